Source: an optimization exercise on an open RTL-to-GDS flow (aim: small area, a short achievable clock period and few clock cycles per item). Production flows keep margins and buffers that such runs may drop. In this exercise RTL edits were held to simulation tests only and were not proved equivalent to the original. The runs stand in the order in which they began. Some may have run side by side, so a run need not build on the results above it, and the first need not be the original design. The series may have gaps, and a smaller design here may also do less where the tests do not look.

==> flow/design.v <==
module vcpu_alu (
    input  wire        clk,
    input  wire        rst,         
    input  wire        start,
    input  wire [7:0]  opcode,
    input  wire [1:0]  size,        
    input  wire [63:0] a,           
    input  wire [63:0] b,           
    output wire        in_ready,
    output reg         done,
    output reg  [63:0] result,      
    output reg         result_we,   
    output reg  [4:0]  flags,       
    output reg  [4:0]  flags_we,    
    output reg         div_zero     
);
    localparam [7:0] OP_LSR = 8'h10, OP_LSL = 8'h11, OP_ASR = 8'h12, OP_ASL = 8'h13;
    localparam [7:0] OP_MOV = 8'h20, OP_ADD = 8'h21, OP_SUB = 8'h22, OP_MUL = 8'h23;
    localparam [7:0] OP_DIV = 8'h24, OP_CMP = 8'h25;
    localparam [1:0] S_IDLE = 2'd0, S_MUL = 2'd1, S_DIV = 2'd2, S_FIN = 2'd3;
    function [6:0] width_of(input [1:0] s);
        case (s)
            2'd0: width_of = 7'd8;
            2'd1: width_of = 7'd16;
            2'd2: width_of = 7'd32;
            default: width_of = 7'd64;
        endcase
    endfunction
    function [63:0] mask_of(input [1:0] s);
        case (s)
            2'd0: mask_of = 64'h0000_0000_0000_00ff;
            2'd1: mask_of = 64'h0000_0000_0000_ffff;
            2'd2: mask_of = 64'h0000_0000_ffff_ffff;
            default: mask_of = 64'hffff_ffff_ffff_ffff;
        endcase
    endfunction
    function sign_of(input [63:0] v, input [1:0] s);
        case (s)
            2'd0: sign_of = v[7];
            2'd1: sign_of = v[15];
            2'd2: sign_of = v[31];
            default: sign_of = v[63];
        endcase
    endfunction
    wire [63:0] mask = mask_of(size);
    wire [6:0]  w    = width_of(size);
    wire [63:0] av   = a & mask;
    wire [63:0] bv   = b & mask;
    wire        a_s  = sign_of(av, size);
    wire        b_s  = sign_of(bv, size);
    wire [64:0] sum_full  = {1'b0, av} + {1'b0, bv};
    wire [64:0] diff_full = {1'b0, av} - {1'b0, bv};
    wire [63:0] sum_r     = sum_full[63:0] & mask;
    wire [63:0] diff_r    = diff_full[63:0] & mask;
    wire        add_c     = (size == 2'd3) ? sum_full[64] : ((sum_full[63:0] & ~mask) != 64'd0);
    wire        sub_c     = (bv > av);
    wire        add_v     = (a_s == b_s) && (sign_of(sum_r, size) != a_s);
    wire        sub_v     = (a_s != b_s) && (sign_of(diff_r, size) != a_s);
    wire        n_zero  = (bv == 64'd0);
    wire        n_ge_w  = (bv >= {57'd0, w});
    wire        n_le_w  = (bv <= {57'd0, w});
    wire [5:0]  n6      = bv[5:0];
    wire [63:0] a_sext  = a_s ? (av | ~mask) : av;
    wire [63:0] lsr_r   = n_ge_w ? 64'd0 : (av >> n6);
    wire [63:0] lsl_r   = n_ge_w ? 64'd0 : ((av << n6) & mask);
    wire signed [63:0] a_sext_s = a_sext;
    wire signed [63:0] asr_sh   = a_sext_s >>> n6;
    wire [63:0] asr_r   = n_ge_w ? (a_s ? mask : 64'd0) : (asr_sh & mask);
    wire [6:0]  wm_n    = w - {1'b0, n6};              
    wire        r_c     = n_zero ? 1'b0 : (n_le_w ? av[n6 - 6'd1] : 1'b0);    
    wire        ra_c    = n_zero ? 1'b0 : (n_le_w ? av[n6 - 6'd1] : a_s);    
    wire        l_c     = n_zero ? 1'b0 : (n_le_w ? av[wm_n[5:0]] : 1'b0);    
    wire [6:0]  top_sh   = w - 7'd1 - {1'b0, n6};
    wire [63:0] asl_top  = av >> top_sh[5:0];
    wire [63:0] asl_ones = (n6 == 6'd63) ? 64'hffff_ffff_ffff_ffff
                                         : ((64'd1 << (n6 + 6'd1)) - 64'd1);
    wire        asl_v    = n_zero ? 1'b0 :
                           (n_ge_w ? (av != 64'd0)
                                   : !((asl_top == 64'd0) || (asl_top == asl_ones)));
    reg  [1:0]  state;
    reg  [6:0]  count;
    reg  [1:0]  op_size;
    reg         op_is_div;
    reg  [63:0] op_a;        
    reg  [63:0] md_b;        
    reg  [63:0] hi;          
    reg  [63:0] lo;          
    wire [64:0] mul_sum  = {1'b0, hi} + (lo[0] ? {1'b0, md_b} : 65'd0);
    wire [64:0] rem_sh   = {hi, lo[63]};
    wire [65:0] rem_sub  = {1'b0, rem_sh} - {2'b0, md_b};
    wire        rem_ge   = !rem_sub[65];
    assign in_ready = (state == S_IDLE);
    wire [63:0] op_mask  = mask_of(op_size);
    wire [6:0]  op_w     = width_of(op_size);
    wire [6:0]  lo_sh    = 7'd64 - op_w;
    wire [63:0] mul_r    = (lo >> lo_sh[5:0]) & op_mask;   
    wire        mul_ovf  = (hi != 64'd0);
    wire [63:0] div_r    = lo & op_mask;
    always @(posedge clk) begin
        if (rst) begin
            state     <= S_IDLE;
            done      <= 1'b0;
            result    <= 64'd0;
            result_we <= 1'b0;
            flags     <= 5'd0;
            flags_we  <= 5'd0;
            div_zero  <= 1'b0;
        end else begin
            done <= 1'b0;
            case (state)
            S_IDLE: begin
                if (start) begin
                    done      <= 1'b1;
                    result    <= a;
                    result_we <= 1'b0;
                    flags     <= 5'd0;
                    flags_we  <= 5'd0;
                    div_zero  <= 1'b0;
                    case (opcode)
                    OP_MOV: begin
                        result    <= (a & ~mask) | bv;
                        result_we <= 1'b1;
                        flags     <= {1'b0, b_s, (bv == 64'd0), 1'b0, 1'b0};
                        flags_we  <= 5'b01100;
                    end
                    OP_ADD: begin
                        result    <= (a & ~mask) | sum_r;
                        result_we <= 1'b1;
                        flags     <= {add_c, sign_of(sum_r, size), (sum_r == 64'd0), add_v, add_c};
                        flags_we  <= 5'b11111;
                    end
                    OP_SUB, OP_CMP: begin
                        result    <= (opcode == OP_SUB) ? ((a & ~mask) | diff_r) : a;
                        result_we <= (opcode == OP_SUB);
                        flags     <= {sub_c, sign_of(diff_r, size), (diff_r == 64'd0), sub_v, sub_c};
                        flags_we  <= 5'b11111;
                    end
                    OP_LSR: begin
                        result    <= (a & ~mask) | lsr_r;
                        result_we <= 1'b1;
                        flags     <= {r_c, sign_of(lsr_r, size), (lsr_r == 64'd0), 1'b0, r_c};
                        flags_we  <= 5'b11111;
                    end
                    OP_LSL, OP_ASL: begin
                        result    <= (a & ~mask) | lsl_r;
                        result_we <= 1'b1;
                        flags     <= {l_c, sign_of(lsl_r, size), (lsl_r == 64'd0),
                                      (opcode == OP_ASL) ? asl_v : 1'b0, l_c};
                        flags_we  <= 5'b11111;
                    end
                    OP_ASR: begin
                        result    <= (a & ~mask) | asr_r;
                        result_we <= 1'b1;
                        flags     <= {ra_c, sign_of(asr_r, size), (asr_r == 64'd0), 1'b0, ra_c};
                        flags_we  <= 5'b11111;
                    end
                    OP_MUL: begin
                        done    <= 1'b0;
                        state   <= S_MUL;
                        count   <= w;
                        op_size <= size;
                        op_a    <= a;
                        op_is_div <= 1'b0;
                        md_b    <= bv;
                        hi      <= 64'd0;
                        lo      <= av;
                    end
                    OP_DIV: begin
                        if (bv == 64'd0) begin
                            div_zero <= 1'b1;
                        end else begin
                            done    <= 1'b0;
                            state   <= S_DIV;
                            count   <= w;
                            op_size <= size;
                            op_a    <= a;
                            op_is_div <= 1'b1;
                            md_b    <= bv;
                            hi      <= 64'd0;
                            lo      <= av << (7'd64 - w);
                        end
                    end
                    default: ;   
                    endcase
                end
            end
            S_MUL: begin
                {hi, lo} <= {mul_sum, lo[63:1]};
                count    <= count - 7'd1;
                if (count == 7'd1)
                    state <= S_FIN;
            end
            S_DIV: begin
                hi    <= rem_ge ? rem_sub[63:0] : rem_sh[63:0];
                lo    <= {lo[62:0], rem_ge};
                count <= count - 7'd1;
                if (count == 7'd1)
                    state <= S_FIN;
            end
            S_FIN: begin
                state     <= S_IDLE;
                done      <= 1'b1;
                result_we <= 1'b1;
                div_zero  <= 1'b0;
                flags_we  <= 5'b11111;
                if (op_is_div) begin
                    result <= (op_a & ~op_mask) | div_r;
                    flags  <= {1'b0, sign_of(div_r, op_size), (div_r == 64'd0), 1'b0, 1'b0};
                end else begin
                    result <= (op_a & ~op_mask) | mul_r;
                    flags  <= {mul_ovf, sign_of(mul_r, op_size), (mul_r == 64'd0), mul_ovf, mul_ovf};
                end
            end
            default: state <= S_IDLE;
            endcase
        end
    end
endmodule
==> flow/run.sh <==
#!/bin/bash
# synth_recipe.tcl (not shown) runs the flow's synth.tcl, then flattens the netlist and writes it again
# the make line also repeats each setting of config.mk as NAME=value (left out here)
make -C /OpenROAD-flow-scripts/flow DESIGN_CONFIG=/design/flow/config.mk WORK_HOME=/design/flow/orfs CLKGATE_MAP_FILE= SYNTH_SCRIPT=/design/flow/synth_recipe.tcl finish
==> flow/config.mk <==
export PLATFORM = sky130hd
export DESIGN_NAME = vcpu_alu
export DESIGN_NICKNAME = vcpu_alu
export VERILOG_FILES = /design/flow/design.v
export SDC_FILE = /design/flow/constraint.sdc
export NUM_CORES = 4
export LEC_CHECK = 0
export CAP_MARGIN = 20
export CORE_MARGIN = 2
export CORE_UTILIZATION = 25
export SLEW_MARGIN = 20
==> flow/constraint.sdc <==
create_clock -name core_clock -period 7.5 [get_ports {clk}]
set_input_delay 1.5000 -clock core_clock [delete_from_list [all_inputs] [get_ports {clk}]]
set_output_delay 1.5000 -clock core_clock [all_outputs]
set_load 0.01 [all_outputs]
==> results of run 1 <==
cells by family after synthesis:
group	synth area share [%]
simple gates	21.71
xor+xnor	4.635
flops	16.65
mux	11.03
buf+inv	6.703
compound gates	32.87
fa+ha+maj	6.397
synth_stat cells (all sizes together) (101+ instances only):
master  count  area share (%)
a22oi     129             1.8
nand3     243             2.2
ha        276             6.2
mux2      120             2.4
a21o      139             1.9
o21ai     473             4.3
edfxtp    258              14
a211oi    132             1.8
and2      131             1.5
o22ai     165             1.9
nand2     759             5.1
nor3      170             1.5
nor2      592             4.0
mux4      102             4.2
xnor2     204             3.2
a21oi     642             5.8
mux2i     242             4.4
o211ai    101             1.4
inv       285             1.9
buf       121             1.3
clkbuf    505             3.4
nor4      105             1.2
critical path, delay by kind of cell:
family          cells  cell delay [ns]
mux                 1             0.30
simple gates        5             1.08
compound gates      8             3.05
buf+inv             6             1.94
state kept, by name, summed over array words and instances, names as in the netlist, 2 cells and up:
register and cells:
count 7, flags 4, flags_we 2, hi 64
lo 64, md_b 64, op_a 56, op_size 2
result 64, state 2
worst min-delay path by stage:
| stage | startpoint | end | slack (ns) |
|---|---|---|---|
| after floorplan | state[0] | state[0] | 0.47 |
| after global placement | result[44] | result[44] | 0.44 |
| after detailed placement | result[0] | result[0] | 0.45 |
| after CTS | result[0] | result[0] | 0.45 |
| after global routing | result[31] | result[31] | 0.47 |
| final | result[0] | result[0] | 0.46 |
what timing repair did:
action	4_1_cts	5_1_grt
gates resized for setup	0	2
hold buffers	0	0
setup buffers	0	0
endpoints found under the setup margin	0	2
through the flow:
step                      utilization [%]  area [sq um]  worst slack (ns)  hold WS (ns)
after floorplan                         -         55770          0.002386        0.4658
after global placement              31.93         70780           -0.3353        0.4400
after detailed placement            31.94         70790           -0.4197        0.4465
after CTS                           32.61         72280            0.1868        0.4547
after global routing                32.64         72340            0.1465        0.4722
final                               32.67         72420            0.1791        0.4569
layout make-up:
cell class	count	area [sq um]	share of cell area, %
antenna	39	97.59	0.1348
clock buffer	56	1207	1.667
clock inverter	20	289.0	0.3991
inverter	294	1107	1.529
multi-input combinational	6254	42830	59.15
sequential	333	9249	12.77
tap	2975	3722	5.140
timing repair buffer	1688	13910	19.21
per-layer routing:
metal | global-route usage (%) | vias to the layer above | wire length (um)
met5 | 0 | - | 242
met4 | 30.69 | 38 | 43430
met3 | 10.29 | 1294 | 47540
met2 | 59.46 | 5256 | 197900
met1 | 49.23 | 37200 | 182100
li1 | - | 30930 | -
==> flow_summary.toml, run 1 <==
[run_status]
status = "no timing/DRC/antenna violations"

[synth]
yosysSeqAreaShare_pct = 16.65
synth.avg_cell_area_sq_um = 7.400
syn_nets = 7929
syn_area_sq_um = 55550
synth-edff-count = 258
synth_flop_cell = "edfxtp_1"
synthArstFlopShare_pct = 0
ys_warn_count = 1
synth-seq-cells = 333
synth_cell_type_count = 112
syn_inst = 7507

[timing]
setup_tns_ns = 0
fin_crit_sh_pct = 97.61
fmax_ghz = 0.1366
drv_slew = 0
tightest_slew_ns = 1.285
maxSlewHeadroom_pct = 13.57
setup_viol = 0
hold_viol = 0
finClkSkew_ns = 0.05223
fin_crit_ns = 7.321
rsz0062_at_grt = "no"

[global_route]
antenna_found_initial = 65
overflow = 0
grt_pass1_wl_um = 623800
grtUsageTotal_pct = 39.99
grt_pass1_vias = 70150
grt_max_degree = 100

[die]
start_util_pct = 25.06
die_x_um = 475.4
die_height_um = 475.4
coreArea_sq_um = 221700
die_area_sq_um = 226000
ios = 219
rows = 173

[placed_design]
io_buffers = 218
dp_cells = 11540
place_congestion = 1.135
hpwl_um = 386500

[worst_setup_path]
endpoint = "flags[2]"
endpoint_kind = "register"
criticalPathCategory = "input pin to register"
crit_fanout = 7
crit_required_ns = 8.07
rr_worst_depth = 17
startpoint = "a[36]"
startpoint_type = "input pin"
reg2reg_from = "lo[0]"
crit_top_cell = "buf_4"
regToRegEndpoint = "hi[63]"
arrival_ns = 7.89
r2r_setup_slack_ns = 1.67
cp_slowest_stage_delay_ns = 0.99
crit_chain = "clkdlybuf4s50_1, buf_4, mux2_2, a22oi_1, a21oi_1, buf_4, o31ai_1, a21o_1, o311ai_0, a2111o_1, nor4_1, buf_4, nand4b_1, buf_4, nor2_1, or4_1, o21ai_0, buf_4, o211ai_1, nand2b_1"
cpMaxStageDelayCell = "o31ai_1"

[worst_hold_path]
whs_path_depth = 2
hold_class = "register to register"

[final_layout]
most-common-layout-cells = "buf_4, nand2_1, a21oi_1"
fillers = 24070
drive_above_1_share_pct = 21.97
fin_cells = 11660
nNetsFinal = 9034
area_growth_pct = 30.36
final_common_cell = "buf_4"

[clock_tree]
cts_tree = "built"
clk_path_buf_depth = 3
cts_root_buf = "clkbuf_16"
clock-sinks = 333
clock_latency_ns = 0.64
htree_levels = 2
clkTransAtPathRegs_ns = 0.06
cts_buffers = 41

[route]
ant_nets = 0
drc = 0
wl_per_cell_um = 40.41
vias_per_cell = 6.409
drtPass1Iterations = 8
vias = 74730
first_iter_violations = 11520
routed_wl_um = 471100

[flow_run]
cap_viol_max_count = 0
Testbench counts, summed over its fixed seeds: cycles 127,915, ops 12,000.
Power of run 1 is not shown: the default activity estimate is doubtful for this run.
==> inputs of run 2 (changes only) <==
==> flow/design.v (replaced) <==
module vcpu_alu (
    input  wire        clk,
    input  wire        rst,         
    input  wire        start,
    input  wire [7:0]  opcode,
    input  wire [1:0]  size,        
    input  wire [63:0] a,           
    input  wire [63:0] b,           
    output wire        in_ready,
    output reg         done,
    output reg  [63:0] result,      
    output reg         result_we,   
    output reg  [4:0]  flags,       
    output reg  [4:0]  flags_we,    
    output reg         div_zero     
);
    localparam [7:0] OP_LSR = 8'h10, OP_LSL = 8'h11, OP_ASR = 8'h12, OP_ASL = 8'h13;
    localparam [7:0] OP_MOV = 8'h20, OP_ADD = 8'h21, OP_SUB = 8'h22, OP_MUL = 8'h23;
    localparam [7:0] OP_DIV = 8'h24, OP_CMP = 8'h25;
    localparam [1:0] S_IDLE = 2'd0, S_MUL = 2'd1, S_MULF = 2'd2, S_DIV = 2'd3;
    function [63:0] mask_of(input [1:0] s);
        case (s)
            2'd0: mask_of = 64'h0000_0000_0000_00ff;
            2'd1: mask_of = 64'h0000_0000_0000_ffff;
            2'd2: mask_of = 64'h0000_0000_ffff_ffff;
            default: mask_of = 64'hffff_ffff_ffff_ffff;
        endcase
    endfunction
    function top_of(input [63:0] v, input [1:0] s);    
        case (s)
            2'd0: top_of = v[7];
            2'd1: top_of = v[15];
            2'd2: top_of = v[31];
            default: top_of = v[63];
        endcase
    endfunction
    function top1(input [63:0] v, input [3:0] z);      
        top1 = (v[7] & z[0]) | (v[15] & z[1]) | (v[31] & z[2]) | (v[63] & z[3]);
    endfunction
    function [6:0] width_of(input [1:0] s);
        case (s)
            2'd0: width_of = 7'd8;
            2'd1: width_of = 7'd16;
            2'd2: width_of = 7'd32;
            default: width_of = 7'd64;
        endcase
    endfunction
    function [63:0] rev64(input [63:0] v);
        integer i;
        for (i = 0; i < 64; i = i + 1) rev64[i] = v[63 - i];
    endfunction
    reg  [1:0]  st;
    reg         rdy;
    reg         x_v;                         
    reg  [3:0]  x_sz;    
    reg  [2:0]  x_mk;    
    reg  [2:0]  x_emk;   
    reg         x_inv;   
    reg         x_mov, x_add, x_sub, x_cmp, x_mul, x_div;
    reg         x_lsr, x_lsl, x_asr, x_asl;
    reg  [6:0]  x_lza;   
    reg  [6:0]  x_tza;   
    reg  [5:0]  x_dsh;   
    reg         x_bz;    
    reg         x_nge;   
    reg         x_neq;   
    reg         x_dq;    
    reg         x_swap;  
    reg         x_ml;    
    reg  [63:0] xa;      
    reg  [63:0] xb;      
    reg         xs;      
    reg  [63:0] pa;      
    reg  [63:0] qb;      
    reg         lost;    
    reg         blost;   
    reg  [5:0]  cnt;     
    assign in_ready = rdy;
    wire acc = start & rdy;
    wire [63:0] in_mask = mask_of(size);
    wire [63:0] am      = a & in_mask;
    wire [63:0] bm      = b & in_mask;
    wire        i_asl   = (opcode == OP_ASL);
    wire        i_mul   = (opcode == OP_MUL);
    wire        i_div   = (opcode == OP_DIV);
    wire        i_as    = top_of(a, size);
    wire [63:0] i_t     = (a ^ {64{i_asl & i_as}}) & in_mask;
    wire [6:0]  i_lza, i_lzb, i_tza;
    vcpu_alu_lzc64 u_lza (.v(i_t),       .lz(i_lza));
    vcpu_alu_lzc64 u_lzb (.v(bm),        .lz(i_lzb));
    vcpu_alu_lzc64 u_tza (.v(rev64(am)), .lz(i_tza));
    wire        i_bz    = (bm == 64'd0);
    wire        i_dq    = i_bz | (am < bm);
    wire [6:0]  i_w     = width_of(size);
    reg         i_nge;
    always @(*) begin
        case (size)
            2'd0: i_nge = |bm[63:3];
            2'd1: i_nge = |bm[63:4];
            2'd2: i_nge = |bm[63:5];
            default: i_nge = |bm[63:6];
        endcase
    end
    wire        i_neq   = (bm == {57'd0, i_w});
    wire        i_swap  = (i_lzb[6:2] > i_lza[6:2]);
    wire        idle  = (st == S_IDLE);
    wire        divi  = (st == S_DIV);
    wire [63:0] mask  = {{32{x_mk[2]}}, {16{x_mk[1]}}, {8{x_mk[0]}}, 8'hff};
    wire [6:0]  w7    = {x_sz[3], x_sz[2], x_sz[1], x_sz[0], 3'b000};
    wire [63:0] av    = xa & mask;
    wire        a_s   = top1(xa, x_sz);
    wire        b_s   = top1(xb, x_sz);
    wire        inv   = x_inv;
    wire [63:0] emask = {{32{x_emk[2]}}, {16{x_emk[1]}}, {8{x_emk[0]}}, 8'hff};
    wire [63:0] a_op  = xa & emask;
    wire [63:0] b_op  = (xb ^ {64{inv}}) & emask;
    wire [64:0] sum   = {1'b0, a_op} + {1'b0, b_op} + {64'd0, inv};
    wire        c_w   = (sum[8] & x_sz[0]) | (sum[16] & x_sz[1]) |
                        (sum[32] & x_sz[2]) | (sum[64] & x_sz[3]);   
    wire        s_s   = top1(sum[63:0], x_sz);
    wire [63:0] z_p   = a_op ^ b_op;
    wire [63:0] z_k   = {a_op[62:0] | b_op[62:0], inv};
    wire        s_z   = &((z_p ~^ z_k) | ~mask);
    wire        ar_v  = (a_s == top1(b_op, x_sz)) & (s_s != a_s);
    wire        sh_left = x_lsl | x_asl | x_div;
    wire        fill   = x_asr & a_s;
    wire [63:0] sh_in  = x_div ? rev64(xb) : sh_left ? rev64(av) : (av | ({64{fill}} & ~mask));
    wire [5:0]  sh_amt = x_div ? x_dsh : xb[5:0];
    wire signed [65:0] sh_x = {fill, sh_in, 1'b0};
    wire [65:0] sh_y   = sh_x >>> sh_amt;
    wire [63:0] sh_o   = sh_left ? rev64(sh_y[64:1]) : sh_y[64:1];
    wire        c_lft  = (sh_y[56] & x_sz[0]) | (sh_y[48] & x_sz[1]) |
                         (sh_y[32] & x_sz[2]) | (sh_y[0] & x_sz[3]);
    wire        x_left = x_lsl | x_asl;
    wire        sh_c   = x_nge ? (x_asr ? a_s : (x_neq & (x_lsr ? a_s : xa[0])))
                               : (x_left ? c_lft : sh_y[0]);
    wire [63:0] sh_r   = x_nge ? ({64{fill}} & mask) : (sh_o & mask);
    wire [7:0]  lza_n  = {1'b0, x_lza} + {2'b0, xb[5:0]};
    wire [7:0]  tza_n  = {1'b0, x_tza} + {2'b0, xb[5:0]};
    wire        sh_n   = x_left ? (~x_nge & top1(sh_o, x_sz))
                                : (x_asr ? a_s : (a_s & x_bz));
    wire        sh_z   = x_left ? (x_nge | (tza_n >= {1'b0, w7}))
                                : (~fill & (x_nge | (lza_n >= 8'd64)));
    wire [6:0]  v_lim  = {1'b0, xb[5:0]} + (7'd64 - w7);
    wire        asl_v  = ~x_bz & (x_nge ? (a_s | ~x_lza[6]) : (x_lza <= v_lim));
    wire        mfirst = idle;               
    wire [63:0] m_a    = mfirst ? (x_swap ? xb : av) : pa;
    wire [63:0] m_b    = mfirst ? (x_swap ? av : xb) : qb;
    wire [63:0] m_s    = mfirst ? 64'd0 : xa;
    wire [63:0] m_c    = mfirst ? 64'd0 : xb;
    wire [63:0] r0 = m_a[0] ? m_b         : 64'd0;
    wire [63:0] r1 = m_a[1] ? {m_b[62:0], 1'b0} : 64'd0;
    wire [63:0] r2 = m_a[2] ? {m_b[61:0], 2'b0} : 64'd0;
    wire [63:0] r3 = m_a[3] ? {m_b[60:0], 3'b0} : 64'd0;
    wire [63:0] f1s = m_s ^ m_c ^ r0;
    wire [63:0] f1c = (m_s & m_c) | (m_s & r0) | (m_c & r0);
    wire [63:0] f2s = r1 ^ r2 ^ r3;
    wire [63:0] f2c = (r1 & r2) | (r1 & r3) | (r2 & r3);
    wire [63:0] f1cs = {f1c[62:0], 1'b0};
    wire [63:0] f2cs = {f2c[62:0], 1'b0};
    wire [63:0] f3s = f1s ^ f1cs ^ f2s;
    wire [63:0] f3c = (f1s & f1cs) | (f1s & f2s) | (f1cs & f2s);
    wire [63:0] f3cs = {f3c[62:0], 1'b0};
    wire [63:0] f4s = f3s ^ f3cs ^ f2cs;
    wire [63:0] f4c = (f3s & f3cs) | (f3s & f2cs) | (f3cs & f2cs);
    wire [63:0] m_sn = f4s;
    wire [63:0] m_cn = {f4c[62:0], 1'b0};
    wire        m_drop = f1c[63] | f2c[63] | f3c[63] | f4c[63]
                       | (m_a[1] & m_b[63]) | (m_a[2] & |m_b[63:62]) | (m_a[3] & |m_b[63:61])
                       | (blost & ~mfirst & |m_a[3:0]);
    wire [63:0] m_an   = {4'd0, m_a[63:4]};
    wire        m_last = mfirst ? x_ml : (pa[63:4] == 60'd0);
    wire        m_ovf  = lost | c_w | |((xa | xb) & ~mask);
    wire        d_neg  = xs ^ inv ^ sum[64];
    wire        q_bit  = ~d_neg;
    wire [63:0] q_new  = {pa[62:0], q_bit};
    wire        q_n    = top1(q_new, x_sz);
    reg  [63:0] r_val;           
    always @(*) begin
        if (st == S_MULF)       r_val = sum[63:0];
        else if (divi)          r_val = q_new;
        else if (x_mov)         r_val = xb;
        else if (x_add | x_sub) r_val = sum[63:0];
        else if (x_lsr | x_lsl | x_asr | x_asl) r_val = sh_r;
        else if (x_div & ~x_bz) r_val = 64'd0;
        else                    r_val = xa;
    end
    wire        r_up   = ~idle;          
    wire [63:0] merged = ((r_up ? result : xa) & ~mask) | (r_val & mask);
    wire        x_shift  = x_lsr | x_lsl | x_asr | x_asl;
    wire        m_step   = (idle & x_v & x_mul) | (st == S_MUL);
    wire        d_setup  = idle & x_v & x_div & ~x_dq;
    wire        d_step   = divi & (cnt != 6'd0);
    wire        d_last   = divi & (cnt == 6'd0);
    always @(posedge clk) begin
        x_mov  <= (opcode == OP_MOV);
        x_add  <= (opcode == OP_ADD);
        x_sub  <= (opcode == OP_SUB);
        x_cmp  <= (opcode == OP_CMP);
        x_mul  <= i_mul;
        x_div  <= i_div;
        x_lsr  <= (opcode == OP_LSR);
        x_lsl  <= (opcode == OP_LSL);
        x_asr  <= (opcode == OP_ASR);
        x_asl  <= i_asl;
        x_lza  <= i_lza;
        x_tza  <= i_tza;
        x_dsh  <= i_lzb[5:0] - i_lza[5:0];
        x_bz   <= i_bz;
        x_nge  <= i_nge;
        x_neq  <= i_neq;
        x_dq   <= i_dq;
        x_swap <= i_swap;
        x_ml   <= (i_lza >= 7'd60) | (i_lzb >= 7'd60);
        if (acc) begin
            x_sz   <= {size == 2'd3, size == 2'd2, size == 2'd1, size == 2'd0};
            x_mk   <= {size == 2'd3, size[1], size != 2'd0};
        end
        if (d_setup | d_step) begin
            x_emk <= 3'b111;
            x_inv <= d_setup | ~d_neg;
        end else if (acc) begin
            x_emk <= {size == 2'd3, size[1], size != 2'd0};
            x_inv <= (opcode == OP_SUB) | (opcode == OP_CMP);
        end else begin
            x_emk <= x_mk;
            x_inv <= 1'b0;
        end
    end
    always @(posedge clk) begin
        if (d_step)      xa <= sum[63:0];
        else if (m_step) xa <= m_sn;
        else if (d_setup) xa <= av;                     
        else             xa <= a;
        if (d_step)      xb <= {1'b0, xb[63:1]};
        else if (m_step) xb <= m_cn;
        else if (d_setup) xb <= sh_o;                   
        else             xb <= bm;
        xs    <= divi & d_neg;
        if (m_step)      pa <= m_an;
        else if (divi)   pa <= q_new;
        else             pa <= 64'd0;
        qb    <= {m_b[59:0], 4'd0};
        lost  <= ((st == S_MUL) & lost) | m_drop;
        blost <= ((st == S_MUL) & blost) | (|m_b[63:60]);
        cnt   <= divi ? cnt - 6'd1 : x_dsh;
        if (idle | (st == S_MULF) | d_last) result <= merged;
        result_we <= ~idle | x_mov | x_add | x_sub | x_shift | (x_div & ~x_bz);
        flags_we  <= ~idle ? 5'b11111 : x_mov ? 5'b01100 :
                     (x_add | x_sub | x_cmp | x_shift | (x_div & ~x_bz)) ? 5'b11111 : 5'b00000;
        div_zero  <= idle & x_div & x_bz;
        if (st == S_MULF)
            flags <= {m_ovf, s_s, s_z, m_ovf, m_ovf};
        else if (divi)
            flags <= {1'b0, q_n, 1'b0, 2'b00};
        else if (x_mov)
            flags <= {1'b0, b_s, x_bz, 2'b00};
        else if (x_add)
            flags <= {c_w, s_s, s_z, ar_v, c_w};
        else if (x_sub | x_cmp)
            flags <= {~c_w, s_s, s_z, ar_v, ~c_w};
        else if (x_shift)
            flags <= {sh_c, sh_n, sh_z, asl_v & x_asl, sh_c};
        else if (x_div & ~x_bz)
            flags <= 5'b00100;           
        else
            flags <= 5'd0;
    end
    always @(posedge clk) begin
        if (rst) begin
            st   <= S_IDLE;
            rdy  <= 1'b1;
            x_v  <= 1'b0;
            done <= 1'b0;
        end else begin
            x_v  <= acc;
            done <= 1'b0;
            case (st)
            S_IDLE: begin
                rdy <= 1'b1;
                if (x_v) begin
                    done <= ~x_mul & ~(x_div & ~x_dq);
                    if (x_mul) begin
                        st  <= m_last ? S_MULF : S_MUL;
                        rdy <= m_last;
                    end
                    if (x_div & ~x_dq) begin
                        st  <= S_DIV;
                        rdy <= (x_dsh == 6'd0);
                    end
                end
            end
            S_MUL: begin
                if (m_last) begin
                    st  <= S_MULF;
                    rdy <= 1'b1;
                end
            end
            S_MULF: begin
                done <= 1'b1;
                st   <= S_IDLE;
                rdy  <= 1'b1;
            end
            S_DIV: begin
                if (cnt == 6'd1) rdy <= 1'b1;
                if (cnt == 6'd0) begin
                    done <= 1'b1;
                    st   <= S_IDLE;
                end
            end
            endcase
            if (acc) rdy <= ~(i_mul | (i_div & ~i_dq));
        end
    end
endmodule
module vcpu_alu_lzc64 (
    input  wire [63:0] v,
    output wire [6:0]  lz
);
    wire [31:0] v1;  wire [31:0] c1;
    wire [15:0] v2;  wire [31:0] c2;
    wire [7:0]  v3;  wire [23:0] c3;
    wire [3:0]  v4;  wire [15:0] c4;
    wire [1:0]  v5;  wire [9:0]  c5;
    wire        v6;  wire [5:0]  c6;
    genvar i;
    generate
        for (i = 0; i < 32; i = i + 1) begin : g1
            assign v1[i] = v[2*i+1] | v[2*i];
            assign c1[i] = ~v[2*i+1];
        end
        for (i = 0; i < 16; i = i + 1) begin : g2
            assign v2[i] = v1[2*i+1] | v1[2*i];
            assign c2[2*i+1:2*i] = v1[2*i+1] ? {1'b0, c1[2*i+1]} : {1'b1, c1[2*i]};
        end
        for (i = 0; i < 8; i = i + 1) begin : g3
            assign v3[i] = v2[2*i+1] | v2[2*i];
            assign c3[3*i+2:3*i] = v2[2*i+1] ? {1'b0, c2[4*i+3:4*i+2]} : {1'b1, c2[4*i+1:4*i]};
        end
        for (i = 0; i < 4; i = i + 1) begin : g4
            assign v4[i] = v3[2*i+1] | v3[2*i];
            assign c4[4*i+3:4*i] = v3[2*i+1] ? {1'b0, c3[6*i+5:6*i+3]} : {1'b1, c3[6*i+2:6*i]};
        end
        for (i = 0; i < 2; i = i + 1) begin : g5
            assign v5[i] = v4[2*i+1] | v4[2*i];
            assign c5[5*i+4:5*i] = v4[2*i+1] ? {1'b0, c4[8*i+7:8*i+4]} : {1'b1, c4[8*i+3:8*i]};
        end
    endgenerate
    assign v6 = v5[1] | v5[0];
    assign c6 = v5[1] ? {1'b0, c5[9:5]} : {1'b1, c5[4:0]};
    assign lz = v6 ? {1'b0, c6} : 7'd64;
endmodule
--- a/flow/config.mk
+++ b/flow/config.mk
@@ -7,5 +7,7 @@
 export LEC_CHECK = 0
+export ABC_CLOCK_PERIOD_IN_PS = 4500
 export CAP_MARGIN = 20
 export CORE_MARGIN = 2
-export CORE_UTILIZATION = 25
+export CORE_UTILIZATION = 35
+export SETUP_SLACK_MARGIN = 3.0
 export SLEW_MARGIN = 20
==> flow_summary.toml, run 2 <==
[run_status]
status = "no timing/DRC/antenna violations"

[route]
routed_wl_um = 329400
wl_per_cell_um = 36.31
ant_nets = 0
drc = 0
drtPass1Iterations = 9
first_iter_violations = 9680
vias = 60280
vias_per_cell = 6.644

[synth]
synthArstFlopShare_pct = 0
synth-edff-count = 76
synth_cell_type_count = 104
synth_flop_cell = "dfxtp_1"
synth_comb_area_leader = "compound AO/OA/AOI/OAI gates"
synth_compound_area_share_pct = 28.29
synth_simple_gate_area_share_pct = 21.41
syn_nets = 7659
synthTopCellsByCount = "nand2_1, nor2_1, o21ai_0, inv_1, a21oi_1"
syn_area_sq_um = 50740
synth.top_cell.area_share_pct = 12.19
synth.largest_area_cell = "dfxtp_1"
ys_warn_count = 1
yosysSeqAreaShare_pct = 16.69
synth.area.mux_share_pct = 5.082
synth-adder-area-share_pct = 15.70
synth_area_leaders = "dfxtp_1, fa_1, o21ai_0"
synth.avg_cell_area_sq_um = 7.215
synth-seq-cells = 385
synth.most_common_cell = "nand2_1"
syn_inst = 7033
synthXorXnorAreaFrac_pct = 3.435

[global_route]
grt_pass1_wl_um = 446600
grt_pass1_vias = 55410
antenna_found_initial = 41
grtUsageTotal_pct = 42.86
overflow = 0
grt_max_degree = 154

[worst_setup_path]
endpoint_kind = "register"
cpMaxStageDelayCell = "o31ai_1"
arrival_ns = 5.29
path_buf_inv = 3
criticalPathCategory = "register to register"
reg2reg_from = "x_lsl"
crit_chain = "buf_6, or2_2, o2bb2ai_1, a31oi_2, a21oi_1, a211oi_2, o22ai_1, o21ai_0, buf_4, a221o_1, a21oi_1, o31ai_1, buf_4"
crit_required_ns = 8.03
r2r_setup_slack_ns = 2.74
startpoint_type = "register"
rr_worst_depth = 13
cp_slowest_stage_delay_ns = 0.52
crit_fanout = 15
crit_family = "compound AO/OA/AOI/OAI gates"

[clock_tree]
cts_tree = "built"
clock_latency_ns = 0.70
htree_levels = 2
clkTransAtPathRegs_ns = 0.06
cts_root_buf = "clkbuf_16"
clk_path_buf_depth = 3
cts_buffers = 55
clock-sinks = 385
cts_hold_buf = 0

[worst_hold_path]
min_to = "pa[19]"
hold_class = "register to register"
whs_path_depth = 2
hold_start = "pa[18]"

[final_layout]
final_common_cell = "nand2_1"
fillers = 14890
most-common-layout-cells = "nand2_1, nor2_1, inv_1"
area_growth_pct = 19.19
nNetsFinal = 7728
drive_above_1_share_pct = 13.46

[timing]
setup_tns_ns = 0
fmax_ghz = 0.2101
tightest_slew_ns = 1.345
fin_crit_sh_pct = 63.47
fin_crit_ns = 4.761
maxSlewHeadroom_pct = 9.668
drv_slew = 0
setup_viol = 0
finClkSkew_ns = 0.02672
rsz0062_at_grt = "yes"
hold_viol = 0

[placed_design]
place_congestion = 1.118
hpwl_um = 252700
io_buffers = 218

[flow_run]
cap_viol_max_count = 0

[die]
die_x_um = 384.8
start_util_pct = 35.28
die_height_um = 384.8
ios = 219
die_area_sq_um = 148000
coreArea_sq_um = 143800
rows = 139
==> run 2: cell count changes after synthesis, sizes merged, moves of 73 or more <==
cell,change
a21oi,-195
fa,+248
dfxtp,+234
edfxtp,-182
o21ai,+127
xnor2,-104
inv,+295
mux2,-83
o211ai,+145
o22ai,-119
nor2b,+75
mux4,-82
mux2i,-73
nor3,-92
==> run 2: routing by layer <==
layer	vias to the layer above	global-route usage [%]	part of all wire, %
met5	-	0.9097	0.16
met4	34	29.81	8.8
met3	1146	17.62	14
met2	4643	60.30	40
met1	29360	52.70	37
li1	25100	-	-
==> run 2: through the flow <==
stage	util, %	area, sq um	std cells	setup slack [ns]	hold WS (ns)
after floorplan	-	50850	7033	2.442	0.4603
final	42.05	60480	9073	2.739	0.5277
after global placement	38.27	55040	8789	0.8448	0.5097
after detailed placement	38.29	55080	8791	0.9383	0.5115
after CTS	40.87	58780	8978	2.804	0.5202
after global routing	42.02	60430	9055	2.764	0.5689
==> run 2: cells by family (layout without fill, tap and decap cells) <==
kind of cell	count (synthesis)	count (layout)
xor+xnor	199	199
buf+inv	1201	1311
fa+ha+maj	485	485
other cells	0	21
compound gates	2195	2197
simple gates	2342	2344
mux	226	228
flops	385	385
==> run 2: final cells by class <==
| cell class | instances | area [sq um] | share of cell area (%) |
|---|---|---|---|
| multi-input cells | 5453 | 39630 | 65.53 |
| flip-flops and latches | 385 | 8513 | 14.08 |
| repair buffers | 624 | 5864 | 9.697 |
| well taps | 1903 | 2381 | 3.937 |
| inverters | 583 | 2210 | 3.654 |
| clock buffers | 71 | 1478 | 2.443 |
| clock inverters | 33 | 346.6 | 0.5731 |
| diodes | 21 | 52.55 | 0.08689 |
==> run 2: how the worst max path moves through the flow <==
stage | endpoint | slack, ns | cells past startpoint | startpoint
after floorplan | x_dsh[5] | 2.44 | 21 | a[63]
after global placement | register | 0.84 | 14 | x_inv
after detailed placement | x_dsh[5] | 0.94 | 17 | a[7]
after CTS | x_dsh[5] | 2.80 | 19 | a[31]
after global routing | x_dsh[5] | 2.76 | 19 | size[1]
final | register | 2.74 | 13 | x_lsl
==> run 2: repair_timing <==
action / CTS / global route
setup buffers: 77 / 71
resized for setup: 302 / 240
cloned: 6 / 3
endpoints found under the setup margin: 221 / 130
pin swaps: 54 / 67
endpoints found under the hold margin: 0 / 0
==> run 2: tightest hold or removal path, cell delays in order, from the launching register on <==
cell and delay [ns]:
dfxtp_1 0.33, nand2_1 0.08, o21ai_0 0.06
Testbench counts for the RTL of run 2, summed over its fixed seeds: cycles 28,654, ops 12,000.
Power of run 2 is not shown: the default activity estimate is doubtful for this run.
==> inputs of run 3 (changes only) <==
--- a/flow/design.v
+++ b/flow/design.v
@@ -62,3 +62,5 @@
     reg  [6:0]  x_tza;   
-    reg  [5:0]  x_dsh;   
+    reg  [5:0]  x_n;     
+    reg         x_shl;   
+    reg         x_fill;  
     reg         x_bz;    
@@ -89,4 +91,13 @@
     vcpu_alu_lzc64 u_lza (.v(i_t),       .lz(i_lza));
+    wire [6:0]  i_lzd;                       
+    vcpu_alu_lzc64 u_lzd (.v(am),        .lz(i_lzd));
     vcpu_alu_lzc64 u_lzb (.v(bm),        .lz(i_lzb));
     vcpu_alu_lzc64 u_tza (.v(rev64(am)), .lz(i_tza));
+    wire        i_lsl   = (opcode == OP_LSL);
+    wire        i_lsr   = (opcode == OP_LSR);
+    wire        i_asr   = (opcode == OP_ASR);
+    wire [63:0] i_xb    = (i_lsl | i_asl) ? rev64(am) :
+                          i_div           ? rev64(bm) :
+                          i_lsr           ? am :
+                          i_asr           ? (am | ({64{i_as}} & ~in_mask)) : bm;
     wire        i_bz    = (bm == 64'd0);
@@ -104,3 +115,5 @@
     wire        i_neq   = (bm == {57'd0, i_w});
-    wire        i_swap  = (i_lzb[6:2] > i_lza[6:2]);
+    wire        i_sha   = (i_lzd >= 7'd60);
+    wire        i_shb   = (i_lzb >= 7'd60);
+    wire        i_swap  = ~i_sha & (i_shb | (i_lzb[6:2] > i_lzd[6:2]));
     wire        idle  = (st == S_IDLE);
@@ -116,3 +129,4 @@
     wire [63:0] b_op  = (xb ^ {64{inv}}) & emask;
-    wire [64:0] sum   = {1'b0, a_op} + {1'b0, b_op} + {64'd0, inv};
+    wire [65:0] sum2  = {1'b0, a_op, 1'b1} + {1'b0, b_op, inv};
+    wire [64:0] sum   = sum2[65:1];
     wire        c_w   = (sum[8] & x_sz[0]) | (sum[16] & x_sz[1]) |
@@ -124,6 +138,6 @@
     wire        ar_v  = (a_s == top1(b_op, x_sz)) & (s_s != a_s);
-    wire        sh_left = x_lsl | x_asl | x_div;
-    wire        fill   = x_asr & a_s;
-    wire [63:0] sh_in  = x_div ? rev64(xb) : sh_left ? rev64(av) : (av | ({64{fill}} & ~mask));
-    wire [5:0]  sh_amt = x_div ? x_dsh : xb[5:0];
+    wire        sh_left = x_shl;
+    wire        fill   = x_fill;
+    wire [63:0] sh_in  = xb;
+    wire [5:0]  sh_amt = x_n;
     wire signed [65:0] sh_x = {fill, sh_in, 1'b0};
@@ -136,5 +150,5 @@
                                : (x_left ? c_lft : sh_y[0]);
-    wire [63:0] sh_r   = x_nge ? ({64{fill}} & mask) : (sh_o & mask);
-    wire [7:0]  lza_n  = {1'b0, x_lza} + {2'b0, xb[5:0]};
-    wire [7:0]  tza_n  = {1'b0, x_tza} + {2'b0, xb[5:0]};
+    wire [63:0] sh_r   = x_nge ? {64{fill}} : sh_o;         
+    wire [7:0]  lza_n  = {1'b0, x_lza} + {2'b0, x_n};
+    wire [7:0]  tza_n  = {1'b0, x_tza} + {2'b0, x_n};
     wire        sh_n   = x_left ? (~x_nge & top1(sh_o, x_sz))
@@ -143,3 +157,3 @@
                                 : (~fill & (x_nge | (lza_n >= 8'd64)));
-    wire [6:0]  v_lim  = {1'b0, xb[5:0]} + (7'd64 - w7);
+    wire [6:0]  v_lim  = {1'b0, x_n} + (7'd64 - w7);
     wire        asl_v  = ~x_bz & (x_nge ? (a_s | ~x_lza[6]) : (x_lza <= v_lim));
@@ -177,14 +191,2 @@
     wire        q_n    = top1(q_new, x_sz);
-    reg  [63:0] r_val;           
-    always @(*) begin
-        if (st == S_MULF)       r_val = sum[63:0];
-        else if (divi)          r_val = q_new;
-        else if (x_mov)         r_val = xb;
-        else if (x_add | x_sub) r_val = sum[63:0];
-        else if (x_lsr | x_lsl | x_asr | x_asl) r_val = sh_r;
-        else if (x_div & ~x_bz) r_val = 64'd0;
-        else                    r_val = xa;
-    end
-    wire        r_up   = ~idle;          
-    wire [63:0] merged = ((r_up ? result : xa) & ~mask) | (r_val & mask);
     wire        x_shift  = x_lsr | x_lsl | x_asr | x_asl;
@@ -194,2 +196,14 @@
     wire        d_last   = divi & (cnt == 6'd0);
+    integer     k;
+    wire        rs_sum = (st == S_MULF) | (idle & (x_add | x_sub));
+    wire        rs_q   = divi;
+    wire        rs_b   = idle & x_mov;
+    wire        rs_sh  = idle & (x_lsr | x_lsl | x_asr | x_asl);
+    wire        rs_a   = idle & ~(x_mov | x_add | x_sub | x_lsr | x_lsl | x_asr | x_asl | (x_div & ~x_bz));
+    wire [63:0] r_val  = ({64{rs_sum}} & sum[63:0]) | ({64{rs_q}} & q_new) | ({64{rs_b}} & xb) |
+                         ({64{rs_sh}} & sh_r) | ({64{rs_a}} & xa);
+    wire [63:0] merged = (xa & ~mask) | (r_val & mask);
+    wire        r_fin  = (st == S_MULF) | d_last;
+    wire [63:0] r_en   = {{32{idle | (r_fin & x_mk[2])}}, {16{idle | (r_fin & x_mk[1])}},
+                          {8{idle | (r_fin & x_mk[0])}}, {8{idle | r_fin}}};
     always @(posedge clk) begin
@@ -207,3 +221,5 @@
         x_tza  <= i_tza;
-        x_dsh  <= i_lzb[5:0] - i_lza[5:0];
+        x_n    <= i_div ? (i_lzb[5:0] - i_lzd[5:0]) : bm[5:0];
+        x_shl  <= i_lsl | i_asl | i_div;
+        x_fill <= i_asr & i_as;
         x_bz   <= i_bz;
@@ -213,3 +229,3 @@
         x_swap <= i_swap;
-        x_ml   <= (i_lza >= 7'd60) | (i_lzb >= 7'd60);
+        x_ml   <= i_sha | i_shb;
         if (acc) begin
@@ -237,3 +253,3 @@
         else if (d_setup) xb <= sh_o;                   
-        else             xb <= bm;
+        else             xb <= i_xb;
         xs    <= divi & d_neg;
@@ -245,4 +261,5 @@
         blost <= ((st == S_MUL) & blost) | (|m_b[63:60]);
-        cnt   <= divi ? cnt - 6'd1 : x_dsh;
-        if (idle | (st == S_MULF) | d_last) result <= merged;
+        cnt   <= divi ? cnt - 6'd1 : x_n;
+        for (k = 0; k < 64; k = k + 1)
+            if (r_en[k]) result[k] <= merged[k];
         result_we <= ~idle | x_mov | x_add | x_sub | x_shift | (x_div & ~x_bz);
@@ -288,3 +305,3 @@
                         st  <= S_DIV;
-                        rdy <= (x_dsh == 6'd0);
+                        rdy <= (x_n == 6'd0);
                     end
--- a/flow/config.mk
+++ b/flow/config.mk
@@ -10,3 +10,3 @@
 export CORE_MARGIN = 2
-export CORE_UTILIZATION = 35
+export CORE_UTILIZATION = 30
 export SETUP_SLACK_MARGIN = 3.0
==> flow_summary.toml, run 3 <==
[die]
rows = 148
coreArea_sq_um = 162200
ios = 219
start_util_pct = 30.12
die_area_sq_um = 166100
die_x_um = 407.6
die_height_um = 407.6

[global_route]
grt_max_degree = 155
antenna_found_initial = 24
grt_pass1_wl_um = 379300
grtUsageTotal_pct = 31.32
grt_pass1_vias = 49750
overflow = 0

[worst_setup_path]
arrival_ns = 5.12
endpoint_kind = "register"
crit_top_cell = "o21ai_0"
criticalPathCategory = "input pin to register"
crit_fanout = 26
cpMaxStageDelayCell = "a211oi_1"
crit_chain = "clkdlybuf4s50_1, nor4b_4, nor4bb_2, nand2b_2, buf_4, o311ai_1, o21ai_0, nor2_1, a211oi_2, a211oi_1, o21ai_0"
cp_slowest_stage_delay_ns = 0.83
crit_required_ns = 8.04
startpoint_type = "input pin"

[synth]
synthArstFlopShare_pct = 0
synth.avg_cell_area_sq_um = 7.480
synthXorXnorAreaFrac_pct = 3.675
synth_compound_area_share_pct = 23.64
syn_area_sq_um = 48860
synth.area.mux_share_pct = 8.755
syn_nets = 7159
yosysSeqAreaShare_pct = 17.41
synth_comb_area_leader = "compound AO/OA/AOI/OAI gates"
synth_simple_gate_area_share_pct = 20.59
synth-seq-cells = 387
synth-edff-count = 76
synth_flop_cell = "dfxtp_1"
synth_cell_type_count = 100
synth.top_cell.area_share_pct = 12.74
synth.most_common_cell = "nand2_1"
synthTopCellsByCount = "nand2_1, inv_1, nor2_1, o21ai_0, clkbuf_1"
synth-adder-area-share_pct = 16.34
synth_area_leaders = "dfxtp_1, fa_1, ha_1"
ys_warn_count = 1
syn_inst = 6532
synth.largest_area_cell = "dfxtp_1"

[timing]
rsz0062_at_grt = "yes"
fmax_ghz = 0.2181
hold_viol = 0
fin_crit_sh_pct = 61.13
drv_slew = 0
setup_tns_ns = 0
setup_viol = 0
maxSlewHeadroom_pct = 15.52
tightest_slew_ns = 1.258
finClkSkew_ns = 0.05306
fin_crit_ns = 4.584

[placed_design]
hpwl_um = 208000
io_buffers = 218
place_congestion = 1.093
placed_cell_area_sq_um = 53010

[route]
first_iter_violations = 7917
drtPass1Iterations = 8
routed_wl_um = 272600
vias = 53150
ant_nets = 0
wl_per_cell_um = 31.45
drc = 0
vias_per_cell = 6.132

[clock_tree]
cts_hold_buf = 0
clock-sinks = 387
cts_root_buf = "clkbuf_16"
htree_levels = 2
clock_latency_ns = 0.70
clk_path_buf_depth = 3
cts_buffers = 51
clkTransAtPathRegs_ns = 0.07
cts_tree = "built"

[flow_run]
cap_viol_max_count = 0

[final_layout]
nNetsFinal = 7067
drive_above_1_share_pct = 11.66
finish.instance_area_sq_um = 56630
final_common_cell = "nand2_1"
most-common-layout-cells = "nand2_1, inv_1, nor2_1"
area_growth_pct = 15.91

[worst_hold_path]
hold_class = "register to register"

[run_status]
status = "no timing/DRC/antenna violations"
[run 3: cell types whose count changed after synthesis, sizes merged, moves of 52 or more]
| cell | before | now |
|---|---|---|
| mux4 | 20 | 106 |
| nor2 | 636 | 571 |
| nand3 | 190 | 262 |
| and2 | 143 | 82 |
| a21oi | 447 | 264 |
| buf | 175 | 123 |
[run 3: layout make-up]
type,count,area (sq um)
Fill cell,17230,105600
Multi-Input combinational cell,4944,37020
Sequential cell,387,8548
Timing Repair Buffer,433,4140
Tap cell,2175,2721
Inverter,622,2364
Clock buffer,65,1360
Clock inverter,31,446.7
Antenna cell,9,22.52
Timing Repair inverter,1,8.758
[run 3: logic make-up after synthesis]
logic type / count (synthesis)
flip-flops: 387
adder cells (fa/ha/maj): 487
AND/OR/NAND/NOR: 2181
multiplexers: 288
AO/OA/AOI/OAI: 1780
buffers and inverters: 1204
XOR/XNOR: 205
[run 3: repair_timing]
item / CTS / global route
setup buffers: 33 / 24
cloned: 3 / 4
setup endpoints to repair: 170 / 99
resized for setup: 192 / 213
pin swaps: 23 / 26
[run 3: stage by stage]
stage / utilization (%) / cells / setup slack, ns / hold slack, ns
4_1_cts: 34.36 / 8630 / 2.980 / 0.5052
3_3_place_gp: 32.66 / 8495 / 1.079 / 0.4994
5_1_grt: 34.90 / 8658 / 2.920 / 0.5262
2_1_floorplan: - / 6532 / 2.995 / 0.4507
6_report: 34.91 / 8667 / 2.916 / 0.5083
3_5_place_dp: 32.68 / 8498 / 1.276 / 0.4953
[run 3: per-layer routing]
metal / track usage [%] / routed length [um] / vias to the layer above
li1: - / - / 22650
met1: 38.87 / 103800 / 26020
met2: 46.48 / 114200 / 3560
met3: 7.923 / 29090 / 896
met4: 23.93 / 25320 / 22
met5: 0 / 139 / -
[run 3: final timing paths]
check / startpoint / endpoint / slack, ns / cells past startpoint
worst max register to register: st[1] / lost / 2.97 / 13
worst max-delay path: opcode[7] / xb[14] / 2.92 / 11
worst min-delay path: xb[57] / xb[56] / 0.51 / 2
worst min register to register: xb[57] / xb[56] / 0.51 / 2
[run 3: worst max-delay path: cells and delay by family]
family / cells / cell delay [ns]
compound gates: 5 / 1.59
buf+inv: 2 / 0.79
simple gates: 4 / 1.22
Testbench counts for the RTL of run 3, summed over its fixed seeds: cycles 28,654, ops 12,000.
Power of run 3 is not shown: the default activity estimate is doubtful for this run.
==> inputs of run 4 (changes only) <==
--- a/flow/design.v
+++ b/flow/design.v
@@ -69,2 +69,4 @@
     reg         x_dq;    
+    reg         x_d1;    
+    reg         x_mz;    
     reg         x_swap;  
@@ -75,5 +77,10 @@
     reg  [63:0] pa;      
-    reg  [63:0] qb;      
-    reg         lost;    
-    reg         blost;   
+    reg  [64:0] qb;      
+    reg  [3:0]  dg_one, dg_two, dg_neg;    
+    reg         xa64;    
+    reg         xb64;    
+    reg         m_osure; 
+    reg         m_omay;  
+    reg  [6:0]  x_lzb;   
+    reg  [6:0]  x_lzd;   
     reg  [5:0]  cnt;     
@@ -104,2 +111,4 @@
     wire        i_dq    = i_bz | (am < bm);
+    wire        i_d1    = (i_lzd == i_lzb);             
+    wire        i_mz    = i_lzd[6] | i_bz;              
     wire [6:0]  i_w     = width_of(size);
@@ -115,5 +124,6 @@
     wire        i_neq   = (bm == {57'd0, i_w});
-    wire        i_sha   = (i_lzd >= 7'd60);
-    wire        i_shb   = (i_lzb >= 7'd60);
-    wire        i_swap  = ~i_sha & (i_shb | (i_lzb[6:2] > i_lzd[6:2]));
+    wire        i_sha   = (i_lzd >= 7'd57);
+    wire        i_shb   = (i_lzb >= 7'd57);
+    wire        i_swap  = ~i_sha & (i_shb | (i_lzb[6:3] > i_lzd[6:3]));
+    wire [7:0]  i_mlo   = i_swap ? bm[7:0] : am[7:0];      
     wire        idle  = (st == S_IDLE);
@@ -161,28 +171,25 @@
     wire [63:0] m_a    = mfirst ? (x_swap ? xb : av) : pa;
-    wire [63:0] m_b    = mfirst ? (x_swap ? av : xb) : qb;
-    wire [63:0] m_s    = mfirst ? 64'd0 : xa;
-    wire [63:0] m_c    = mfirst ? 64'd0 : xb;
-    wire [63:0] r0 = m_a[0] ? m_b         : 64'd0;
-    wire [63:0] r1 = m_a[1] ? {m_b[62:0], 1'b0} : 64'd0;
-    wire [63:0] r2 = m_a[2] ? {m_b[61:0], 2'b0} : 64'd0;
-    wire [63:0] r3 = m_a[3] ? {m_b[60:0], 3'b0} : 64'd0;
-    wire [63:0] f1s = m_s ^ m_c ^ r0;
-    wire [63:0] f1c = (m_s & m_c) | (m_s & r0) | (m_c & r0);
-    wire [63:0] f2s = r1 ^ r2 ^ r3;
-    wire [63:0] f2c = (r1 & r2) | (r1 & r3) | (r2 & r3);
-    wire [63:0] f1cs = {f1c[62:0], 1'b0};
-    wire [63:0] f2cs = {f2c[62:0], 1'b0};
-    wire [63:0] f3s = f1s ^ f1cs ^ f2s;
-    wire [63:0] f3c = (f1s & f1cs) | (f1s & f2s) | (f1cs & f2s);
-    wire [63:0] f3cs = {f3c[62:0], 1'b0};
-    wire [63:0] f4s = f3s ^ f3cs ^ f2cs;
-    wire [63:0] f4c = (f3s & f3cs) | (f3s & f2cs) | (f3cs & f2cs);
-    wire [63:0] m_sn = f4s;
-    wire [63:0] m_cn = {f4c[62:0], 1'b0};
-    wire        m_drop = f1c[63] | f2c[63] | f3c[63] | f4c[63]
-                       | (m_a[1] & m_b[63]) | (m_a[2] & |m_b[63:62]) | (m_a[3] & |m_b[63:61])
-                       | (blost & ~mfirst & |m_a[3:0]);
-    wire [63:0] m_an   = {4'd0, m_a[63:4]};
-    wire        m_last = mfirst ? x_ml : (pa[63:4] == 60'd0);
-    wire        m_ovf  = lost | c_w | |((xa | xb) & ~mask);
+    wire [64:0] m_b    = mfirst ? {1'b0, (x_swap ? av : xb)} : qb;
+    wire [64:0] m_s    = mfirst ? 65'd0 : {xa64, xa};
+    wire [64:0] m_c    = mfirst ? 65'd0 : {xb64, xb};
+    wire [64:0] br0, br1, br2, br3;
+    vcpu_alu_booth #(0) u_b0 (.one(dg_one[0]), .two(dg_two[0]), .neg(dg_neg[0]), .b(m_b), .r(br0));
+    vcpu_alu_booth #(2) u_b1 (.one(dg_one[1]), .two(dg_two[1]), .neg(dg_neg[1]), .b(m_b), .r(br1));
+    vcpu_alu_booth #(4) u_b2 (.one(dg_one[2]), .two(dg_two[2]), .neg(dg_neg[2]), .b(m_b), .r(br2));
+    vcpu_alu_booth #(6) u_b3 (.one(dg_one[3]), .two(dg_two[3]), .neg(dg_neg[3]), .b(m_b), .r(br3));
+    wire [3:0]  bneg   = dg_neg;
+    wire [64:0] l1s0, l1c0, l1s1, l1c1, l2s, l2c, l3s, l3c;
+    vcpu_alu_csa u_l1a (.x(m_s), .y(m_c), .z(br0), .s(l1s0), .c(l1c0));
+    vcpu_alu_csa u_l1b (.x(br1), .y(br2), .z(br3), .s(l1s1), .c(l1c1));
+    vcpu_alu_csa u_l2  (.x(l1s0), .y({l1c0[63:0], bneg[0]}), .z(l1s1), .s(l2s), .c(l2c));
+    vcpu_alu_csa u_l3  (.x(l2s), .y({l2c[63:0], bneg[2]}), .z({l1c1[63:0], bneg[1]}), .s(l3s), .c(l3c));
+    wire [64:0] m_sn = l3s;
+    wire [64:0] m_cn = {l3c[63:0], bneg[3]};
+    wire [63:0] m_an   = {8'd0, m_a[63:8]};
+    wire        m_last = mfirst ? x_ml : (pa[63:7] == 57'd0);
+    wire [7:0]  m_lzs  = {1'b0, x_lzd} + {1'b0, x_lzb};
+    wire        m_sw   = (xa[8] & x_sz[0]) | (xa[16] & x_sz[1]) | (xa[32] & x_sz[2]) | (xa64 & x_sz[3]);
+    wire        m_cw   = (xb[8] & x_sz[0]) | (xb[16] & x_sz[1]) | (xb[32] & x_sz[2]) | (xb64 & x_sz[3]);
+    wire        m_pw   = m_sw ^ m_cw;        
+    wire        m_ovf  = m_osure | (m_omay & (m_pw ^ c_w));
     wire        d_neg  = xs ^ inv ^ sum[64];
@@ -192,6 +199,17 @@
     wire        x_shift  = x_lsr | x_lsl | x_asr | x_asl;
-    wire        m_step   = (idle & x_v & x_mul) | (st == S_MUL);
-    wire        d_setup  = idle & x_v & x_div & ~x_dq;
+    wire        m_step   = (idle & x_v & x_mul & ~x_mz) | (st == S_MUL);
+    wire        d_setup  = idle & x_v & x_div & ~x_dq & ~x_d1;
     wire        d_step   = divi & (cnt != 6'd0);
     wire        d_last   = divi & (cnt == 6'd0);
+    wire [8:0]  dn_g   = m_step ? m_a[15:7] : {i_mlo, 1'b0};
+    wire [3:0]  dn_one, dn_two, dn_neg;
+    genvar gi;
+    generate
+        for (gi = 0; gi < 4; gi = gi + 1) begin : g_bd
+            assign dn_one[gi] = dn_g[2*gi+1] ^ dn_g[2*gi];
+            assign dn_two[gi] = (dn_g[2*gi+2] & ~dn_g[2*gi+1] & ~dn_g[2*gi]) |
+                                (~dn_g[2*gi+2] & dn_g[2*gi+1] & dn_g[2*gi]);
+            assign dn_neg[gi] = dn_g[2*gi+2] & ~(dn_g[2*gi+1] & dn_g[2*gi]);
+        end
+    endgenerate
     integer     k;
@@ -201,5 +219,7 @@
     wire        rs_sh  = idle & (x_lsr | x_lsl | x_asr | x_asl);
-    wire        rs_a   = idle & ~(x_mov | x_add | x_sub | x_lsr | x_lsl | x_asr | x_asl | (x_div & ~x_bz));
+    wire        rs_one = idle & x_div & ~x_dq & x_d1;
+    wire        rs_a   = idle & ~(x_mov | x_add | x_sub | x_lsr | x_lsl | x_asr | x_asl |
+                                  (x_div & ~x_bz & (x_dq | x_d1)) | (x_mul & x_mz));
     wire [63:0] r_val  = ({64{rs_sum}} & sum[63:0]) | ({64{rs_q}} & q_new) | ({64{rs_b}} & xb) |
-                         ({64{rs_sh}} & sh_r) | ({64{rs_a}} & xa);
+                         ({64{rs_sh}} & sh_r) | ({64{rs_a}} & xa) | {63'd0, rs_one};
     wire [63:0] merged = (xa & ~mask) | (r_val & mask);
@@ -224,2 +244,3 @@
         x_fill <= i_asr & i_as;
+        x_lzd  <= i_lzd;
         x_bz   <= i_bz;
@@ -228,4 +249,7 @@
         x_dq   <= i_dq;
+        x_d1   <= i_d1;
+        x_mz   <= i_mz;
         x_swap <= i_swap;
-        x_ml   <= i_sha | i_shb;
+        x_ml   <= (i_lzd >= 7'd57) | (i_lzb >= 7'd57);
+        x_lzb  <= i_lzb;
         if (acc) begin
@@ -247,3 +271,3 @@
         if (d_step)      xa <= sum[63:0];
-        else if (m_step) xa <= m_sn;
+        else if (m_step) xa <= m_sn[63:0];
         else if (d_setup) xa <= av;                     
@@ -251,3 +275,3 @@
         if (d_step)      xb <= {1'b0, xb[63:1]};
-        else if (m_step) xb <= m_cn;
+        else if (m_step) xb <= m_cn[63:0];
         else if (d_setup) xb <= sh_o;                   
@@ -258,5 +282,12 @@
         else             pa <= 64'd0;
-        qb    <= {m_b[59:0], 4'd0};
-        lost  <= ((st == S_MUL) & lost) | m_drop;
-        blost <= ((st == S_MUL) & blost) | (|m_b[63:60]);
+        qb    <= {m_b[56:0], 8'd0};
+        dg_one <= dn_one;
+        dg_two <= dn_two;
+        dg_neg <= dn_neg;
+        xa64  <= m_sn[64];
+        xb64  <= m_cn[64];
+        if (idle) begin
+            m_osure <= (m_lzs <= 8'd126 - {1'b0, w7});
+            m_omay  <= (m_lzs == 8'd127 - {1'b0, w7});
+        end
         cnt   <= divi ? cnt - 6'd1 : x_n;
@@ -264,5 +295,5 @@
             if (r_en[k]) result[k] <= merged[k];
-        result_we <= ~idle | x_mov | x_add | x_sub | x_shift | (x_div & ~x_bz);
+        result_we <= ~idle | x_mov | x_add | x_sub | x_shift | (x_div & ~x_bz) | x_mul;
         flags_we  <= ~idle ? 5'b11111 : x_mov ? 5'b01100 :
-                     (x_add | x_sub | x_cmp | x_shift | (x_div & ~x_bz)) ? 5'b11111 : 5'b00000;
+                     (x_add | x_sub | x_cmp | x_shift | (x_div & ~x_bz) | x_mul) ? 5'b11111 : 5'b00000;
         div_zero  <= idle & x_div & x_bz;
@@ -281,2 +312,4 @@
         else if (x_div & ~x_bz)
+            flags <= x_dq ? 5'b00100 : 5'b00000;   
+        else if (x_mul)
             flags <= 5'b00100;           
@@ -298,4 +331,4 @@
                 if (x_v) begin
-                    done <= ~x_mul & ~(x_div & ~x_dq);
-                    if (x_mul) begin
+                    done <= ~(x_mul & ~x_mz) & ~(x_div & ~x_dq & ~x_d1);
+                    if (x_mul & ~x_mz) begin
                         st  <= m_last ? S_MULF : S_MUL;
@@ -303,3 +336,3 @@
                     end
-                    if (x_div & ~x_dq) begin
+                    if (x_div & ~x_dq & ~x_d1) begin
                         st  <= S_DIV;
@@ -328,3 +361,3 @@
             endcase
-            if (acc) rdy <= ~(i_mul | (i_div & ~i_dq));
+            if (acc) rdy <= ~((i_mul & ~i_mz) | (i_div & ~i_dq & ~i_d1));
         end
@@ -369 +402,17 @@
 endmodule
+module vcpu_alu_csa (
+    input  wire [64:0] x, y, z,
+    output wire [64:0] s, c
+);
+    assign s = x ^ y ^ z;
+    assign c = (x & y) | (x & z) | (y & z);
+endmodule
+module vcpu_alu_booth #(parameter SH = 0) (
+    input  wire        one, two, neg,
+    input  wire [64:0] b,
+    output wire [64:0] r
+);
+    wire [64:0] b1 = b << SH;
+    wire [64:0] b2 = b << (SH + 1);
+    assign r = (({65{one}} & b1) | ({65{two}} & b2)) ^ {65{neg}};
+endmodule
==> flow_summary.toml, run 4 <==
[run_status]
status = "no timing/DRC/antenna violations"

[timing]
setup_tns_ns = 0
whs_ns = 0.4758
finClkSkew_ns = 0.05395
hold_viol = 0
drv_slew = 0
fmax_ghz = 0.2184
fin_crit_sh_pct = 61.04
rsz0062_at_grt = "yes"
fin_crit_ns = 4.578
setup_viol = 0
tightest_slew_ns = 1.308
maxSlewHeadroom_pct = 11.90

[final_layout]
final_common_cell = "nand2_1"
area_growth_pct = 19.72
post-route-util_pct = 36.18
finish.instance_area_sq_um = 63030
drive_above_1_share_pct = 14.43
most-common-layout-cells = "nand2_1, inv_1, o21ai_0"
nNetsFinal = 7569
fillers = 18190

[clock_tree]
clkTransAtPathRegs_ns = 0.06
cts_root_buf = "clkbuf_16"
clock-sinks = 412
clk_path_buf_depth = 3
clock_latency_ns = 0.70
cts_tree = "built"
htree_levels = 2
cts_hold_buf = 0
cts_buffers = 52

[die]
coreArea_sq_um = 174200
rows = 153
die_x_um = 422.9
die_height_um = 422.9
ios = 219
die_area_sq_um = 178900
start_util_pct = 30.22

[worst_setup_path]
arrival_ns = 5.20
crit_fanout = 6
r2r_setup_slack_ns = 2.96
startpoint_type = "input pin"
startpoint = "b[24]"
endpoint_kind = "register"
endpoint = "dg_two[3]"
rr_worst_depth = 13
regToRegEndpoint = "flags[2]"
reg2reg_from = "x_inv"
crit_required_ns = 8.12
criticalPathCategory = "input pin to register"

[route]
routed_wl_um = 283400
vias = 56600
ant_nets = 0
drc = 0
first_iter_violations = 7356
vias_per_cell = 6.090
drtPass1Iterations = 9
wl_per_cell_um = 30.49

[synth]
ys_warn_count = 1
syn_nets = 7605
synthTopCellsByCount = "nand2_1, inv_1, o21ai_0, clkbuf_1, nor2_1"
synth-seq-cells = 412
synth.top_cell.area_share_pct = 12.70
synthArstFlopShare_pct = 0
synth-edff-count = 78
synth_cell_type_count = 94
synth.avg_cell_area_sq_um = 7.567
syn_inst = 6957
synth_flop_cell = "dfxtp_1"
synth_area_leaders = "dfxtp_1, fa_1, xnor2_1"
yosysSeqAreaShare_pct = 17.15
syn_area_sq_um = 52650
synth.most_common_cell = "nand2_1"
synth.largest_area_cell = "dfxtp_1"

[global_route]
grtUsageTotal_pct = 30.10
overflow = 0
grt_pass1_wl_um = 396800
grt_pass1_vias = 53390
grt_max_degree = 183
antenna_found_initial = 40

[worst_hold_path]
hold_class = "register to register"

[flow_run]
cap_viol_max_count = 0

[placed_design]
hpwl_um = 213900
place_congestion = 1.028
io_buffers = 218
placed_cell_area_sq_um = 56860
[run 4: per-stage QoR]
step                instances  worst slack (ns)
finish                   9294             2.922
global route             9292             2.865
CTS                      9192             2.958
detailed placement       9014            0.8247
global placement         9013            0.9643
floorplan                6957             2.629
[run 4: timing repair]
| item | in CTS | in global routing |
|---|---|---|
| cloned | 2 | 6 |
| gates resized for setup | 501 | 278 |
| setup buffers | 80 | 86 |
| setup endpoints to repair | 208 | 179 |
| pin swaps | 71 | 98 |
[run 4: final cells by class]
type	count	area (sq um)	area share (%)
multi-input cells	5295	41700	66.17
clock buffers	70	1471	2.335
well taps	2325	2909	4.615
diodes	6	15.01	0.02382
repair buffers	561	5278	8.373
flip-flops and latches	412	9115	14.46
clock inverters	26	260.3	0.4129
inverters	599	2276	3.611
[run 4: per-layer routing]
| layer | wire length, um | share of wire, % | vias to the layer above | GRT usage (%) |
|---|---|---|---|---|
| met1 | 111400 | 39 | 27980 | 38.36 |
| met5 | 157 | 0.055 | - | 0 |
| li1 | - | - | 24350 | - |
| met3 | 28270 | 10 | 794 | 6.918 |
| met4 | 20930 | 7.4 | 22 | 17.34 |
| met2 | 122700 | 43 | 3462 | 46.52 |
[run 4: worst max-delay path: stages]
cell and delay (ns):
buf_8 0.09, or4_4 0.59, a21boi_4 0.20, nand3_4 0.14, o311a_4 0.42, a2bb2oi_4 0.30, inv_2 0.10, ha_4 0.28
nand4b_1 0.13, o21ai_1 0.13, inv_1 0.10, a211oi_4 0.36, nor2_4 0.14, buf_6 0.14, o211ai_4 0.28, o211ai_1 0.14
mux2i_1 0.15
[run 4: kinds of logic after synthesis]
family	synth area share [%]
fa+ha+maj	15.74
compound gates	25.75
mux	7.001
xor+xnor	7.752
simple gates	17.63
buf+inv	8.976
flops	17.15
[run 4: worst min path at each step]
| stage | start | endpoint | slack, ns | cells after the start |
|---|---|---|---|---|
| 2_1_floorplan | x_mov | result_we | 0.43 | 2 |
| 3_3_place_gp | pa[5] | pa[6] | 0.46 | 2 |
| 3_5_place_dp | pa[2] | pa[3] | 0.46 | 2 |
| 4_1_cts | pa[2] | pa[3] | 0.47 | 2 |
| 5_1_grt | pa[4] | pa[5] | 0.50 | 2 |
| 6_report | pa[2] | pa[3] | 0.48 | 2 |
Testbench counts for the RTL of run 4, summed over its fixed seeds: cycles 24,191, ops 12,000.
Power of run 4 is not shown: the default activity estimate is doubtful for this run.
==> inputs of run 5 (changes only) <==
--- a/flow/design.v
+++ b/flow/design.v
@@ -56,3 +56,2 @@
     reg  [2:0]  x_mk;    
-    reg  [2:0]  x_emk;   
     reg         x_inv;   
@@ -76,3 +75,2 @@
     reg         xs;      
-    reg  [63:0] pa;      
     reg  [64:0] qb;      
@@ -105,3 +103,5 @@
     wire        i_asr   = (opcode == OP_ASR);
-    wire [63:0] i_xb    = (i_lsl | i_asl) ? rev64(am) :
+    wire        i_subc  = (opcode == OP_SUB) | (opcode == OP_CMP);
+    wire [63:0] i_xb    = i_subc          ? (~b & in_mask) :
+                          (i_lsl | i_asl) ? rev64(am) :
                           i_div           ? rev64(bm) :
@@ -110,5 +110,7 @@
     wire        i_bz    = (bm == 64'd0);
-    wire        i_dq    = i_bz | (am < bm);
+    wire        i_alt;
+    vcpu_alu_lt64 u_lt (.a(am), .b(bm), .lt(i_alt));
+    wire        i_dq    = i_bz | i_alt;
     wire        i_d1    = (i_lzd == i_lzb);             
-    wire        i_mz    = i_lzd[6] | i_bz;              
+    wire        i_mz    = ~|i_anz | i_bz;               
     wire [6:0]  i_w     = width_of(size);
@@ -124,5 +126,13 @@
     wire        i_neq   = (bm == {57'd0, i_w});
-    wire        i_sha   = (i_lzd >= 7'd57);
-    wire        i_shb   = (i_lzb >= 7'd57);
-    wire        i_swap  = ~i_sha & (i_shb | (i_lzb[6:3] > i_lzd[6:3]));
+    wire [7:0]  i_anz, i_bnz;                
+    genvar bi;
+    generate
+        for (bi = 0; bi < 8; bi = bi + 1) begin : g_nz
+            assign i_anz[bi] = |am[8*bi+7:8*bi];
+            assign i_bnz[bi] = |bm[8*bi+7:8*bi];
+        end
+    endgenerate
+    wire        i_sha   = ~|am[63:7];
+    wire        i_shb   = ~|bm[63:7];
+    wire        i_swap  = ~i_sha & (i_shb | (i_bnz < i_anz));
     wire [7:0]  i_mlo   = i_swap ? bm[7:0] : am[7:0];      
@@ -136,9 +146,9 @@
     wire        inv   = x_inv;
-    wire [63:0] emask = {{32{x_emk[2]}}, {16{x_emk[1]}}, {8{x_emk[0]}}, 8'hff};
-    wire [63:0] a_op  = xa & emask;
-    wire [63:0] b_op  = (xb ^ {64{inv}}) & emask;
+    wire [63:0] a_op  = xa;
+    wire [63:0] b_op  = xb;
     wire [65:0] sum2  = {1'b0, a_op, 1'b1} + {1'b0, b_op, inv};
     wire [64:0] sum   = sum2[65:1];
-    wire        c_w   = (sum[8] & x_sz[0]) | (sum[16] & x_sz[1]) |
-                        (sum[32] & x_sz[2]) | (sum[64] & x_sz[3]);   
+    wire [63:0] c_x   = sum[63:0] ^ xa ^ xb;
+    wire        c_w   = (c_x[8] & x_sz[0]) | (c_x[16] & x_sz[1]) |
+                        (c_x[32] & x_sz[2]) | (sum[64] & x_sz[3]);
     wire        s_s   = top1(sum[63:0], x_sz);
@@ -146,3 +156,5 @@
     wire [63:0] z_k   = {a_op[62:0] | b_op[62:0], inv};
-    wire        s_z   = &((z_p ~^ z_k) | ~mask);
+    wire [63:0] z_e   = z_p ~^ z_k;
+    wire        s_z   = (&z_e[7:0]) & ((&z_e[15:8]) | ~x_mk[0]) & ((&z_e[31:16]) | ~x_mk[1]) &
+                        ((&z_e[63:32]) | ~x_mk[2]);
     wire        ar_v  = (a_s == top1(b_op, x_sz)) & (s_s != a_s);
@@ -170,3 +182,3 @@
     wire        mfirst = idle;               
-    wire [63:0] m_a    = mfirst ? (x_swap ? xb : av) : pa;
+    wire [63:0] m_a    = mfirst ? (x_swap ? xb : av) : (result & mask);    
     wire [64:0] m_b    = mfirst ? {1'b0, (x_swap ? av : xb)} : qb;
@@ -188,3 +200,3 @@
     wire [63:0] m_an   = {8'd0, m_a[63:8]};
-    wire        m_last = mfirst ? x_ml : (pa[63:7] == 57'd0);
+    wire        m_last = mfirst ? x_ml : (m_a[63:7] == 57'd0);
     wire [7:0]  m_lzs  = {1'b0, x_lzd} + {1'b0, x_lzb};
@@ -196,3 +208,3 @@
     wire        q_bit  = ~d_neg;
-    wire [63:0] q_new  = {pa[62:0], q_bit};
+    wire [63:0] q_new  = {result[62:0], q_bit};   
     wire        q_n    = top1(q_new, x_sz);
@@ -220,8 +232,8 @@
     wire        rs_one = idle & x_div & ~x_dq & x_d1;
-    wire        rs_a   = idle & ~(x_mov | x_add | x_sub | x_lsr | x_lsl | x_asr | x_asl |
-                                  (x_div & ~x_bz & (x_dq | x_d1)) | (x_mul & x_mz));
+    wire        rs_man = m_step;
+    wire        rs_a   = idle & ~(x_mov | x_add | x_sub | x_lsr | x_lsl | x_asr | x_asl | x_mul | (x_div & ~x_bz));
     wire [63:0] r_val  = ({64{rs_sum}} & sum[63:0]) | ({64{rs_q}} & q_new) | ({64{rs_b}} & xb) |
-                         ({64{rs_sh}} & sh_r) | ({64{rs_a}} & xa) | {63'd0, rs_one};
+                         ({64{rs_sh}} & sh_r) | ({64{rs_a}} & xa) | ({64{rs_man}} & m_an) | {63'd0, rs_one};
     wire [63:0] merged = (xa & ~mask) | (r_val & mask);
-    wire        r_fin  = (st == S_MULF) | d_last;
+    wire        r_fin  = ~idle;     
     wire [63:0] r_en   = {{32{idle | (r_fin & x_mk[2])}}, {16{idle | (r_fin & x_mk[1])}},
@@ -244,3 +256,2 @@
         x_fill <= i_asr & i_as;
-        x_lzd  <= i_lzd;
         x_bz   <= i_bz;
@@ -252,4 +263,5 @@
         x_swap <= i_swap;
-        x_ml   <= (i_lzd >= 7'd57) | (i_lzb >= 7'd57);
+        x_ml   <= i_sha | i_shb;
         x_lzb  <= i_lzb;
+        x_lzd  <= i_lzd;
         if (acc) begin
@@ -258,12 +270,8 @@
         end
-        if (d_setup | d_step) begin
-            x_emk <= 3'b111;
+        if (d_setup | d_step)
             x_inv <= d_setup | ~d_neg;
-        end else if (acc) begin
-            x_emk <= {size == 2'd3, size[1], size != 2'd0};
-            x_inv <= (opcode == OP_SUB) | (opcode == OP_CMP);
-        end else begin
-            x_emk <= x_mk;
+        else if (acc)
+            x_inv <= i_subc;
+        else
             x_inv <= 1'b0;
-        end
     end
@@ -274,10 +282,7 @@
         else             xa <= a;
-        if (d_step)      xb <= {1'b0, xb[63:1]};
+        if (d_step)      xb <= {1'b0, xb[63:1]} ^ {~d_neg, {63{x_inv ^ ~d_neg}}};
         else if (m_step) xb <= m_cn[63:0];
-        else if (d_setup) xb <= sh_o;                   
+        else if (d_setup) xb <= ~sh_o;                  
         else             xb <= i_xb;
         xs    <= divi & d_neg;
-        if (m_step)      pa <= m_an;
-        else if (divi)   pa <= q_new;
-        else             pa <= 64'd0;
         qb    <= {m_b[56:0], 8'd0};
@@ -418 +423,38 @@
 endmodule
+module vcpu_alu_lt64 (
+    input  wire [63:0] a,
+    input  wire [63:0] b,
+    output wire        lt
+);
+    wire [63:0] g0 = a & ~b;
+    wire [63:0] l0 = ~a & b;
+    wire [31:0] g1, l1;
+    wire [15:0] g2, l2;
+    wire [7:0]  g3, l3;
+    wire [3:0]  g4, l4;
+    wire [1:0]  g5, l5;
+    genvar i;
+    generate
+        for (i = 0; i < 32; i = i + 1) begin : c1
+            assign g1[i] = g0[2*i+1] | (~l0[2*i+1] & g0[2*i]);
+            assign l1[i] = l0[2*i+1] | (~g0[2*i+1] & l0[2*i]);
+        end
+        for (i = 0; i < 16; i = i + 1) begin : c2
+            assign g2[i] = g1[2*i+1] | (~l1[2*i+1] & g1[2*i]);
+            assign l2[i] = l1[2*i+1] | (~g1[2*i+1] & l1[2*i]);
+        end
+        for (i = 0; i < 8; i = i + 1) begin : c3
+            assign g3[i] = g2[2*i+1] | (~l2[2*i+1] & g2[2*i]);
+            assign l3[i] = l2[2*i+1] | (~g2[2*i+1] & l2[2*i]);
+        end
+        for (i = 0; i < 4; i = i + 1) begin : c4
+            assign g4[i] = g3[2*i+1] | (~l3[2*i+1] & g3[2*i]);
+            assign l4[i] = l3[2*i+1] | (~g3[2*i+1] & l3[2*i]);
+        end
+        for (i = 0; i < 2; i = i + 1) begin : c5
+            assign g5[i] = g4[2*i+1] | (~l4[2*i+1] & g4[2*i]);
+            assign l5[i] = l4[2*i+1] | (~g4[2*i+1] & l4[2*i]);
+        end
+    endgenerate
+    assign lt = l5[1] | (~g5[1] & l5[0]);
+endmodule
==> flow_summary.toml, run 5 <==
[clock_tree]
clk_path_buf_depth = 3
htree_levels = 2
clock-sinks = 344
cts_buffers = 48
clkTransAtPathRegs_ns = 0.06
cts_tree = "built"
clock_latency_ns = 0.67
cts_root_buf = "clkbuf_16"

[synth]
synthTopCellsByCount = "inv_1, nand2_1, o21ai_0, clkbuf_1, a21oi_1"
yosysSeqAreaShare_pct = 14.98
syn_nets = 7243
synth-edff-count = 72
synth.largest_area_cell = "dfxtp_1"
syn_inst = 6654
synth.most_common_cell = "inv_1"
synth_area_leaders = "dfxtp_1, fa_1, xnor2_1"
synth.avg_cell_area_sq_um = 7.632
synth_cell_type_count = 101
syn_area_sq_um = 50780
synth-seq-cells = 344
synth_flop_cell = "dfxtp_1"
synthArstFlopShare_pct = 0
synth.top_cell.area_share_pct = 10.72
ys_warn_count = 1

[final_layout]
area_growth_pct = 16.48
nNetsFinal = 7186
drive_above_1_share_pct = 13.52
reg_top3 = "result: 64 flops, xa: 64 flops, xb: 64 flops"
final_common_cell = "inv_1"
most-common-layout-cells = "inv_1, nand2_1, o21ai_0"
finish.instance_area_sq_um = 59150

[worst_setup_path]
cpMaxStageDelayCell = "dlygate4sd2_1"
startpoint_type = "input pin"
crit_fanout = 11
crit_required_ns = 8.09
criticalPathCategory = "input pin to register"
reg2reg_from = "st[0]"
endpoint_kind = "register"
arrival_ns = 5.24
cp_slowest_stage_delay_ns = 0.69
r2r_setup_slack_ns = 2.86
crit_chain = "dlygate4sd2_1, nor2_1, o31ai_1, a31oi_1, a221o_1, a22o_1, ha_4, nand2_4, o41ai_4, buf_4, a31oi_1, o211ai_1, o21ai_1, o21ai_1"
startpoint = "a[16]"

[worst_hold_path]
hold_class = "register to register"
hold_start = "cnt[0]"

[placed_design]
placed_cell_area_sq_um = 54950
place_congestion = 1.065
hpwl_um = 225400
io_buffers = 218

[timing]
hold_viol = 0
tightest_slew_ns = 1.217
fin_crit_sh_pct = 61.93
maxSlewHeadroom_pct = 18.34
setup_tns_ns = 0
fmax_ghz = 0.2153
setup_viol = 0
fin_crit_ns = 4.645
finClkSkew_ns = 0.02220
drv_slew = 0
rsz0062_at_grt = "yes"

[die]
die_height_um = 415.4
die_x_um = 415.4
start_util_pct = 30.30
coreArea_sq_um = 167600
die_area_sq_um = 172600
ios = 219
rows = 150

[route]
wl_per_cell_um = 33.59
drtPass1Iterations = 6
vias_per_cell = 6.414
ant_nets = 0
routed_wl_um = 297400
drc = 0
vias = 56790
first_iter_violations = 8936

[global_route]
grtUsageTotal_pct = 32.60
overflow = 0
grt_pass1_wl_um = 410600
grt_pass1_vias = 52220
antenna_found_initial = 22
grt_max_degree = 174

[run_status]
status = "no timing/DRC/antenna violations"

[flow_run]
cap_viol_max_count = 0
[run 5: cell count changes after synthesis, sizes merged, moves of 60 or more]
cell,delta
o22ai,+89
ha,-60
nor2b,-104
o21ai,-88
nand2,-189
a21oi,+143
xnor2,+60
o211ai,-79
dfxtp,-62
a22oi,+63
[run 5: cell families (layout without fill, tap and decap cells)]
kind of cell,after synthesis,count (layout),share of synthesized area (%)
XOR/XNOR,467,467,8.054
AO/OA/AOI/OAI,2193,2193,28.44
AND/OR/NAND/NOR,1632,1633,14.76
buffers and inverters,1198,1179,9.148
flip-flops,344,344,14.98
multiplexers,345,345,9.202
other,0,14,0
adder cells (fa/ha/maj),475,475,15.41
[run 5: critical path: cells and delay by family]
family	cells	cell delay (ns)
compound gates	9	2.26
fa+ha+maj	1	0.29
buf+inv	2	0.90
simple gates	2	0.27
[run 5: repair_timing]
| item | CTS | global route |
|---|---|---|
| hold buffers | 0 | 0 |
| resized for setup | 212 | 312 |
| setup buffers | 26 | 75 |
| pin swaps | 25 | 63 |
| setup endpoints to repair | 173 | 147 |
| gates cloned | 2 | 3 |
[run 5: worst paths after layout]
kind	end	depth (start not counted)
worst max-delay path	rdy	14
worst min-delay path	cnt[0]	1
worst min register to register	cnt[0]	1
worst max register to register	rdy	14
[run 5: layout make-up]
cell class / count / area, sq um
tap: 2204 / 2758
clock inverter: 30 / 402.9
multi-input combinational: 5113 / 40050
inverter: 590 / 2247
clock buffer: 59 / 1324
antenna: 14 / 35.03
fill: 17670 / 108400
sequential: 344 / 7682
timing repair buffer: 500 / 4657
[run 5: per-layer routing]
| metal | global-route usage (%) | part of all wire (%) | up-vias |
|---|---|---|---|
| li1 | - | - | 23790 |
| met1 | 43.26 | 40 | 28300 |
| met2 | 47.74 | 41 | 3880 |
| met3 | 8.078 | 11 | 794 |
| met4 | 18.77 | 7.2 | 24 |
| met5 | 0.7780 | 0.11 | - |
[run 5: stage by stage]
step	worst slack [ns]	utilization, %	cells	hold slack, ns
global placement	0.9298	32.77	8643	0.5093
floorplan	2.999	-	6654	0.4798
finish	2.855	35.29	8854	0.5417
CTS	2.816	34.37	8761	0.5344
global route	2.843	35.27	8841	0.5733
detailed placement	0.9918	32.79	8644	0.5199
Testbench counts for the RTL of run 5, summed over its fixed seeds: cycles 24,219, ops 12,000.
Power of run 5 is not shown: the default activity estimate is doubtful for this run.
==> inputs of run 6 (changes only) <==
--- a/flow/design.v
+++ b/flow/design.v
@@ -19,3 +19,3 @@
     localparam [7:0] OP_DIV = 8'h24, OP_CMP = 8'h25;
-    localparam [1:0] S_IDLE = 2'd0, S_MUL = 2'd1, S_MULF = 2'd2, S_DIV = 2'd3;
+    localparam [3:0] S_IDLE = 4'b0001, S_MUL = 4'b0010, S_MULF = 4'b0100, S_DIV = 4'b1000;
     function [63:0] mask_of(input [1:0] s);
@@ -51,3 +51,3 @@
     endfunction
-    reg  [1:0]  st;
+    reg  [3:0]  st;
     reg         rdy;
@@ -138,4 +138,4 @@
     wire [7:0]  i_mlo   = i_swap ? bm[7:0] : am[7:0];      
-    wire        idle  = (st == S_IDLE);
-    wire        divi  = (st == S_DIV);
+    wire        idle  = st[0];
+    wire        divi  = st[3];
     wire [63:0] mask  = {{32{x_mk[2]}}, {16{x_mk[1]}}, {8{x_mk[0]}}, 8'hff};
@@ -211,3 +211,3 @@
     wire        x_shift  = x_lsr | x_lsl | x_asr | x_asl;
-    wire        m_step   = (idle & x_v & x_mul & ~x_mz) | (st == S_MUL);
+    wire        m_step   = (idle & x_v & x_mul & ~x_mz) | st[1];
     wire        d_setup  = idle & x_v & x_div & ~x_dq & ~x_d1;
@@ -227,3 +227,3 @@
     integer     k;
-    wire        rs_sum = (st == S_MULF) | (idle & (x_add | x_sub));
+    wire        rs_sum = st[2] | (idle & (x_add | x_sub));
     wire        rs_q   = divi;
@@ -304,3 +304,3 @@
         div_zero  <= idle & x_div & x_bz;
-        if (st == S_MULF)
+        if (st[2])
             flags <= {m_ovf, s_s, s_z, m_ovf, m_ovf};
@@ -332,4 +332,4 @@
             done <= 1'b0;
-            case (st)
-            S_IDLE: begin
+            case (1'b1)
+            st[0]: begin
                 rdy <= 1'b1;
@@ -347,3 +347,3 @@
             end
-            S_MUL: begin
+            st[1]: begin
                 if (m_last) begin
@@ -353,3 +353,3 @@
             end
-            S_MULF: begin
+            st[2]: begin
                 done <= 1'b1;
@@ -358,3 +358,3 @@
             end
-            S_DIV: begin
+            st[3]: begin
                 if (cnt == 6'd1) rdy <= 1'b1;
==> flow_summary.toml, run 6 <==
[run_status]
status = "no timing/DRC/antenna violations"

[placed_design]
io_buffers = 218
hpwl_um = 238800
place_congestion = 1.079

[synth]
syn_nets = 7240
synthArstFlopShare_pct = 0
synth.avg_cell_area_sq_um = 7.654
synth_flop_cell = "dfxtp_1"
yosysSeqAreaShare_pct = 15.01
syn_inst = 6656
synth_cell_type_count = 92
syn_area_sq_um = 50950
synthTopCellsByCount = "nand2_1, inv_1, clkbuf_1, o21ai_0, nor2_1"
synth-edff-count = 72
synth.top_cell.area_share_pct = 10.77
ys_warn_count = 1
synth.most_common_cell = "nand2_1"
synth_area_leaders = "dfxtp_1, fa_1, xnor2_1"
synth.largest_area_cell = "dfxtp_1"
synth-seq-cells = 346

[final_layout]
most-common-layout-cells = "nand2_1, inv_1, o21ai_0"
reg_top3 = "result: 64 flops, xa: 64 flops, xb: 64 flops"
final_common_cell = "nand2_1"
nNetsFinal = 7135
area_growth_pct = 15.32
post-route-util_pct = 34.75
drive_above_1_share_pct = 13.20
fillers = 17800

[die]
rows = 151
start_util_pct = 30.13
die_area_sq_um = 173100
die_height_um = 416.1
ios = 219
coreArea_sq_um = 169100
die_x_um = 416.1

[global_route]
antenna_found_initial = 20
grt_pass1_wl_um = 429200
grtUsageTotal_pct = 34.42
overflow = 0
grt_pass1_vias = 53210
grt_max_degree = 134

[route]
drc = 0
wl_per_cell_um = 35.68
first_iter_violations = 9626
routed_wl_um = 314700
ant_nets = 0
vias_per_cell = 6.547
drtPass1Iterations = 8
vias = 57760

[clock_tree]
cts_buffers = 49
clock-sinks = 346
clk_path_buf_depth = 3
clkTransAtPathRegs_ns = 0.06
clock_latency_ns = 0.68
htree_levels = 2
cts_tree = "built"
cts_root_buf = "clkbuf_16"

[timing]
fin_crit_ns = 4.681
hold_viol = 0
setup_viol = 0
drv_slew = 0
rsz0062_at_grt = "yes"
fin_crit_sh_pct = 62.42
finClkSkew_ns = 0.04005
tightest_slew_ns = 1.220
maxSlewHeadroom_pct = 17.83
fmax_ghz = 0.2136
setup_tns_ns = 0

[worst_setup_path]
criticalPathCategory = "input pin to register"
cp_slowest_stage_delay_ns = 0.73
rr_worst_depth = 10
r2r_setup_slack_ns = 2.84
startpoint_type = "input pin"
endpoint_kind = "register"
crit_chain = "dlygate4sd2_1, inv_1, maj3_1, o221a_2, o21a_1, a211oi_2, nand3_4, o211ai_1, a221o_1, a32o_1, a31oi_1"
crit_required_ns = 8.03
arrival_ns = 5.21
endpoint = "rdy"
reg2reg_from = "x_sz[3]"
crit_fanout = 9
cpMaxStageDelayCell = "o211ai_1"
startpoint = "a[25]"
regToRegEndpoint = "rdy"

[worst_hold_path]
hold_class = "register to register"

[flow_run]
cap_viol_max_count = 0
[run 6: cell count changes after synthesis, moves of 26 or more]
cell | before | now
a211oi_1 | 107 | 48
clkbuf_1 | 469 | 523
nor2_1 | 446 | 484
xnor2_1 | 421 | 385
mux2i_1 | 153 | 120
a21oi_1 | 465 | 438
nand3b_1 | 30 | 4
[run 6: layer usage]
layer / routed length [um] / global-route usage (%) / vias to the layer above
li1: - / - / 23740
met4: 25430 / 21.39 / 22
met3: 39720 / 9.926 / 876
met2: 127000 / 49.33 / 4366
met1: 122200 / 45.11 / 28760
met5: 383 / 1.056 / -
[run 6: worst min-delay path by stage]
stage                       from      to  slack (ns)  cells past startpoint
after CTS                 cnt[0]  cnt[0]        0.52                      1
after floorplan           cnt[0]  cnt[0]        0.46                      1
after global routing      cnt[0]  cnt[0]        0.54                      1
after detailed placement  cnt[0]  cnt[0]        0.51                      1
after global placement    cnt[0]  cnt[0]        0.48                      1
final                     cnt[0]  cnt[0]        0.52                      1
[run 6: area by class of cell]
| class | count | area [sq um] | share of cell area, % |
|---|---|---|---|
| diodes | 13 | 32.53 | 0.05537 |
| clock buffers | 72 | 1433 | 2.438 |
| clock inverters | 19 | 231.5 | 0.3940 |
| inverters | 579 | 2210 | 3.761 |
| multi-input cells | 5099 | 39790 | 67.73 |
| flip-flops and latches | 346 | 7727 | 13.15 |
| well taps | 2218 | 2775 | 4.723 |
| repair buffers | 476 | 4551 | 7.745 |
[run 6: logic make-up (layout without fill, tap and decap cells)]
| kind of cell | count (synthesis) | after routing | synth area share (%) |
|---|---|---|---|
| simple gates | 1626 | 1628 | 14.38 |
| xor+xnor | 471 | 471 | 8.448 |
| mux | 331 | 331 | 9.342 |
| fa+ha+maj | 472 | 472 | 15.28 |
| compound gates | 2197 | 2197 | 28.45 |
| flops | 346 | 346 | 15.01 |
| other cells | 0 | 13 | 0 |
| buf+inv | 1213 | 1146 | 9.084 |
[run 6: critical path: cells and delay by family]
family                     cells  cell delay, ns
AOI/OAI and AO/OA              7            2.12
buffers and inverters          2            0.91
adders and majority gates      1            0.41
and+or+nand+nor                1            0.24
[run 6: timing repair]
item | CTS | global route
gates cloned | 3 | 7
setup endpoints to repair | 129 | 126
hold buffers | 0 | 0
setup buffers | 23 | 29
pin swaps | 15 | 24
gates resized for setup | 257 | 172
[run 6: stage by stage]
step / area [sq um] / setup slack [ns] / hold slack, ns / instances
4_1_cts: 57790 / 2.992 / 0.5168 / 8773
5_1_grt: 58730 / 2.884 / 0.5400 / 8812
2_1_floorplan: 50970 / 2.985 / 0.4610 / 6656
3_5_place_dp: 55230 / 1.298 / 0.5058 / 8656
6_report: 58750 / 2.819 / 0.5156 / 8822
3_3_place_gp: 55220 / 1.097 / 0.4810 / 8655
Testbench counts for the RTL of run 6, summed over its fixed seeds: cycles 24,219, ops 12,000.
Power of run 6 is not shown: the default activity estimate is doubtful for this run.
==> inputs of run 7 (changes only) <==
--- a/flow/config.mk
+++ b/flow/config.mk
@@ -7,6 +7,5 @@
 export LEC_CHECK = 0
-export ABC_CLOCK_PERIOD_IN_PS = 4500
 export CAP_MARGIN = 20
 export CORE_MARGIN = 2
-export CORE_UTILIZATION = 30
+export CORE_UTILIZATION = 38
 export SETUP_SLACK_MARGIN = 3.0
==> flow_summary.toml, run 7 <==
[run_status]
status = "no timing/DRC/antenna violations"

[synth]
syn_inst = 6656
synthTopCellsByCount = "nand2_1, inv_1, clkbuf_1, o21ai_0, nor2_1"
synth-seq-cells = 346
synth-edff-count = 72
synth.avg_cell_area_sq_um = 7.654
yosysSeqAreaShare_pct = 15.01
synth_area_leaders = "dfxtp_1, fa_1, xnor2_1"
synthArstFlopShare_pct = 0
synth_cell_type_count = 92
synth.largest_area_cell = "dfxtp_1"
synth_flop_cell = "dfxtp_1"
syn_area_sq_um = 50950
synth.most_common_cell = "nand2_1"
syn_nets = 7240
synth.top_cell.area_share_pct = 10.77
ys_warn_count = 1

[timing]
finClkSkew_ns = 0.03681
setup_tns_ns = 0
fin_crit_ns = 4.703
fmax_ghz = 0.2127
tightest_slew_ns = 1.310
drv_slew = 0
fin_crit_sh_pct = 62.70
hold_viol = 0
rsz0062_at_grt = "yes"
setup_viol = 0
maxSlewHeadroom_pct = 12.48
timing.final.ws_setup_ns = 2.797

[worst_hold_path]
whs_path_depth = 1
hold_class = "register to register"
min_to = "cnt[0]"
hold_start = "cnt[0]"

[global_route]
overflow = 0
grt_pass1_vias = 53490
grt_max_degree = 68
grtUsageTotal_pct = 44.20
antenna_found_initial = 23
grt_pass1_wl_um = 431400

[worst_setup_path]
crit_required_ns = 8.02
crit_chain = "buf_4, buf_16, buf_12, a31oi_4, buf_4, nand2_1, nor2_4, nand3_1, o221ai_1, a221oi_1"
rr_worst_depth = 10
r2r_setup_slack_ns = 2.80
startpoint_type = "register"
criticalPathCategory = "register to register"
regToRegEndpoint = "xb[33]"
cpMaxStageDelayCell = "nor2_4"
crit_top_cell = "buf_4"
cp_slowest_stage_delay_ns = 1.14
reg2reg_from = "st[0]"
endpoint_kind = "register"
arrival_ns = 5.22
crit_fanout = 46

[die]
die_x_um = 370.2
start_util_pct = 38.22
rows = 134
coreArea_sq_um = 133300
ios = 219
die_area_sq_um = 137000
die_height_um = 370.2

[final_layout]
finish.instance_area_sq_um = 58420
nNetsFinal = 7145
area_growth_pct = 14.66
drive_above_1_share_pct = 13.85
most-common-layout-cells = "nand2_1, inv_1, o21ai_0"
final_common_cell = "nand2_1"
reg_top3 = "result: 64 flops, xa: 64 flops, xb: 64 flops"

[clock_tree]
clock_latency_ns = 0.70
cts_hold_buf = 0
htree_levels = 2
cts_buffers = 48
cts_root_buf = "clkbuf_16"
cts_tree = "built"
clk_path_buf_depth = 3
clock-sinks = 346
clkTransAtPathRegs_ns = 0.06

[route]
vias_per_cell = 6.878
wl_per_cell_um = 37.31
vias = 57600
drc = 0
first_iter_violations = 8787
ant_nets = 0
routed_wl_um = 312500
drtPass1Iterations = 10

[placed_design]
io_buffers = 218
hpwl_um = 237900
pre_cts_slack_ns = 1.216
place_congestion = 1.065
placed_cell_area_sq_um = 54670

[flow_run]
cap_viol_max_count = 0
[run 7: cell count changes in the layout (fill, tap and decap cells not counted), moves of 8 or more]
cell	change
buf_4	+18
clkdlybuf4s50_1	+9
dfxtp_1	-11
dlygate4sd2_1	-28
dlymetal6s2s_1	+15
ha_1	-8
nor2_4	+8
o21ai_0	+10
o21ai_1	-10
[run 7: per-stage QoR]
step | cells | hold slack, ns | util (%)
after floorplan | 6656 | 0.4610 | -
after global placement | 8212 | 0.4827 | 41.01
after detailed placement | 8212 | 0.5074 | 41.02
after CTS | 8333 | 0.5108 | 43.09
after global routing | 8368 | 0.5476 | 43.81
final | 8375 | 0.5099 | 43.83
[run 7: logic make-up after synthesis]
group | count (synthesis) | synth area share (%)
simple gates | 1626 | 14.38
fa+ha+maj | 472 | 15.28
flops | 346 | 15.01
buf+inv | 1213 | 9.084
compound gates | 2197 | 28.45
xor+xnor | 471 | 8.448
mux | 331 | 9.342
[run 7: how the worst max path moves through the flow]
stage                       start       end  slack (ns)  depth (start not counted)
after CTS                   b[47]    x_n[5]        2.94                         18
final                       st[0]    xb[33]        2.80                         10
after global routing        st[0]    xb[35]        2.95                         10
after floorplan           size[1]    x_n[5]        2.99                         18
after global placement    size[0]    x_n[5]        1.20                         17
after detailed placement    a[15]  x_lza[2]        1.22                         12
[run 7: layout make-up]
class                           instances  area (sq um)
Antenna cell                            7         17.52
Sequential cell                       346          7751
Clock buffer                           66          1465
Inverter                              579          2220
Tap cell                             1768          2212
Timing Repair Buffer                  488          4584
Multi-Input combinational cell       5098         39930
Clock inverter                         23         239.0
Fill cell                           13730         74870
[run 7: worst max-delay path: cells and delay by family, from the launching register on]
family	cells	cell delay, ns
flops	1	0.44
compound gates	3	0.49
simple gates	3	2.42
buf+inv	4	1.11
[run 7: layer usage]
layer	share of wire (%)	track usage [%]	routed length, um
met5	0.055	0	171
met4	7.9	28.19	24700
met3	14	14.95	42880
met2	40	61.15	124300
met1	39	58.24	120400
[run 7: what timing repair did]
action | CTS | global route
resized for setup | 228 | 216
setup buffers | 28 | 34
setup endpoints to repair | 139 | 112
pin swaps | 17 | 34
gates cloned | 4 | 0
Power of run 7 is not shown: the default activity estimate is doubtful for this run.
==> inputs of run 8 (changes only) <==
--- a/flow/design.v
+++ b/flow/design.v
@@ -304,20 +304,9 @@
         div_zero  <= idle & x_div & x_bz;
-        if (st[2])
-            flags <= {m_ovf, s_s, s_z, m_ovf, m_ovf};
-        else if (divi)
-            flags <= {1'b0, q_n, 1'b0, 2'b00};
-        else if (x_mov)
-            flags <= {1'b0, b_s, x_bz, 2'b00};
-        else if (x_add)
-            flags <= {c_w, s_s, s_z, ar_v, c_w};
-        else if (x_sub | x_cmp)
-            flags <= {~c_w, s_s, s_z, ar_v, ~c_w};
-        else if (x_shift)
-            flags <= {sh_c, sh_n, sh_z, asl_v & x_asl, sh_c};
-        else if (x_div & ~x_bz)
-            flags <= x_dq ? 5'b00100 : 5'b00000;   
-        else if (x_mul)
-            flags <= 5'b00100;           
-        else
-            flags <= 5'd0;
+        flags <= ({5{st[2]}}         & {m_ovf, s_s, s_z, m_ovf, m_ovf}) |
+                 ({5{divi}}          & {1'b0, q_n, 3'b000}) |
+                 ({5{idle & x_mov}}  & {1'b0, b_s, x_bz, 2'b00}) |
+                 ({5{idle & x_add}}  & {c_w, s_s, s_z, ar_v, c_w}) |
+                 ({5{idle & (x_sub | x_cmp)}} & {~c_w, s_s, s_z, ar_v, ~c_w}) |
+                 ({5{idle & x_shift}} & {sh_c, sh_n, sh_z, asl_v & x_asl, sh_c}) |
+                 ({5{idle & ((x_div & ~x_bz & x_dq) | x_mul)}} & 5'b00100);
     end
==> flow_summary.toml, run 8 <==
[route]
vias_per_cell = 6.787
routed_wl_um = 302800
first_iter_violations = 9184
drtPass1Iterations = 10
wl_per_cell_um = 36.07
ant_nets = 0
drc = 0
vias = 56970

[final_layout]
reg_top3 = "result: 64 flops, xa: 64 flops, xb: 64 flops"
area_growth_pct = 15.08
final_common_cell = "inv_1"
drive_above_1_share_pct = 12.83
fillers = 13610
nNetsFinal = 7181
most-common-layout-cells = "inv_1, nand2_1, nor2_1"

[synth]
synth-edff-count = 72
synth_cell_type_count = 100
syn_nets = 7250
synthTopCellsByCount = "inv_1, nand2_1, nor2_1, clkbuf_1, a21oi_1"
synth.top_cell.area_share_pct = 10.83
synth_area_leaders = "dfxtp_1, fa_1, xnor2_1"
yosysSeqAreaShare_pct = 15.10
synthArstFlopShare_pct = 0
ys_warn_count = 1
syn_inst = 6665
synth.largest_area_cell = "dfxtp_1"
synth-seq-cells = 346
syn_area_sq_um = 50640
synth_flop_cell = "dfxtp_1"
synth.avg_cell_area_sq_um = 7.597

[clock_tree]
cts_root_buf = "clkbuf_16"
clock-sinks = 346
clkTransAtPathRegs_ns = 0.07
cts_buffers = 48
htree_levels = 2
cts_tree = "built"
clock_latency_ns = 0.66
clk_path_buf_depth = 3

[timing]
setup_tns_ns = 0
fin_crit_sh_pct = 61.39
setup_viol = 0
tightest_slew_ns = 1.241
finClkSkew_ns = 0.04351
fmax_ghz = 0.2172
rsz0062_at_grt = "yes"
drv_slew = 0
maxSlewHeadroom_pct = 16.37
fin_crit_ns = 4.604
hold_viol = 0

[run_status]
status = "no timing/DRC/antenna violations"

[global_route]
grt_util_met1_pct = 57.15
gr-usage-met2_pct = 59.35
overflow = 0
grt_pass1_vias = 53120
grt_max_degree = 144
grtUsageTotal_pct = 42.70
antenna_found_initial = 24
met3_usage_pct = 14.99
top_usage_layer = "met2"
grt_pass1_wl_um = 418700

[die]
die_x_um = 369.0
ios = 219
die_area_sq_um = 136200
rows = 133
die_height_um = 369.0
start_util_pct = 38.42
coreArea_sq_um = 131800

[flow_run]
cap_viol_max_count = 0

[worst_hold_path]
hold_class = "register to register"
min_to = "cnt[0]"
whs_path_depth = 1
hold_start = "cnt[0]"

[worst_setup_path]
arrival_ns = 5.11
rr_worst_depth = 13
criticalPathCategory = "register to register"
crit_required_ns = 8.00
r2r_setup_slack_ns = 2.90
regToRegEndpoint = "flags[1]"
crit_fanout = 11
startpoint_type = "register"
reg2reg_from = "xb[49]"
endpoint_kind = "register"

[placed_design]
hpwl_um = 229300
place_congestion = 1.057
io_buffers = 218
run 8: cell count changes in the layout (fill, tap and decap cells not counted), sizes merged, moves of 13 or more:
cell,change
a22oi,+19
nor2,+20
a221oi,-14
maj3,+16
a22o,+13
nand2,+25
o22ai,-20
a221o,-19
a21o,-20
inv,+26
a21oi,+44
o221ai,-17
mux2i,-18
nand4,-13
run 8: what timing repair did:
action | in CTS | in global routing
setup buffers | 22 | 67
hold buffers | 0 | 0
cloned | 2 | 4
pin swaps | 18 | 70
endpoints found under the setup margin | 129 | 135
resized for setup | 268 | 255
run 8: worst max path at each step:
stage               from   endpoint  cells past startpoint  slack [ns]
2_1_floorplan    size[0]  dg_two[0]                     16        2.93
3_3_place_gp     size[0]     x_n[4]                     18        1.36
5_1_grt           xb[16]   flags[1]                     12        2.93
6_report          xb[49]   flags[1]                     13        2.90
3_5_place_dp   opcode[1]     xb[24]                     13        1.37
4_1_cts        opcode[2]   x_lza[1]                     13        2.89
run 8: layout make-up:
cell class | count | area [sq um] | share of cell area, %
well taps | 1755 | 2196 | 3.768
repair buffers | 497 | 4755 | 8.159
clock inverters | 21 | 240.2 | 0.4123
inverters | 602 | 2278 | 3.910
flip-flops and latches | 346 | 7695 | 13.21
clock buffers | 66 | 1383 | 2.373
diodes | 7 | 17.52 | 0.03006
multi-input cells | 5101 | 39710 | 68.14
run 8: cell families (layout without fill, tap and decap cells):
kind of cell / count (synthesis) / after routing / share of synthesized area (%)
buffers and inverters: 1218 / 1186 / 9.360
AND/OR/NAND/NOR: 1677 / 1677 / 14.96
AO/OA/AOI/OAI: 2169 / 2169 / 28.01
adder cells (fa/ha/maj): 489 / 489 / 15.72
XOR/XNOR: 468 / 468 / 8.095
multiplexers: 298 / 298 / 8.762
flip-flops: 346 / 346 / 15.10
other: 0 / 7 / 0
run 8: layer usage:
metal	vias up	part of all wire (%)
met5	-	0.055
met4	24	6.7
met3	715	14
met2	4051	40
met1	28440	39
li1	23750	-
run 8: per-stage QoR:
stage	area, sq um	hold slack [ns]	setup slack [ns]	util (%)	std cells
2_1_floorplan	50770	0.4520	2.930	-	6665
3_3_place_gp	54170	0.4860	1.363	41.10	8205
3_5_place_dp	54170	0.4974	1.372	41.10	8205
4_1_cts	56800	0.5080	2.894	43.09	8316
5_1_grt	58250	0.5402	2.931	44.20	8388
6_report	58270	0.5178	2.896	44.21	8395
run 8: critical path, cell delays in order (launching register included):
cell	delay, ns
dfxtp_1	0.57
inv_1	0.25
ha_1	0.61
nand2_1	0.17
o21ai_0	0.45
nand2_1	0.10
a21oi_1	0.24
o21ai_1	0.23
mux2i_1	0.67
a22o_1	0.32
a221oi_4	0.06
buf_12	0.19
and2_1	0.16
o311ai_2	0.41
Testbench counts for the RTL of run 8, summed over its fixed seeds: cycles 24,219, ops 12,000.
Power of run 8 is not shown: the default activity estimate is doubtful for this run.
==> inputs of run 9 (changes only) <==
--- a/flow/config.mk
+++ b/flow/config.mk
@@ -9,3 +9,3 @@
 export CORE_MARGIN = 2
-export CORE_UTILIZATION = 38
+export CORE_UTILIZATION = 30
 export SETUP_SLACK_MARGIN = 3.0
==> flow_summary.toml, run 9 <==
[run_status]
status = "no timing/DRC/antenna violations"

[die]
start_util_pct = 30.25
die_x_um = 414.8
die_height_um = 414.8
die_area_sq_um = 172100
rows = 150
coreArea_sq_um = 167400
ios = 219

[synth]
synth_area_leaders = "dfxtp_1, fa_1, xnor2_1"
synth.largest_area_cell = "dfxtp_1"
synth-seq-cells = 346
synth_cell_type_count = 100
syn_area_sq_um = 50640
synth.avg_cell_area_sq_um = 7.597
yosysSeqAreaShare_pct = 15.10
synth.top_cell.area_share_pct = 10.83
ys_warn_count = 1
synthTopCellsByCount = "inv_1, nand2_1, nor2_1, clkbuf_1, a21oi_1"
synth-edff-count = 72
synthArstFlopShare_pct = 0
syn_nets = 7250
syn_inst = 6665
synth_flop_cell = "dfxtp_1"

[clock_tree]
cts_tree = "built"
clock_latency_ns = 0.67
htree_levels = 2
cts_root_buf = "clkbuf_16"
clkTransAtPathRegs_ns = 0.06
cts_hold_buf = 0
clock-sinks = 346
cts_buffers = 50
clk_path_buf_depth = 3

[final_layout]
nNetsFinal = 7176
final_common_cell = "inv_1"
reg_top3 = "result: 64 flops, xa: 64 flops, xb: 64 flops"
seqCellArea_sq_um = 7704
fillers = 17770
area_growth_pct = 15.57
fin_cells = 8844
most-common-layout-cells = "inv_1, nand2_1, nor2_1"
drive_above_1_share_pct = 12.55
multiInputGateArea_sq_um = 39500

[global_route]
grt_pass1_wl_um = 425700
antenna_found_initial = 19
grtUsageTotal_pct = 34.02
grt_max_degree = 182
overflow = 0
grt_pass1_vias = 53660

[timing]
hold_viol = 0
fin_crit_sh_pct = 62.25
setup_tns_ns = 0
whs_ns = 0.5168
fin_crit_ns = 4.669
fmax_ghz = 0.2142
rsz0062_at_grt = "yes"
finClkSkew_ns = 0.03909
tightest_slew_ns = 1.236
setup_viol = 0
drv_slew = 0
maxSlewHeadroom_pct = 16.75

[route]
routed_wl_um = 305700
wl_per_cell_um = 34.57
drc = 0
drtPass1Iterations = 8
vias_per_cell = 6.405
vias = 56650
first_iter_violations = 8608
ant_nets = 0

[worst_setup_path]
endpoint_kind = "register"
crit_fanout = 7
rr_worst_depth = 13
arrival_ns = 5.17
crit_required_ns = 8.00
startpoint_type = "input pin"
criticalPathCategory = "input pin to register"

[flow_run]
cap_viol_max_count = 0

[worst_hold_path]
hold_class = "register to register"
whs_path_depth = 1

[placed_design]
dp_cells = 8657
hpwl_um = 232700
place_congestion = 1.060
io_buffers = 218
## run 9: cell counts after synthesis
No cell type changed its count.
## run 9: cell type report
cell class	instances	area share [%]
diodes	8	0.03421
clock buffers	70	2.636
clock inverters	23	0.2972
inverters	602	3.887
multi-input cells	5103	67.49
flip-flops and latches	346	13.16
well taps	2204	4.712
repair buffers	488	7.780
## run 9: stage by stage
step	instance area, sq um	utilization [%]	setup WS (ns)
floorplan	50770	-	2.930
global placement	54790	32.73	1.091
detailed placement	54790	32.73	1.109
CTS	57540	34.37	2.905
global route	58510	34.95	2.844
finish	58520	34.96	2.831
## run 9: final timing paths
check,start,end,slack [ns]
worst max-delay path,opcode[3],xb[53],2.83
worst min-delay path,cnt[0],cnt[0],0.52
worst max register to register,xb[7],flags[1],2.86
worst min register to register,cnt[0],cnt[0],0.52
## run 9: cells by family after synthesis
group | count (synthesis) | synth area share [%]
AOI/OAI and AO/OA | 2169 | 28.01
xor gates and xnor gates | 468 | 8.095
DFF | 346 | 15.10
adders and majority gates | 489 | 15.72
muxes | 298 | 8.762
buffers and inverters | 1218 | 9.360
and+or+nand+nor | 1677 | 14.96
## run 9: per-layer routing
metal | global-route usage, % | share of wire (%) | vias up
met3 | 8.441 | 11 | 848
met4 | 21.27 | 7.9 | 20
met5 | 0 | 0.044 | -
met2 | 50.29 | 42 | 3845
met1 | 44.22 | 39 | 28220
li1 | - | - | 23720
## run 9: repair_timing
item / CTS / global route
cloned: 3 / 0
setup buffers: 47 / 36
gates resized for setup: 246 / 211
setup endpoints to repair: 153 / 110
pin swaps: 32 / 39
## run 9: critical path: stages
cell and delay [ns]:
clkdlybuf4s50_1 0.49, nor4_2 0.39, nand4_1 0.35, inv_1 0.28, nor2_1 0.10, buf_4 0.20
inv_1 0.32, buf_4 0.27, o22ai_1 0.23, a21oi_2 0.44, a21oi_1 0.17, a221oi_1 0.35
a21oi_1 0.07
Power of run 9 is not shown: the default activity estimate is doubtful for this run.

-- what the ideal ports hide --
How much do the figures lean on ideal ports? The routed layouts below were timed once more, with nothing changed but the port constraints.
Step 1, drivers: a clkbuf_16 drives clk and a buf_2 each remaining input, both assumed.
Step 2 adds t to the input delays and takes it off the output delays; t is the mean of the earliest and latest rising clock arrival at the registers after step 1. Input paths then give back, and output paths get back, about the clock's delay inside the block.
Three values: no drivers, after step 1, after step 2; two values: the first two.
| run | shift t [ns] | setup WS [ns] | worst setup path after step 2 |
|---|---|---|---|
| run 1 | 0.690 | 0.179 / 0.233 / -0.456 | input to register |
| run 2 | 0.780 | 2.739 / 2.739 / 2.150 | input to register |
| run 3 | 0.758 | 2.916 / 2.965 / 2.207 | input to register |
| run 4 | 0.769 | 2.922 / 2.942 / 2.173 | input to register |
| run 5 | 0.740 | 2.855 / 2.856 / 2.166 | input to register |
| run 6 | 0.741 | 2.819 / 2.843 / 2.134 | input to register |
| run 7 | 0.754 | 2.797 / 2.797 / 2.167 | input to register |
| run 8 | 0.725 | 2.896 / 2.896 / 2.257 | input to register |
| run 9 | 0.732 | 2.831 / 2.865 / 2.135 | input to register |
With both steps, setup timing fails in run 1, where it was met with ideal ports. The setup slack of run 4, which loses most, moves by +0.020 ns with the drivers and by -0.749 ns with both steps.
